Background: an optimization exercise with open tools, aiming at small area, a short achievable clock period and few clock cycles. Do not read the settings as production practice.
Only simulation tests tie the RTL to the original design; equivalence was not proved.
Order is by start time. A run may have started before the one above it ended, and the first run may already hold edits.
The series may have gaps, and a smaller design here may also do less where the tests do not look.
No activity file was given, so power comes from the tool's default toggle rates.

[flow/config.mk]
export PLATFORM = sky130hd
export DESIGN_NAME = bit_packed_decoder
export DESIGN_NICKNAME = bit_packed_decoder
export VERILOG_FILES = /design/flow/design.v
export SDC_FILE = /design/flow/constraint.sdc
export NUM_CORES = 4
export LEC_CHECK = 0
export CAP_MARGIN = 20
export CORE_MARGIN = 2
export CORE_UTILIZATION = 40
export SLEW_MARGIN = 20
[flow/constraint.sdc]
create_clock -name core_clock -period 12.0 [get_ports {clk}]
set_input_delay 2.4000 -clock core_clock [delete_from_list [all_inputs] [get_ports {clk}]]
set_output_delay 2.4000 -clock core_clock [all_outputs]
set_load 0.01 [all_outputs]
[flow/design.v]
module bit_packed_decoder (
    input  wire        clk,
    input  wire        rst,           
    input  wire        wr_en,
    input  wire [4:0]  wr_idx,
    input  wire [63:0] wr_data,
    output wire        wr_ready,
    input  wire [4:0]  rd_idx,
    output reg  [63:0] rd_data,
    output wire        mem_req,
    output wire [31:0] mem_addr,
    input  wire        mem_ack,
    input  wire [31:0] mem_rdata,
    input  wire        mem_err
);
    localparam [4:0] R_CMD    = 5'd0;
    localparam [4:0] R_STATUS = 5'd1;
    localparam [4:0] R_ARG0   = 5'd2;
    localparam [4:0] R_ARG1   = 5'd3;
    localparam [4:0] R_BASE   = 5'd4;
    localparam [4:0] R_TOTAL  = 5'd5;
    localparam [4:0] R_RES0   = 5'd6;
    localparam [4:0] R_RES1   = 5'd7;
    localparam [4:0] R_PARAM  = 5'd8;
    localparam [4:0] R_BLOCKN = 5'd9;
    localparam [63:0] PARAM_VAL  = 64'h0000_0000_0120_2020;
    localparam [63:0] BLOCKN_VAL = 64'd1024;
    localparam [3:0] OP_UNPACK  = 4'h1;
    localparam [3:0] OP_LOCATE  = 4'h2;
    localparam [3:0] OP_CHUNKAT = 4'h3;
    localparam [3:0] OP_GET     = 4'h4;
    localparam [3:0] E_NONE    = 4'd0;
    localparam [3:0] E_INDEX   = 4'd1;
    localparam [3:0] E_ILLEGAL = 4'd3;
    localparam [3:0] E_ADDR    = 4'd4;
    localparam [3:0] E_BUS     = 4'd5;
    localparam [2:0] S_IDLE  = 3'd0;
    localparam [2:0] S_CHUNK = 3'd1;    
    localparam [2:0] S_ADDR  = 3'd2;    
    localparam [2:0] S_RD0   = 3'd3;    
    localparam [2:0] S_RD1   = 3'd4;    
    reg [63:0] cmd_q, arg0_q, arg1_q, base_q, total_q, res0_q, res1_q;
    reg        done_q;
    reg [3:0]  err_q;
    reg [2:0]  state;
    wire busy = (state != S_IDLE);
    reg [63:0] p_cmd, p_arg0, p_arg1, p_base, p_total;
    assign wr_ready = !(wr_idx == R_CMD && busy);
    wire accept = wr_en && wr_idx == R_CMD && !busy;
    always @(*) begin
        case (rd_idx)
            R_CMD:    rd_data = cmd_q;
            R_STATUS: rd_data = {56'd0, err_q, 2'b00, done_q, busy};
            R_ARG0:   rd_data = arg0_q;
            R_ARG1:   rd_data = arg1_q;
            R_BASE:   rd_data = base_q;
            R_TOTAL:  rd_data = total_q;
            R_RES0:   rd_data = res0_q;
            R_RES1:   rd_data = res1_q;
            R_PARAM:  rd_data = PARAM_VAL;
            R_BLOCKN: rd_data = BLOCKN_VAL;
            default:  rd_data = 64'd0;
        endcase
    end
    wire [3:0] op = p_cmd[3:0];
    wire       u  = p_cmd[7];
    wire [7:0] w  = p_cmd[15:8];
    wire w_ok    = (w >= 8'd1) && (w <= 8'd32);
    wire illegal = (p_cmd[6:4] != 3'd0) || (p_cmd[63:16] != 48'd0) ||
                   !((op == OP_LOCATE) ||
                     ((op == OP_UNPACK || op == OP_CHUNKAT || op == OP_GET) && w_ok));
    wire [10:0] cl = {w[5:0], 5'd0};
    wire [63:0] blk      = (op == OP_GET) ? {10'd0, p_arg0[63:10]} : p_arg0;
    wire [74:0] blk_off  = blk * cl;
    wire [75:0] chunk_c  = {12'd0, p_base} + {1'b0, blk_off};
    reg idx_err;
    always @(*) begin
        idx_err = 1'b0;
        if (!u) begin
            case (op)
                OP_UNPACK:  idx_err = (p_arg0 >= 64'd1024);
                OP_LOCATE:  idx_err = (p_arg0 >= p_total);
                OP_GET:     idx_err = (p_arg0 >= p_total);
                OP_CHUNKAT: idx_err = ({p_arg0, 10'd0} >= {10'd0, p_total});
                default:    idx_err = 1'b0;
            endcase
        end
    end
    reg [75:0] chunk_q;
    reg [3:0]  pre_err_q;    
    wire [63:0] off      = (op == OP_GET) ? {54'd0, p_arg0[9:0]} : p_arg0;
    wire [75:0] chunk_a  = (op == OP_GET) ? chunk_q : {12'd0, p_arg1};
    wire [69:0] bitpos   = off * w[5:0];
    wire [64:0] first_wd = bitpos[69:5];
    wire [4:0]  biw      = bitpos[4:0];
    wire        span     = ({1'b0, biw} + w[5:0]) > 6'd32;
    wire [76:0] a0       = {1'b0, chunk_a} + {12'd0, first_wd};
    wire [76:0] a_last   = a0 + {76'd0, span};
    wire        rd_range_err = (a_last[76:32] != 45'd0);
    wire [76:0] c_last   = {1'b0, chunk_q} + {66'd0, cl} - 77'd1;
    wire        ck_range_err = (c_last[76:32] != 45'd0);
    reg [31:0] a0_q;
    reg        span_q;
    reg [4:0]  biw_q;
    reg [31:0] w0_q;
    wire [31:0] w0_src  = (state == S_RD0) ? mem_rdata : w0_q;
    wire [31:0] w1_src  = (state == S_RD1) ? mem_rdata : 32'd0;
    wire [63:0] pair    = {w1_src, w0_src} >> biw_q;
    wire [31:0] fmask   = (w[5:0] == 6'd32) ? 32'hFFFF_FFFF : ((32'd1 << w[5:0]) - 32'd1);
    wire [31:0] value   = pair[31:0] & fmask;
    assign mem_req  = (state == S_RD0) || (state == S_RD1);
    assign mem_addr = (state == S_RD1) ? a0_q + 32'd1 : a0_q;
    always @(posedge clk) begin
        if (rst) begin
            cmd_q   <= 64'd0;
            arg0_q  <= 64'd0;
            arg1_q  <= 64'd0;
            base_q  <= 64'd0;
            total_q <= 64'd0;
            res0_q  <= 64'd0;
            res1_q  <= 64'd0;
            done_q  <= 1'b0;
            err_q   <= 4'd0;
            state   <= S_IDLE;
        end else begin
            if (wr_en) begin
                case (wr_idx)
                    R_ARG0:  arg0_q  <= wr_data;
                    R_ARG1:  arg1_q  <= wr_data;
                    R_BASE:  base_q  <= wr_data;
                    R_TOTAL: total_q <= wr_data;
                    default: ;
                endcase
            end
            case (state)
                S_IDLE: begin
                    if (accept) begin
                        cmd_q   <= wr_data;
                        p_cmd   <= wr_data;
                        p_arg0  <= arg0_q;
                        p_arg1  <= arg1_q;
                        p_base  <= base_q;
                        p_total <= total_q;
                        done_q  <= 1'b0;
                        err_q   <= E_NONE;
                        state   <= S_CHUNK;
                    end
                end
                S_CHUNK: begin
                    chunk_q <= chunk_c;
                    if (illegal)
                        pre_err_q <= E_ILLEGAL;
                    else if (idx_err)
                        pre_err_q <= E_INDEX;
                    else
                        pre_err_q <= E_NONE;
                    state <= S_ADDR;
                end
                S_ADDR: begin
                    a0_q   <= a0[31:0];
                    span_q <= span;
                    biw_q  <= biw;
                    if (pre_err_q != E_NONE) begin
                        err_q  <= pre_err_q;
                        done_q <= 1'b1;
                        state  <= S_IDLE;
                    end else if (op == OP_LOCATE) begin
                        res0_q <= {10'd0, p_arg0[63:10]};
                        res1_q <= {54'd0, p_arg0[9:0]};
                        done_q <= 1'b1;
                        state  <= S_IDLE;
                    end else if (op == OP_CHUNKAT) begin
                        if (ck_range_err) begin
                            err_q <= E_ADDR;
                        end else begin
                            res0_q <= chunk_q[63:0];
                            res1_q <= {53'd0, cl};
                        end
                        done_q <= 1'b1;
                        state  <= S_IDLE;
                    end else if (rd_range_err) begin
                        err_q  <= E_ADDR;
                        done_q <= 1'b1;
                        state  <= S_IDLE;
                    end else begin
                        state <= S_RD0;
                    end
                end
                S_RD0: begin
                    if (mem_ack) begin
                        if (mem_err) begin
                            err_q  <= E_BUS;
                            done_q <= 1'b1;
                            state  <= S_IDLE;
                        end else if (span_q) begin
                            w0_q  <= mem_rdata;
                            state <= S_RD1;
                        end else begin
                            res0_q <= {32'd0, value};
                            res1_q <= 64'd0;
                            done_q <= 1'b1;
                            state  <= S_IDLE;
                        end
                    end
                end
                S_RD1: begin
                    if (mem_ack) begin
                        if (mem_err) begin
                            err_q <= E_BUS;
                        end else begin
                            res0_q <= {32'd0, value};
                            res1_q <= 64'd1;
                        end
                        done_q <= 1'b1;
                        state  <= S_IDLE;
                    end
                end
                default: state <= S_IDLE;
            endcase
        end
    end
endmodule
[flow/run.sh]
#!/bin/bash
# synth_recipe.tcl (not shown) runs the flow's synth.tcl, then flattens the netlist and writes it again
# the make line also repeats each setting of config.mk as NAME=value (left out here)
make -C /OpenROAD-flow-scripts/flow DESIGN_CONFIG=/design/flow/config.mk WORK_HOME=/design/flow/orfs CLKGATE_MAP_FILE= SYNTH_SCRIPT=/design/flow/synth_recipe.tcl finish
==> results of run 1 <==
==> final timing paths <==
check | from | end | slack (ps) | cells after the start
max | p_cmd[1] | state[0] | 630 | 42
min reg2reg | arg1_q[40] | p_arg1[40] | 430 | 0
min | arg1_q[40] | p_arg1[40] | 430 | 0
max reg2reg | p_cmd[1] | state[0] | 630 | 42
==> per-stage QoR <==
stage | area (um2) | hold slack (ps) | setup WS [ps]
after floorplan | 76000 | 400 | 1200
after global placement | 80700 | 409 | 431
after detailed placement | 80700 | 413 | 309
after CTS | 84000 | 399 | 330
after global routing | 84200 | 433 | 38.4
final | 84200 | 428 | 628
==> routing by layer <==
layer	share of wire	up-vias
met5	0.00042	-
met4	0.040	18
met3	0.12	484
met2	0.41	3321
met1	0.43	33600
li1	-	31100
==> sequential cells by signal, summed over array words and instances (netlist names), 32 cells and up <==
name     cells
p_base      64
base_q      64
total_q     64
a0_q        32
w0_q        32
p_arg0      64
res0_q      64
arg0_q      64
arg1_q      64
cmd_q       64
p_cmd       64
p_total     64
p_arg1      64
chunk_q     76
==> worst max-delay path: cells and delay by family, from the launching register on <==
kind,cells,cell delay (ps)
flops,1,480
compound gates,19,4220
buf+inv,5,840
simple gates,11,3070
fa+ha+maj,5,2350
xor+xnor,2,320
==> logic make-up after synthesis <==
family | synth area share
simple gates | 0.201
compound gates | 0.173
buf+inv | 0.0613
fa+ha+maj | 0.202
flops | 0.291
xor+xnor | 0.0349
mux | 0.0365
==> power breakdown <==
part | total [mW] | internal, mW | switching, mW
registers | 3.21 | 3.19 | 0.0198
clock network | 3.19 | 1.82 | 1.36
logic | 2.41 | 0.892 | 1.52
total | 8.81 | 5.90 | 2.90
==> synthesized netlist by cell type (all sizes together), types with 61 or more instances <==
cell type,count
a211oi,76
a21o,227
a21oi,802
a222oi,109
a31oi,61
and2,326
clkbuf,452
dfxtp,402
edfxtp,468
fa,473
ha,471
inv,701
mux2i,220
nand2,1808
nand2b,81
nand3,163
nand4,147
nor2,364
nor3,105
o211ai,64
o21ai,348
xnor2,206
xor2,96
==> layout make-up <==
type	count	area, um2
sequential	870	22100
clock buffer	126	2660
timing repair buffer	376	3470
tap	2495	3120
multi-input combinational	6865	49400
inverter	707	2650
fill	18700	104000
antenna	4	10.0
clock inverter	56	722
==> what timing repair did <==
| action | CTS | global route |
|---|---|---|
| resized for setup | 0 | 15 |
| setup buffers | 0 | 1 |
| setup endpoints to repair | 0 | 6 |
==> results.py, run 1 <==
metrics = {
    "run_status": {
        "outcome": "finished clean",
    },
    "timing": {
        "worstMarginPinSlew_ps": 1250,
        "clock.fmax_ghz": 0.0879,
        "relSlewSlack": 0.158,
        "min_period_over_period": 0.948,
        "grt_setup_unrepaired": "false",
        "setup_violations": 0,
        "period_needed_ps": 11370,
        "finalHoldViolCount": 0,
        "finClkSkew_ps": 106,
        "slew_violations": 0,
        "fin_setup_tns_ps": 0,
    },
    "drt": {
        "drtAntennaViolNets": 0,
        "via_count": 68500,
        "via_per_inst": 5.96,
        "drtIter0Drc": 8574,
        "wire_per_inst_um": 25.7,
        "routed_wirelength_mm": 295,
        "drcViolationCount": 0,
        "drt-pass1-iter-count": 10,
    },
    "setup_path": {
        "cp_slowest_cell": "a221oi_1",
        "critical_path_class": "reg2reg",
        "crit_path_end_kind": "flop",
        "cpPeakStageDelay_ps": 710,
        "start_kind": "flop",
        "critPathArrivalTime_ps": 12070,
        "critical_path_required_ps": 12690,
        "crit_fanout": 23,
    },
    "placement": {
        "numPortBuffers": 208,
        "hpwl_mm": 226,
        "dp_cells": 11300,
        "gp_congestion": 1.03,
    },
    "clock_tree": {
        "clk_pin_slew_ps": 70,
        "cts_buffer_depth": 3,
        "cts-root-buf": "clkbuf_16",
        "cts_buffers": 96,
        "ctsHoldBuffers": 0,
        "worst_skew_pair.late_latency_ps": 780,
        "cts_sinks": 870,
        "cts_tree": "done",
        "cts-htree-levels": 3,
    },
    "logic_synthesis": {
        "syn-cell-area_um2": 76000,
        "synth_cells": 8944,
        "synthFlopType": "edfxtp_1",
        "syn_area_per_cell_um2": 8.50,
        "synth_top_area_cell": "edfxtp_1",
        "synth_top_area_frac": 0.185,
        "synth-edff-count": 468,
        "synth-seq-cells": 870,
        "async_reset_ff_frac": 0,
        "yosysSeqAreaShare": 0.291,
        "synth.area.top_cells": "edfxtp_1, fa_1, dfxtp_1",
        "syn_nets": 9999,
        "ys_warn_count": 1,
        "synth_cell_types": 110,
    },
    "pwr": {
        "p_total_mw": 8.81,
        "total_leakage_power_nw": 34.6,
        "peakVddDrop_mv": 0.148,
        "power.density_nw_per_um2": 105,
    },
    "global_route": {
        "grt_pass1_vias": 66200,
        "grt-ovfl-total": 0,
        "grt.busiest_layer": "met2",
        "grt_use_total": 0.298,
        "met1_usage": 0.422,
        "grt_pass1_wl_mm": 433,
        "antenna_found_initial": 27,
        "use_met2": 0.429,
        "grtUsageMet3": 0.0829,
        "grt_max_degree": 160,
    },
    "run": {
        "maxCapViolCount": 0,
    },
    "floorplan": {
        "rows": 159,
        "start_util": 0.404,
        "die_area_um2": 193000,
        "io_pins": 209,
        "die_w_um": 440,
        "die_h_um": 440,
        "core_um2": 188000,
    },
    "finish": {
        "fin_util": 0.447,
        "final_nets": 9971,
        "mostFrequentLayoutCell": "nand2_1",
        "area_growth_pct": 10.8,
        "final_layout_size_suffix_gt1_frac": 0.0532,
        "fin_cells": 11500,
        "final_cell_mix": "nand2_1, a21oi_1, inv_1",
    },
    "worst_hold_path": {
        "hold_class": "reg2reg",
    },
}
Testbench counts, summed over its fixed seeds: cycles 14,480.
==> run 2: changes to the inputs <==
==> flow/design.v (replaced) <==
module bit_packed_decoder (
    input  wire        clk,
    input  wire        rst,           
    input  wire        wr_en,
    input  wire [4:0]  wr_idx,
    input  wire [63:0] wr_data,
    output wire        wr_ready,
    input  wire [4:0]  rd_idx,
    output reg  [63:0] rd_data,
    output wire        mem_req,
    output wire [31:0] mem_addr,
    input  wire        mem_ack,
    input  wire [31:0] mem_rdata,
    input  wire        mem_err
);
    localparam [4:0] R_CMD    = 5'd0;
    localparam [4:0] R_STATUS = 5'd1;
    localparam [4:0] R_ARG0   = 5'd2;
    localparam [4:0] R_ARG1   = 5'd3;
    localparam [4:0] R_BASE   = 5'd4;
    localparam [4:0] R_TOTAL  = 5'd5;
    localparam [4:0] R_RES0   = 5'd6;
    localparam [4:0] R_RES1   = 5'd7;
    localparam [4:0] R_PARAM  = 5'd8;
    localparam [4:0] R_BLOCKN = 5'd9;
    localparam [63:0] PARAM_VAL  = 64'h0000_0000_0120_2020;
    localparam [63:0] BLOCKN_VAL = 64'd1024;
    localparam [3:0] OP_UNPACK  = 4'h1;
    localparam [3:0] OP_LOCATE  = 4'h2;
    localparam [3:0] OP_CHUNKAT = 4'h3;
    localparam [3:0] OP_GET     = 4'h4;
    localparam [2:0] E_NONE    = 3'd0;
    localparam [2:0] E_INDEX   = 3'd1;
    localparam [2:0] E_ILLEGAL = 3'd3;
    localparam [2:0] E_ADDR    = 3'd4;
    localparam [2:0] E_BUS     = 3'd5;
    reg [63:0] cmd_q, arg0_q, arg1_q, base_q, total_q;
    reg [53:0] res0_q;       
    reg [10:0] res1_q;       
    reg        busy_q, done_q;
    reg [2:0]  err_q;
    reg [31:0] a_q;
    reg [4:0]  biw_q;
    reg        span_q;       
    reg        second_q;     
    reg [31:1] w0_q;         
    assign wr_ready = !(wr_idx == R_CMD && busy_q);
    wire accept = wr_en && wr_idx == R_CMD && !busy_q;
    always @(*) begin
        case (rd_idx)
            R_CMD:    rd_data = cmd_q;
            R_STATUS: rd_data = {56'd0, 1'b0, err_q, 2'b00, done_q, busy_q};
            R_ARG0:   rd_data = arg0_q;
            R_ARG1:   rd_data = arg1_q;
            R_BASE:   rd_data = base_q;
            R_TOTAL:  rd_data = total_q;
            R_RES0:   rd_data = {10'd0, res0_q};
            R_RES1:   rd_data = {53'd0, res1_q};
            R_PARAM:  rd_data = PARAM_VAL;
            R_BLOCKN: rd_data = BLOCKN_VAL;
            default:  rd_data = 64'd0;
        endcase
    end
    wire [3:0] op = wr_data[3:0];
    wire       u  = wr_data[7];
    wire [7:0] w  = wr_data[15:8];
    wire [5:0] w6 = wr_data[13:8];
    wire w_ok    = (w >= 8'd1) && (w <= 8'd32);
    wire illegal = (wr_data[6:4] != 3'd0) || (wr_data[63:16] != 48'd0) ||
                   !((op == OP_LOCATE) ||
                     ((op == OP_UNPACK || op == OP_CHUNKAT || op == OP_GET) && w_ok));
    wire ge_total = (arg0_q >= total_q);
    wire ge_n     = (arg0_q[63:10] != 54'd0);
    wire ck_idx   = ({arg0_q, 10'd0} >= {10'd0, total_q});
    reg idx_err;
    always @(*) begin
        case (op)
            OP_UNPACK:  idx_err = !u && ge_n;
            OP_LOCATE:  idx_err = !u && ge_total;
            OP_GET:     idx_err = !u && ge_total;
            OP_CHUNKAT: idx_err = !u && ck_idx;
            default:    idx_err = 1'b0;
        endcase
    end
    wire        a0_big = (arg0_q[63:37] != 27'd0);
    wire [42:0] prod   = arg0_q[36:0] * w6;
    wire [63:0] chunk  = (op == OP_UNPACK) ? arg1_q : base_q;
    wire [38:0] a0_sum = {7'd0, chunk[31:0]} + {1'b0, prod[42:5]};
    wire [4:0]  biw    = prod[4:0];
    wire        span   = ({1'b0, biw} + w6) > 6'd32;
    wire        rd_err = (chunk[63:32] != 32'd0) || a0_big || (a0_sum[38:32] != 7'd0) ||
                         (span && a0_sum[31:0] == 32'hFFFF_FFFF);
    wire [32:0] ck_addr = {1'b0, base_q[31:0]} + {1'b0, prod[26:0], 5'd0};
    wire [33:0] ck_last = {1'b0, ck_addr} + {23'd0, w6, 5'd0} - 34'd1;
    wire        ck_err  = (base_q[63:32] != 32'd0) || a0_big || (prod[42:27] != 16'd0) ||
                          (ck_last[33:32] != 2'd0);
    wire [5:0]  pw    = cmd_q[13:8];
    wire [31:0] w0    = second_q ? {w0_q, 1'b0} : mem_rdata;
    wire [63:0] pair  = {mem_rdata, w0} >> biw_q;
    wire [31:0] fmask = (pw == 6'd32) ? 32'hFFFF_FFFF : ((32'd1 << pw) - 32'd1);
    wire [31:0] value = pair[31:0] & fmask;
    assign mem_req  = busy_q;
    assign mem_addr = a_q;
    always @(posedge clk) begin
        if (rst) begin
            cmd_q    <= 64'd0;
            arg0_q   <= 64'd0;
            arg1_q   <= 64'd0;
            base_q   <= 64'd0;
            total_q  <= 64'd0;
            res0_q   <= 54'd0;
            res1_q   <= 11'd0;
            busy_q   <= 1'b0;
            done_q   <= 1'b0;
            err_q    <= E_NONE;
            second_q <= 1'b0;
        end else begin
            if (wr_en) begin
                case (wr_idx)
                    R_ARG0:  arg0_q  <= wr_data;
                    R_ARG1:  arg1_q  <= wr_data;
                    R_BASE:  base_q  <= wr_data;
                    R_TOTAL: total_q <= wr_data;
                    default: ;
                endcase
            end
            if (accept) begin
                cmd_q  <= wr_data;
                done_q <= 1'b1;
                err_q  <= E_NONE;
                if (illegal) begin
                    err_q <= E_ILLEGAL;
                end else if (idx_err) begin
                    err_q <= E_INDEX;
                end else if (op == OP_LOCATE) begin
                    res0_q <= arg0_q[63:10];
                    res1_q <= {1'b0, arg0_q[9:0]};
                end else if (op == OP_CHUNKAT) begin
                    if (ck_err) begin
                        err_q <= E_ADDR;
                    end else begin
                        res0_q <= {22'd0, ck_addr[31:0]};
                        res1_q <= {w6, 5'd0};
                    end
                end else if (rd_err) begin
                    err_q <= E_ADDR;
                end else begin
                    done_q   <= 1'b0;
                    busy_q   <= 1'b1;
                    second_q <= 1'b0;
                    a_q      <= a0_sum[31:0];
                    biw_q    <= biw;
                    span_q   <= span;
                end
            end else if (busy_q && mem_ack) begin
                if (mem_err) begin
                    err_q  <= E_BUS;
                    done_q <= 1'b1;
                    busy_q <= 1'b0;
                end else if (span_q && !second_q) begin
                    w0_q     <= mem_rdata[31:1];
                    a_q      <= a_q + 32'd1;
                    second_q <= 1'b1;
                end else begin
                    res0_q <= {22'd0, value};
                    res1_q <= {10'd0, second_q};
                    done_q <= 1'b1;
                    busy_q <= 1'b0;
                end
            end
        end
    end
endmodule
==> run 2 against run 1 <==
Still clean on timing, DRC and antenna. Setup slack worse by 44 ps. Die area down 49%. Sequential share of layout area down 3.5 points. Global-route usage up 1.2 points. Non-clock buffer count down 69. Critical endpoint is now res0_q[7].
==> results.py, run 2 <==
metrics = {
    "logic_synthesis": {
        "synth.area.top_cells": "dfxtp_1, nand2_1, ha_1",
        "synth_top_area_frac": 0.205,
        "synth_cell_types": 88,
        "async_reset_ff_frac": 0,
        "synth-edff-count": 69,
        "syn_area_per_cell_um2": 7.80,
        "synth_cells": 4906,
        "synth-seq-cells": 460,
        "synthFlopType": "dfxtp_1",
        "yosysSeqAreaShare": 0.259,
        "synthTopCellsByCount": "nand2_1, a21oi_1, dfxtp_1",
        "synth_top_area_cell": "dfxtp_1",
        "syn_nets": 5426,
        "syn-cell-area_um2": 38300,
        "ys_warn_count": 1,
        "yosysMostFrequentCell": "nand2_1",
    },
    "setup_path": {
        "critPathArrivalTime_ps": 11920,
        "worstReg2RegEnd": "res0_q[7]",
        "crit_path_frequent_cell": "a21o_1",
        "critical_path_required_ps": 12500,
        "crit-reg2reg-launch": "arg0_q[4]",
        "r2r_setup_slack_ps": 2390,
        "endpoint": "res0_q[7]",
        "critical_path_class": "in2reg",
        "startpoint": "wr_data[10]",
        "cpPeakStageDelay_ps": 940,
        "cp_slowest_cell": "clkdlybuf4s50_1",
        "crit_path_end_kind": "flop",
        "crit_fanout": 32,
        "start_kind": "input port",
        "r2r_cells": 33,
    },
    "placement": {
        "dp_cells": 6126,
        "hpwl_mm": 114,
        "numPortBuffers": 208,
        "gp_congestion": 0.980,
    },
    "drt": {
        "routed_wirelength_mm": 157,
        "wire_per_inst_um": 25.2,
        "drtIter0Drc": 4651,
        "drt-pass1-iter-count": 6,
        "drcViolationCount": 0,
        "via_per_inst": 6.09,
        "via_count": 37900,
        "drtAntennaViolNets": 0,
    },
    "finish": {
        "final_cell_mix": "nand2_1, a21oi_1, dfxtp_1",
        "mostFrequentLayoutCell": "nand2_1",
        "fin_cells": 6235,
        "area_growth_pct": 13.5,
        "final_layout_size_suffix_gt1_frac": 0.0693,
        "final_nets": 5438,
    },
    "floorplan": {
        "die_w_um": 313,
        "die_area_um2": 98100,
        "core_um2": 94900,
        "rows": 113,
        "io_pins": 209,
        "die_h_um": 313,
        "start_util": 0.403,
    },
    "timing": {
        "min_period_over_period": 0.951,
        "grt_setup_unrepaired": "false",
        "relSlewSlack": 0.262,
        "holdWs_ps": 455,
        "finClkSkew_ps": 45.9,
        "clock.fmax_ghz": 0.0876,
        "slew_violations": 0,
        "fin_setup_tns_ps": 0,
        "finalHoldViolCount": 0,
        "period_needed_ps": 11420,
        "worstMarginPinSlew_ps": 1110,
        "setup_violations": 0,
    },
    "clock_tree": {
        "clk_pin_slew_ps": 60,
        "worst_skew_pair.late_latency_ps": 670,
        "post_cts_buffers": 0,
        "ctsHoldBuffers": 0,
        "cts-root-buf": "clkbuf_16",
        "cts-htree-levels": 2,
        "cts_sinks": 460,
        "cts.repair.resized": 0,
        "cts_buffer_depth": 3,
        "cts_tree": "done",
        "cts_buffers": 55,
    },
    "global_route": {
        "grt-ovfl-total": 0,
        "antenna_found_initial": 17,
        "grt_use_total": 0.310,
        "grt_pass1_vias": 35500,
        "grt_max_degree": 106,
        "grt_pass1_wl_mm": 232,
    },
    "worst_hold_path": {
        "hold_class": "reg2reg",
    },
    "pwr": {
        "peakVddDrop_mv": 0.115,
        "clkPwrFrac": 0.477,
        "total_leakage_power_nw": 17.2,
        "combinationalPowerShare": 0.104,
        "power.density_nw_per_um2": 87.0,
        "swShare": 0.270,
        "seqPwrFrac": 0.419,
        "p_int_mw": 2.76,
        "netSwitchingPower_mw": 1.02,
    },
    "run_status": {
        "outcome": "finished clean",
    },
    "run": {
        "maxCapViolCount": 0,
    },
}
-- run 2: cell count changes after synthesis, sizes merged, moves of 155 or more --
cell	change
a21oi	-220
and2	-173
edfxtp	-399
fa	-329
ha	-206
inv	-444
mux2i	-155
nand2	-788
nor2	-188
-- run 2: per-stage QoR --
stage / worst slack [ps] / power (mW) / cell area (um2) / util
after global placement: 148 / 2.00 / 41400 / 0.437
after floorplan: 1380 / 1.82 / 38300 / -
final: 583 / 3.78 / 43400 / 0.458
after detailed placement: 67.2 / 2.00 / 41500 / 0.437
after CTS: 676 / 3.77 / 43400 / 0.457
after global routing: 145 / 3.87 / 43400 / 0.457
-- run 2: worst max-delay path: cells and delay by family --
family	cells	cell delay, ps
adder cells (fa/ha/maj)	6	2410
AND/OR/NAND/NOR	7	1490
buffers and inverters	3	1480
AO/OA/AOI/OAI	17	3420
XOR/XNOR	3	680
-- run 2: layout make-up --
| cell class | instances | area [um2] |
|---|---|---|
| antenna | 6 | 15.0 |
| clock buffer | 76 | 1570 |
| clock inverter | 27 | 370 |
| fill | 9413 | 51500 |
| inverter | 258 | 968 |
| multi-input combinational | 3836 | 26200 |
| sequential | 460 | 9900 |
| tap | 1265 | 1580 |
| timing repair buffer | 307 | 2840 |
-- run 2: power groups by stage --
stage / registers, mW / logic [mW] / clock network [mW]
6_report: 1.58 / 0.395 / 1.80
5_1_grt: 1.58 / 0.418 / 1.87
4_1_cts: 1.58 / 0.385 / 1.81
3_5_place_dp: 1.61 / 0.383 / 0
3_3_place_gp: 1.61 / 0.381 / 0
2_1_floorplan: 1.61 / 0.212 / 0
-- run 2: how the worst min path moves through the flow --
stage / from / slack [ps] / endpoint / cells past startpoint
2_1_floorplan: res1_q[10] / 430 / res1_q[10] / 1
3_3_place_gp: cmd_q[19] / 440 / cmd_q[19] / 2
3_5_place_dp: cmd_q[56] / 450 / cmd_q[56] / 2
4_1_cts: cmd_q[56] / 460 / cmd_q[56] / 2
5_1_grt: cmd_q[56] / 470 / cmd_q[56] / 2
6_report: cmd_q[2] / 450 / cmd_q[2] / 2
-- run 2: kinds of logic (layout without fill, tap and decap cells) --
family	Yosys count	in the layout	synth area share
XOR/XNOR	133	133	0.0304
multiplexers	167	167	0.0606
AO/OA/AOI/OAI	1337	1337	0.216
other	0	6	0
flip-flops	460	460	0.259
buffers and inverters	610	668	0.0603
adder cells (fa/ha/maj)	409	409	0.162
AND/OR/NAND/NOR	1790	1790	0.211
-- run 2: metal layers --
metal | wire length (um) | global-route usage
met4 | 7790 | 0.132
met1 | 65500 | 0.428
met3 | 16300 | 0.0651
met2 | 67100 | 0.467
met5 | 162 | 0
Testbench counts for the RTL of run 2, summed over its fixed seeds: cycles 9,680.
==> run 3: changes to the inputs <==
--- a/flow/design.v
+++ b/flow/design.v
@@ -82,18 +82,23 @@
             default:    idx_err = 1'b0;
         endcase
     end
-    wire        a0_big = (arg0_q[63:37] != 27'd0);
-    wire [42:0] prod   = arg0_q[36:0] * w6;
-    wire [63:0] chunk  = (op == OP_UNPACK) ? arg1_q : base_q;
-    wire [38:0] a0_sum = {7'd0, chunk[31:0]} + {1'b0, prod[42:5]};
-    wire [4:0]  biw    = prod[4:0];
+    wire        ck     = (op == OP_CHUNKAT);
+    wire [63:0] x      = (op == OP_UNPACK) ? arg1_q : base_q;
+    wire        m_big  = ck ? (arg0_q[63:27] != 37'd0) : (arg0_q[63:37] != 27'd0);
+    wire [36:0] m      = ck ? {arg0_q[26:0], 10'd0} : arg0_q[36:0];
+    wire [42:0] pp0 = {6'd0, w6[0] ? m : 37'd0} | {1'b0, w6[5] ? m : 37'd0, 5'd0};
+    wire [42:0] pp1 = {5'd0, w6[1] ? m : 37'd0, 1'd0};
+    wire [42:0] pp2 = {4'd0, w6[2] ? m : 37'd0, 2'd0};
+    wire [42:0] pp3 = {3'd0, w6[3] ? m : 37'd0, 3'd0};
+    wire [42:0] pp4 = {2'd0, w6[4] ? m : 37'd0, 4'd0};
+    wire [43:0] t   = {7'd0, x[31:0], 5'd0} + pp0 + pp1 + pp2 + pp3 + pp4;
+    wire [31:0] addr   = t[36:5];
+    wire [4:0]  biw    = t[4:0];
     wire        span   = ({1'b0, biw} + w6) > 6'd32;
-    wire        rd_err = (chunk[63:32] != 32'd0) || a0_big || (a0_sum[38:32] != 7'd0) ||
-                         (span && a0_sum[31:0] == 32'hFFFF_FFFF);
-    wire [32:0] ck_addr = {1'b0, base_q[31:0]} + {1'b0, prod[26:0], 5'd0};
-    wire [33:0] ck_last = {1'b0, ck_addr} + {23'd0, w6, 5'd0} - 34'd1;
-    wire        ck_err  = (base_q[63:32] != 32'd0) || a0_big || (prod[42:27] != 16'd0) ||
-                          (ck_last[33:32] != 2'd0);
+    wire        a_ovf  = (x[63:32] != 32'd0) || m_big || (t[43:37] != 7'd0);
+    wire        rd_err = a_ovf || (span && addr == 32'hFFFF_FFFF);
+    wire [6:0]  ck_tail = {1'b0, addr[10:5]} + {1'b0, w6} + {6'd0, (base_q[4:0] != 5'd0)};
+    wire        ck_err  = a_ovf || (&addr[31:11] && ck_tail > 7'd64);
     wire [5:0]  pw    = cmd_q[13:8];
     wire [31:0] w0    = second_q ? {w0_q, 1'b0} : mem_rdata;
     wire [63:0] pair  = {mem_rdata, w0} >> biw_q;
@@ -125,9 +130,13 @@
                 endcase
             end
             if (accept) begin
-                cmd_q  <= wr_data;
-                done_q <= 1'b1;
-                err_q  <= E_NONE;
+                cmd_q    <= wr_data;
+                done_q   <= 1'b1;
+                err_q    <= E_NONE;
+                second_q <= 1'b0;
+                a_q      <= addr;
+                biw_q    <= biw;
+                span_q   <= span;
                 if (illegal) begin
                     err_q <= E_ILLEGAL;
                 end else if (idx_err) begin
@@ -139,7 +148,7 @@
                     if (ck_err) begin
                         err_q <= E_ADDR;
                     end else begin
-                        res0_q <= {22'd0, ck_addr[31:0]};
+                        res0_q <= {22'd0, addr};
                         res1_q <= {w6, 5'd0};
                     end
                 end else if (rd_err) begin
@@ -147,10 +156,6 @@
                 end else begin
                     done_q   <= 1'b0;
                     busy_q   <= 1'b1;
-                    second_q <= 1'b0;
-                    a_q      <= a0_sum[31:0];
-                    biw_q    <= biw;
-                    span_q   <= span;
                 end
             end else if (busy_q && mem_ack) begin
                 if (mem_err) begin
==> run 3 against run 2 <==
Register-to-register slack better by 1500 ps. Clock skew is 10 ps lower. Fmax is 6.6% higher. Sequential cell count stayed put. Final cell count is 6.7% lower. Design area is 6.4% lower. Sequential share of layout area is 1.6 points higher. Critical path type unchanged. Highest routed layer unchanged. Power is 3.6% lower. Via count is 6.6% lower. Largest cell class unchanged. Global-route usage hardly changed. Count of clock-buffer cells in the layout is 9 lower. Clock power is 6% lower. Still clean on timing, DRC and antenna.
==> results.py, run 3 <==
metrics = {
    "run_status": {
        "outcome": "finished clean",
    },
    "drt": {
        "via_per_inst": 6.09,
        "routed_wirelength_mm": 145,
        "drtAntennaViolNets": 0,
        "drcViolationCount": 0,
        "wire_per_inst_um": 25.0,
        "drtIter0Drc": 4637,
        "via_count": 35400,
        "drt-pass1-iter-count": 27,
    },
    "floorplan": {
        "die_area_um2": 91800,
        "rows": 109,
        "io_pins": 209,
        "core_um2": 88500,
        "start_util": 0.404,
        "die_w_um": 303,
        "die_h_um": 303,
    },
    "global_route": {
        "antenna_found_initial": 11,
        "grt-ovfl-total": 0,
        "grt_max_degree": 98,
        "grt_pass1_wl_mm": 216,
        "grt_use_total": 0.310,
        "grt_pass1_vias": 33000,
    },
    "logic_synthesis": {
        "synth_cell_types": 94,
        "synth.area.top_cells": "dfxtp_1, nand2_1, fa_1",
        "synthTopCellsByCount": "nand2_1, a21oi_1, dfxtp_1",
        "ys_warn_count": 1,
        "synth_cells": 4588,
        "yosysSeqAreaShare": 0.277,
        "synth-seq-cells": 460,
        "synthFlopType": "dfxtp_1",
        "syn_area_per_cell_um2": 7.79,
        "synth_top_area_cell": "dfxtp_1",
        "yosysMostFrequentCell": "nand2_1",
        "synth_top_area_frac": 0.219,
        "syn_nets": 5026,
        "async_reset_ff_frac": 0,
        "syn-cell-area_um2": 35800,
        "synth-edff-count": 69,
    },
    "clock_tree": {
        "cts_buffers": 53,
        "cts_buffer_depth": 3,
        "ctsHoldBuffers": 0,
        "cts.repair.resized": 0,
        "cts-htree-levels": 2,
        "post_cts_buffers": 0,
        "clk_pin_slew_ps": 60,
        "worst_skew_pair.late_latency_ps": 650,
        "cts_sinks": 460,
        "cts-root-buf": "clkbuf_16",
        "cts_tree": "done",
    },
    "setup_path": {
        "crit_fanout": 50,
        "worstReg2RegEnd": "res1_q[0]",
        "critPathArrivalTime_ps": 11190,
        "critical_path_class": "in2reg",
        "r2r_cells": 28,
        "crit-reg2reg-launch": "arg0_q[6]",
        "startpoint": "wr_data[2]",
        "crit_path_end_kind": "flop",
        "critical_path_required_ps": 12480,
        "endpoint": "res1_q[0]",
        "r2r_setup_slack_ps": 3860,
        "start_kind": "input port",
    },
    "timing": {
        "setup_violations": 0,
        "slew_violations": 0,
        "fin_setup_tns_ps": 0,
        "finalHoldViolCount": 0,
        "period_needed_ps": 10710,
        "min_period_over_period": 0.893,
        "worstMarginPinSlew_ps": 1120,
        "clock.fmax_ghz": 0.0933,
        "relSlewSlack": 0.251,
        "finClkSkew_ps": 35.7,
        "grt_setup_unrepaired": "false",
    },
    "placement": {
        "dp_cells": 5713,
        "numPortBuffers": 208,
        "hpwl_mm": 105,
        "gp_congestion": 0.980,
        "place_area_um2": 38800,
    },
    "finish": {
        "final_nets": 5041,
        "area_growth_pct": 13.7,
        "fin_cells": 5819,
        "final_cell_mix": "nand2_1, a21oi_1, dfxtp_1",
        "fillers": 8734,
        "mostFrequentLayoutCell": "nand2_1",
        "fin_area_um2": 40600,
        "final_layout_size_suffix_gt1_frac": 0.0734,
    },
    "pwr": {
        "total_leakage_power_nw": 15.4,
        "peakVddDrop_mv": 0.108,
        "power.density_nw_per_um2": 89.6,
    },
    "worst_hold_path": {
        "hold_class": "reg2reg",
    },
    "run": {
        "maxCapViolCount": 0,
    },
}
## run 3: critical path: stages
cell             delay (ps)
clkdlybuf4s50_1         700
nand4bb_4               780
o21ai_0                 870
a32o_1                  240
fa_1                    450
fa_1                    540
inv_1                    50
fa_1                    530
inv_1                    40
ha_1                    370
a21oi_1                 300
nand2_1                 140
xor2_1                  450
ha_1                    320
nor2b_1                 130
o21a_1                  180
o21ai_0                 230
a21boi_0                130
o21ai_0                 180
o31ai_1                 100
a32oi_1                 260
nor4b_1                 260
a31o_1                  340
buf_4                   270
a21o_1                  690
a211oi_1                190
## run 3: cells by family after synthesis
family                     count (synthesis)  share of synthesized area
AOI/OAI and AO/OA                       1166                      0.206
xor gates and xnor gates                  67                     0.0164
adders and majority gates                327                      0.145
buffers and inverters                    602                     0.0649
DFF                                      460                      0.277
muxes                                    184                     0.0702
and+or+nand+nor                         1782                      0.221
## run 3: how the worst min path moves through the flow
stage | depth (start not counted) | slack, ps | to | startpoint
after floorplan | 1 | 430 | res1_q[10] | res1_q[10]
after global placement | 2 | 440 | cmd_q[55] | cmd_q[55]
after detailed placement | 2 | 450 | cmd_q[55] | cmd_q[55]
after CTS | 2 | 450 | cmd_q[55] | cmd_q[55]
after global routing | 2 | 470 | cmd_q[44] | cmd_q[44]
final | 2 | 450 | cmd_q[48] | cmd_q[48]
## run 3: cell type report
| type | count | area [um2] | area share |
|---|---|---|---|
| multi-input combinational | 3526 | 23700 | 0.583 |
| clock inverter | 31 | 374 | 0.00921 |
| inverter | 263 | 987 | 0.0243 |
| sequential | 460 | 9900 | 0.244 |
| clock buffer | 67 | 1430 | 0.0352 |
| timing repair buffer | 299 | 2780 | 0.0684 |
| antenna | 8 | 20.0 | 0.000493 |
| tap | 1165 | 1460 | 0.0359 |
## run 3: metrics by stage
stage	worst slack, ps	hold WS [ps]	utilization	power, mW
global route	744	470	0.459	3.74
CTS	1530	454	0.459	3.65
finish	1290	454	0.459	3.64
global placement	949	442	0.438	1.97
detailed placement	900	446	0.438	1.97
floorplan	2400	426	-	1.80
## run 3: power by group
| group | total [mW] | switching (mW) | internal [mW] |
|---|---|---|---|
| combinational | 0.366 | 0.245 | 0.121 |
| sequential | 1.58 | 0.0112 | 1.57 |
| clock | 1.69 | 0.733 | 0.961 |
## run 3: layer usage
| metal | up-vias | part of all wire | wire, um | GRT usage |
|---|---|---|---|---|
| met4 | 10 | 0.040 | 5790 | 0.115 |
| met3 | 319 | 0.099 | 14400 | 0.0571 |
| li1 | 16200 | - | - | - |
| met1 | 17100 | 0.42 | 60900 | 0.428 |
| met5 | - | 0.00044 | 64 | 0 |
| met2 | 1873 | 0.44 | 64300 | 0.481 |
Testbench counts for the RTL of run 3, summed over its fixed seeds: cycles 9,680.
==> run 4: changes to the inputs <==
--- a/flow/config.mk
+++ b/flow/config.mk
@@ -5,7 +5,9 @@
 export SDC_FILE = /design/flow/constraint.sdc
 export NUM_CORES = 4
 export LEC_CHECK = 0
+export ABC_CLOCK_PERIOD_IN_PS = 5000
 export CAP_MARGIN = 20
 export CORE_MARGIN = 2
-export CORE_UTILIZATION = 40
+export CORE_UTILIZATION = 55
+export SETUP_SLACK_MARGIN = 5
 export SLEW_MARGIN = 20
==> run 4 against run 3 <==
Fmax grew 25%. Sequential share of layout area down 1.4 points. Still clean on timing, DRC and antenna. Via count up 4.8%. Design area grew 6.2%. Die area decreased by 27%.
==> results.py, run 4 <==
metrics = {
    "setup_path": {
        "critical_path_required_ps": 12540,
        "path_delay_family": "adder cells",
        "critPathArrivalTime_ps": 9140,
        "critical_path_class": "in2reg",
        "crit_fanout": 7,
        "cpPeakStageDelay_ps": 540,
        "path_buf_inv": 10,
        "cp_slowest_cell": "fa_1",
        "crit_path_end_kind": "flop",
        "start_kind": "input port",
    },
    "floorplan": {
        "core_um2": 64300,
        "start_util": 0.556,
        "io_pins": 209,
        "die_h_um": 259,
        "rows": 93,
        "die_area_um2": 67100,
        "die_w_um": 259,
    },
    "pwr": {
        "total_leakage_power_nw": 17.1,
        "power.density_nw_per_um2": 86.7,
        "peakVddDrop_mv": 0.105,
    },
    "finish": {
        "final_cell_mix": "nand2_1, a21oi_1, dfxtp_1",
        "fillers": 5495,
        "final_layout_size_suffix_gt1_frac": 0.134,
        "area_growth_pct": 20.7,
        "mostFrequentLayoutCell": "nand2_1",
        "final_nets": 5152,
    },
    "placement": {
        "gp_congestion": 1.02,
        "post-place-ws_ps": 976,
        "numPortBuffers": 208,
        "hpwl_mm": 100,
    },
    "global_route": {
        "grt-ovfl-total": 0,
        "grt.busiest_layer": "met2",
        "antenna_found_initial": 5,
        "use_met2": 0.640,
        "met1_usage": 0.569,
        "grt_max_degree": 219,
        "grt_pass1_wl_mm": 220,
        "grt_use_total": 0.433,
        "grt_pass1_vias": 34100,
        "grtUsageMet3": 0.118,
    },
    "logic_synthesis": {
        "synth-seq-cells": 460,
        "syn_nets": 5026,
        "synth_top_area_cell": "dfxtp_1",
        "ys_warn_count": 1,
        "synth-edff-count": 69,
        "syn_area_per_cell_um2": 7.79,
        "synth_cells": 4588,
        "synth_cell_types": 94,
        "syn-cell-area_um2": 35800,
        "synthFlopType": "dfxtp_1",
        "yosysMostFrequentCell": "nand2_1",
        "synth_top_area_frac": 0.219,
        "synthTopCellsByCount": "nand2_1, a21oi_1, dfxtp_1",
        "yosysSeqAreaShare": 0.277,
        "async_reset_ff_frac": 0,
        "synth.area.top_cells": "dfxtp_1, nand2_1, fa_1",
    },
    "drt": {
        "drcViolationCount": 0,
        "drtIter0Drc": 5743,
        "drtAntennaViolNets": 0,
        "drt-pass1-iter-count": 9,
        "via_per_inst": 6.61,
        "via_count": 37100,
        "routed_wirelength_mm": 150,
        "wire_per_inst_um": 26.7,
    },
    "clock_tree": {
        "cts_buffer_depth": 3,
        "cts_tree": "done",
        "worst_skew_pair.late_latency_ps": 640,
        "cts_buffers": 51,
        "cts-root-buf": "clkbuf_16",
        "clk_pin_slew_ps": 60,
        "cts-htree-levels": 2,
        "ctsHoldBuffers": 0,
        "cts_sinks": 460,
    },
    "timing": {
        "min_period_over_period": 0.717,
        "worst_slack_ps": 3400,
        "worstMarginPinSlew_ps": 1160,
        "slew_violations": 0,
        "relSlewSlack": 0.219,
        "setup_violations": 0,
        "finClkSkew_ps": 33.4,
        "finalHoldViolCount": 0,
        "grt_setup_unrepaired": "true",
        "clock.fmax_ghz": 0.116,
        "fin_setup_tns_ps": 0,
        "period_needed_ps": 8600,
    },
    "worst_hold_path": {
        "hold_class": "reg2reg",
    },
    "run": {
        "maxCapViolCount": 0,
    },
    "run_status": {
        "outcome": "finished clean",
    },
}
## run 4: cell counts after synthesis
No cell type changed its count.
## run 4: report_power, final
group | internal, mW | switching, mW | total [mW]
clock | 1.02 | 0.725 | 1.74
sequential | 1.57 | 0.0124 | 1.58
combinational | 0.151 | 0.270 | 0.421
total | 2.74 | 1.01 | 3.74
## run 4: area by class of cell
class                           count  area, um2  area share
Multi-Input combinational cell   3533      25100       0.583
Tap cell                          855       1070      0.0248
Clock inverter                     20        324     0.00751
Clock buffer                       75       1520      0.0352
Antenna cell                        4       10.0    0.000232
Timing Repair Buffer              405       4210      0.0975
Sequential cell                   460       9900       0.229
Inverter                          263        987      0.0229
## run 4: timing repair
action,4_1_cts,5_1_grt
pin swaps,116,65
setup buffers,77,37
gates cloned,18,2
gates resized for setup,335,97
endpoints found under the setup margin,158,127
## run 4: cells by family (layout without fill, tap and decap cells)
logic type,Yosys count,after routing,synth area share
xor gates and xnor gates,67,67,0.0164
DFF,460,460,0.277
and+or+nand+nor,1782,1787,0.221
muxes,184,184,0.0702
AOI/OAI and AO/OA,1166,1168,0.206
buffers and inverters,602,763,0.0649
other,0,4,0
adders and majority gates,327,327,0.145
## run 4: path summary, 6_finish.rpt
check | start | end | slack, ps | depth (start not counted)
setup / recovery | wr_data[0] | res0_q[13] | 3400 | 32
hold / removal | cmd_q[57] | cmd_q[57] | 450 | 2
setup reg to reg | arg0_q[4] | res0_q[13] | 5070 | 29
hold reg to reg | cmd_q[57] | cmd_q[57] | 450 | 2
## run 4: through the flow
stage,hold WS [ps],total power [mW],area [um2],util,std cells
2_1_floorplan,426,1.80,36000,-,4588
6_report,455,3.74,43200,0.671,5615
3_5_place_dp,446,1.97,38400,0.597,5382
4_1_cts,455,3.71,42500,0.660,5572
5_1_grt,469,3.81,43200,0.671,5611
3_3_place_gp,442,1.96,38400,0.597,5382
## run 4: worst min-delay path, delay by kind of cell, from the launching register on
kind | cells | cell delay (ps)
simple gates | 1 | 50
flops | 1 | 310
compound gates | 1 | 50
## run 4: per-layer routing
| layer | part of all wire | wire length [um] |
|---|---|---|
| met4 | 0.069 | 10400 |
| met2 | 0.43 | 63900 |
| met5 | 0.000067 | 10 |
| met1 | 0.38 | 57000 |
| met3 | 0.12 | 18700 |
==> run 5: changes to the inputs <==
==> flow/design.v (replaced) <==
module bit_packed_decoder (
    input  wire        clk,
    input  wire        rst,           
    input  wire        wr_en,
    input  wire [4:0]  wr_idx,
    input  wire [63:0] wr_data,
    output wire        wr_ready,
    input  wire [4:0]  rd_idx,
    output reg  [63:0] rd_data,
    output wire        mem_req,
    output wire [31:0] mem_addr,
    input  wire        mem_ack,
    input  wire [31:0] mem_rdata,
    input  wire        mem_err
);
    localparam [4:0] R_CMD    = 5'd0;
    localparam [4:0] R_STATUS = 5'd1;
    localparam [4:0] R_ARG0   = 5'd2;
    localparam [4:0] R_ARG1   = 5'd3;
    localparam [4:0] R_BASE   = 5'd4;
    localparam [4:0] R_TOTAL  = 5'd5;
    localparam [4:0] R_RES0   = 5'd6;
    localparam [4:0] R_RES1   = 5'd7;
    localparam [4:0] R_PARAM  = 5'd8;
    localparam [4:0] R_BLOCKN = 5'd9;
    localparam [63:0] PARAM_VAL  = 64'h0000_0000_0120_2020;
    localparam [63:0] BLOCKN_VAL = 64'd1024;
    localparam [3:0] OP_UNPACK  = 4'h1;
    localparam [3:0] OP_LOCATE  = 4'h2;
    localparam [3:0] OP_CHUNKAT = 4'h3;
    localparam [3:0] OP_GET     = 4'h4;
    localparam [2:0] E_NONE    = 3'd0;
    localparam [2:0] E_INDEX   = 3'd1;
    localparam [2:0] E_ILLEGAL = 3'd3;
    localparam [2:0] E_ADDR    = 3'd4;
    localparam [2:0] E_BUS     = 3'd5;
    reg [63:0] cmd_q, arg0_q, arg1_q, base_q, total_q;
    reg [53:0] res0_q;       
    reg [10:0] res1_q;       
    reg        busy_q, done_q;
    reg [2:0]  err_q;
    reg [36:0] ts_q, tc_q;   
    reg        hi_q;         
    reg        ck_q;         
    reg        second_q;     
    reg [31:1] w0_q;         
    assign wr_ready = !(wr_idx == R_CMD && busy_q);
    wire accept = wr_en && wr_idx == R_CMD && !busy_q;
    always @(*) begin
        case (rd_idx)
            R_CMD:    rd_data = cmd_q;
            R_STATUS: rd_data = {56'd0, 1'b0, err_q, 2'b00, done_q, busy_q};
            R_ARG0:   rd_data = arg0_q;
            R_ARG1:   rd_data = arg1_q;
            R_BASE:   rd_data = base_q;
            R_TOTAL:  rd_data = total_q;
            R_RES0:   rd_data = {10'd0, res0_q};
            R_RES1:   rd_data = {53'd0, res1_q};
            R_PARAM:  rd_data = PARAM_VAL;
            R_BLOCKN: rd_data = BLOCKN_VAL;
            default:  rd_data = 64'd0;
        endcase
    end
    wire [3:0] op = wr_data[3:0];
    wire       u  = wr_data[7];
    wire [7:0] w  = wr_data[15:8];
    wire [5:0] w6 = wr_data[13:8];
    wire w_ok    = (w >= 8'd1) && (w <= 8'd32);
    wire illegal = (wr_data[6:4] != 3'd0) || (wr_data[63:16] != 48'd0) ||
                   !((op == OP_LOCATE) ||
                     ((op == OP_UNPACK || op == OP_CHUNKAT || op == OP_GET) && w_ok));
    wire is_ck = (op == OP_CHUNKAT);
    wire        ck_now = busy_q && ck_q;
    wire [63:0] cmp_a  = ck_now ? {arg0_q[53:0], 10'd0} : arg0_q;
    wire        ge_cmp = (ck_now && arg0_q[63:54] != 10'd0) || (cmp_a >= total_q);
    wire        ge_n   = (arg0_q[63:10] != 54'd0);
    reg idx_err;
    always @(*) begin
        case (op)
            OP_UNPACK:  idx_err = !u && ge_n;
            OP_LOCATE,
            OP_GET:     idx_err = !u && ge_cmp;
            default:    idx_err = 1'b0;      
        endcase
    end
    wire [31:0] x     = (op == OP_UNPACK) ? arg1_q[31:0] : base_q[31:0];
    wire        x_big = (op == OP_UNPACK) ? (arg1_q[63:32] != 32'd0) : (base_q[63:32] != 32'd0);
    wire        m_big = is_ck ? (arg0_q[63:27] != 37'd0) : (arg0_q[63:37] != 27'd0);
    wire [36:0] m     = is_ck ? {arg0_q[26:0], 10'd0} : arg0_q[36:0];
    wire [43:0] p0 = {7'd0, w6[0] ? m : 37'd0} | {2'd0, w6[5] ? m : 37'd0, 5'd0};
    wire [43:0] p1 = {6'd0, w6[1] ? m : 37'd0, 1'd0};
    wire [43:0] p2 = {5'd0, w6[2] ? m : 37'd0, 2'd0};
    wire [43:0] p3 = {4'd0, w6[3] ? m : 37'd0, 3'd0};
    wire [43:0] p4 = {3'd0, w6[4] ? m : 37'd0, 4'd0};
    wire [43:0] px = {7'd0, x[31:0], 5'd0};
    wire [43:0] s1 = px ^ p0 ^ p1;
    wire [43:0] c1 = {(px & p0 | px & p1 | p0 & p1), 1'b0};
    wire [43:0] s2 = p2 ^ p3 ^ p4;
    wire [43:0] c2 = {(p2 & p3 | p2 & p4 | p3 & p4), 1'b0};
    wire [43:0] s3 = s1 ^ c1 ^ s2;
    wire [43:0] c3 = {(s1 & c1 | s1 & s2 | c1 & s2), 1'b0};
    wire [43:0] ts = s3 ^ c3 ^ c2;
    wire [43:0] tc = {(s3 & c3 | s3 & c2 | c3 & c2), 1'b0};
    wire t_hi = (ts[43:37] != 7'd0) || (tc[43:37] != 7'd0) ||
                x_big || m_big;
    wire [37:0] t    = {1'b0, ts_q} + {1'b0, tc_q};
    wire [31:0] addr = t[36:5];
    wire [4:0]  biw  = t[4:0];
    wire        ovf  = hi_q || t[37];
    wire [5:0]  pw   = cmd_q[13:8];
    wire        span = ({1'b0, biw} + pw) > 6'd32;
    wire rd_err = ovf || (span && addr == 32'hFFFF_FFFF);
    wire [6:0] ck_tail = {1'b0, addr[10:5]} + {1'b0, pw} + {6'd0, (addr[4:0] != 5'd0)};
    wire       ck_err  = ovf || (&addr[31:11] && ck_tail > 7'd64);
    wire [31:0] w0    = second_q ? {w0_q, 1'b0} : mem_rdata;
    wire [63:0] pair  = {mem_rdata, w0} >> biw;
    wire [31:0] fmask = (pw == 6'd32) ? 32'hFFFF_FFFF : ((32'd1 << pw) - 32'd1);
    wire [31:0] value = pair[31:0] & fmask;
    wire rd_busy = busy_q && !ck_q;
    assign mem_req  = rd_busy && (second_q || !rd_err);
    assign mem_addr = addr;
    wire [63:0] wd = wr_data & {64{!rst}};
    wire we_arg0  = wr_en && wr_idx == R_ARG0;
    wire we_arg1  = wr_en && wr_idx == R_ARG1;
    wire we_base  = wr_en && wr_idx == R_BASE;
    wire we_total = wr_en && wr_idx == R_TOTAL;
    always @(posedge clk) begin
        if (rst || accept)   cmd_q   <= wd;
        if (rst || we_arg0)  arg0_q  <= wd;
        if (rst || we_arg1)  arg1_q  <= wd;
        if (rst || we_base)  base_q  <= wd;
        if (rst || we_total) total_q <= wd;
    end
    wire acc_ok   = accept && !illegal && !idx_err;
    wire ck_done  = ck_now;                                
    wire ck_ierr  = !cmd_q[7] && ge_cmp;
    wire rd_fail  = rd_busy && !second_q && rd_err;        
    wire rd_ack   = mem_req && mem_ack;
    wire rd_first = rd_ack && !mem_err && span && !second_q;
    wire rd_last  = rd_ack && !mem_err && !rd_first;
    reg        res_we;
    reg [53:0] res0_d;
    reg [10:0] res1_d;
    always @(*) begin
        res_we = 1'b0;
        res0_d = {22'd0, value};
        res1_d = {10'd0, second_q};
        if (acc_ok && op == OP_LOCATE) begin
            res_we = 1'b1;
            res0_d = arg0_q[63:10];
            res1_d = {1'b0, arg0_q[9:0]};
        end else if (ck_done) begin
            res_we = !ck_ierr && !ck_err;
            res0_d = {22'd0, addr};
            res1_d = {pw, 5'd0};
        end else if (rd_last) begin
            res_we = 1'b1;
        end
    end
    always @(posedge clk) begin
        if (rst || res_we) begin
            res0_q <= res0_d & {54{!rst}};
            res1_q <= res1_d & {11{!rst}};
        end
    end
    always @(posedge clk) begin
        if (rst) begin
            busy_q <= 1'b0;
            done_q <= 1'b0;
            err_q  <= E_NONE;
        end else if (accept) begin
            done_q <= 1'b1;
            err_q  <= E_NONE;
            if (illegal)
                err_q <= E_ILLEGAL;
            else if (idx_err)
                err_q <= E_INDEX;
            else if (op != OP_LOCATE) begin
                done_q <= 1'b0;
                busy_q <= 1'b1;
            end
        end else if (ck_done) begin
            if (ck_ierr)
                err_q <= E_INDEX;
            else if (ck_err)
                err_q <= E_ADDR;
            done_q <= 1'b1;
            busy_q <= 1'b0;
        end else if (rd_fail) begin
            err_q  <= E_ADDR;
            done_q <= 1'b1;
            busy_q <= 1'b0;
        end else if (rd_ack) begin
            if (mem_err) begin
                err_q  <= E_BUS;
                done_q <= 1'b1;
                busy_q <= 1'b0;
            end else if (rd_last) begin
                done_q <= 1'b1;
                busy_q <= 1'b0;
            end
        end
    end
    always @(posedge clk) begin
        if (accept) begin
            ts_q     <= ts[36:0];
            tc_q     <= tc[36:0];
            hi_q     <= t_hi;
            ck_q     <= is_ck;
            second_q <= 1'b0;
        end else if (rd_first) begin
            ts_q     <= t[36:0];
            tc_q     <= 37'd32;
            second_q <= 1'b1;
            w0_q     <= mem_rdata[31:1];
        end
    end
endmodule
==> run 5 against run 4 <==
Final cell count fell by 23%. First-iteration DRC count decreased by 37%. Critical path type is now in2out. Largest cell class unchanged. Synthesized cell count fell by 27%. Sequential share of layout area grew 15 points. Still clean. Power increased by 27%. Setup slack improved by 1600 ps. Clock power shrank 9%. Register-to-register slack improved by 1000 ps.
==> results.py, run 5 <==
metrics = {
    "finish": {
        "final_layout_size_suffix_gt1_frac": 0.0805,
        "fillers": 4958,
        "area_growth_pct": 15.2,
        "final_nets": 3863,
        "fin_area_um2": 39100,
        "mostFrequentLayoutCell": "nand2_1",
        "fin_cells": 4320,
        "final_cell_mix": "nand2_1, edfxtp_1, inv_1",
    },
    "timing": {
        "setup_violations": 0,
        "grt_setup_unrepaired": "true",
        "min_period_over_period": 0.582,
        "clock.fmax_ghz": 0.143,
        "slew_violations": 0,
        "worstMarginPinSlew_ps": 1160,
        "finClkSkew_ps": 53.8,
        "finalHoldViolCount": 0,
        "holdWs_ps": 488,
        "relSlewSlack": 0.224,
        "worst_slack_ps": 5020,
        "period_needed_ps": 6980,
        "fin_setup_tns_ps": 0,
    },
    "placement": {
        "place_area_um2": 36700,
        "dp_cells": 4182,
        "gp_congestion": 0.942,
        "numPortBuffers": 208,
        "hpwl_mm": 85.7,
        "post-place-ws_ps": 3500,
    },
    "drt": {
        "via_per_inst": 6.56,
        "routed_wirelength_mm": 123,
        "drtAntennaViolNets": 0,
        "drtIter0Drc": 3603,
        "wire_per_inst_um": 28.5,
        "drt-pass1-iter-count": 8,
        "via_count": 28400,
        "drcViolationCount": 0,
    },
    "pwr": {
        "peakVddDrop_mv": 0.157,
        "swShare": 0.311,
        "p_int_mw": 3.28,
        "power.density_nw_per_um2": 122,
        "combinationalPowerShare": 0.221,
        "total_leakage_power_nw": 16.3,
        "seqPwrFrac": 0.447,
        "netSwitchingPower_mw": 1.48,
        "clkPwrFrac": 0.332,
    },
    "run_status": {
        "outcome": "finished clean",
    },
    "logic_synthesis": {
        "synth_top_area_frac": 0.432,
        "yosysMostFrequentCell": "nand2_1",
        "async_reset_ff_frac": 0,
        "synth_top_area_cell": "edfxtp_1",
        "ys_warn_count": 1,
        "synth.area.top_cells": "edfxtp_1, fa_1, nand2_1",
        "synth_cell_types": 86,
        "synthFlopType": "edfxtp_1",
        "syn-cell-area_um2": 34000,
        "syn_nets": 3727,
        "syn_area_per_cell_um2": 10.1,
        "yosysSeqAreaShare": 0.435,
        "synth_cells": 3352,
        "synth-seq-cells": 494,
        "synth-edff-count": 488,
        "synthTopCellsByCount": "nand2_1, edfxtp_1, inv_1",
    },
    "floorplan": {
        "start_util": 0.553,
        "io_pins": 209,
        "core_um2": 61400,
        "die_w_um": 252,
        "die_h_um": 252,
        "rows": 91,
        "die_area_um2": 63700,
    },
    "setup_path": {
        "start_kind": "input port",
        "critical_path_class": "in2out",
        "crit_fanout": 12,
        "critical_path_required_ps": 9600,
        "cp_slowest_cell": "or3_4",
        "critPathArrivalTime_ps": 4580,
        "crit_path_frequent_cell": "buf_12",
        "crit_chain": "clkdlybuf4s50_1, or3_4, nor3_4, buf_12, buf_12, buf_16, a22o_1, a221oi_1, nand3_1, clkdlybuf4s15_1",
        "cpPeakStageDelay_ps": 470,
        "crit_path_end_kind": "output pin",
    },
    "global_route": {
        "grt_max_degree": 80,
        "antenna_found_initial": 5,
        "grt_pass1_wl_mm": 179,
        "grt-ovfl-total": 0,
        "grt_use_total": 0.379,
        "grt_pass1_vias": 27600,
    },
    "clock_tree": {
        "cts_buffer_depth": 3,
        "cts_sinks": 494,
        "ctsHoldBuffers": 0,
        "clk_pin_slew_ps": 70,
        "cts-root-buf": "clkbuf_16",
        "cts_tree": "done",
        "cts_buffers": 52,
        "worst_skew_pair.late_latency_ps": 650,
        "cts-htree-levels": 2,
    },
    "worst_hold_path": {
        "hold_class": "reg2reg",
    },
    "run": {
        "maxCapViolCount": 0,
    },
}
run 5: cell families (layout without fill, tap and decap cells):
| kind of cell | after synthesis | count (layout) | synth area share |
|---|---|---|---|
| and+or+nand+nor | 1258 | 1259 | 0.178 |
| AOI/OAI and AO/OA | 670 | 670 | 0.136 |
| adders and majority gates | 264 | 264 | 0.129 |
| muxes | 200 | 200 | 0.0648 |
| xor gates and xnor gates | 33 | 33 | 0.00851 |
| other | 0 | 2 | 0 |
| buffers and inverters | 433 | 608 | 0.0487 |
| DFF | 494 | 494 | 0.435 |
run 5: what timing repair did:
| action | 4_1_cts | 5_1_grt |
|---|---|---|
| pin swaps | 15 | 9 |
| setup buffers | 26 | 7 |
| resized for setup | 94 | 35 |
| setup endpoints to repair | 66 | 45 |
| cloned | 6 | 2 |
run 5: layout make-up:
cell class,instances,area (um2),share of cell area
multi-input combinational,2426,17800,0.455
clock inverter,28,246,0.00630
timing repair buffer,302,3110,0.0796
antenna,2,5.00,0.000128
clock buffer,66,1370,0.0351
timing repair inverter,1,5.00,0.000128
sequential,494,14800,0.378
inverter,211,796,0.0204
tap,790,988,0.0253
run 5: layer usage:
layer / share of wire / wire, um / track usage
met5: 0.00040 / 49 / 0
met4: 0.055 / 6740 / 0.171
met3: 0.11 / 12900 / 0.0823
met2: 0.45 / 55400 / 0.595
met1: 0.39 / 47900 / 0.506
run 5: final timing paths:
path                   from    endpoint  slack, ps  depth (start not counted)
hold reg to reg    err_q[1]    err_q[1]        490                          2
hold / removal     err_q[1]    err_q[1]        490                          2
setup / recovery  rd_idx[4]  rd_data[4]       5020                         10
setup reg to reg    ts_q[4]  res0_q[17]       6110                         19
run 5: per-stage QoR:
step / power (mW) / util
2_1_floorplan: 2.75 / -
3_3_place_gp: 3.15 / 0.598
3_5_place_dp: 3.18 / 0.598
4_1_cts: 4.73 / 0.634
5_1_grt: 4.93 / 0.637
6_report: 4.76 / 0.637
run 5: power by group through the flow:
stage	Combinational [mW]	Sequential [mW]	Clock (mW)
after floorplan	0.649	2.10	0
after global placement	0.998	2.16	0
after detailed placement	1.02	2.15	0
after CTS	1.03	2.12	1.57
after global routing	1.16	2.13	1.64
final	1.05	2.13	1.58
run 5: critical path, delay by kind of cell:
family / cells / cell delay (ps)
AOI/OAI and AO/OA: 2 / 190
buffers and inverters: 5 / 1190
and+or+nand+nor: 3 / 790
Testbench counts for the RTL of run 5, summed over its fixed seeds: cycles 9,944.
==> run 6: changes to the inputs <==
==> flow/flow/run.sh (new file) <==
#!/bin/bash
# The standard layout, with timing repair aiming 6 ns below the clock period
# (the period and the constraints are unchanged).
set -euo pipefail
bash standard.sh SETUP_SLACK_MARGIN=6 finish > standard.log 2>&1
==> flow/standard.sh (new file) <==
#!/bin/bash
# synth_recipe.tcl (not shown) runs the flow's synth.tcl, then flattens the netlist and writes it again
# the make line also repeats each setting of config.mk as NAME=value (left out here)
make -C /OpenROAD-flow-scripts/flow DESIGN_CONFIG=/design/flow/config.mk WORK_HOME=/design/flow/orfs CLKGATE_MAP_FILE= SYNTH_SCRIPT=/design/flow/synth_recipe.tcl "${@:-finish}"
--- a/flow/config.mk
+++ b/flow/config.mk
@@ -9,5 +9,4 @@
 export CAP_MARGIN = 20
 export CORE_MARGIN = 2
 export CORE_UTILIZATION = 55
-export SETUP_SLACK_MARGIN = 5
 export SLEW_MARGIN = 20
removed: flow/run.sh
==> run 6 against run 5 <==
Design area up 6.8%. Global-route usage increased by 2.4 points. Utilization grew 4.3 points. Count of clock-buffer cells in the layout down 1. Critical endpoint is now rd_data[3].
==> results.py, run 6 <==
metrics = {
    "global_route": {
        "grtUsageMet3": 0.102,
        "grt_use_total": 0.403,
        "grt-ovfl-total": 0,
        "grt_pass1_wl_mm": 189,
        "grt.busiest_layer": "met2",
        "antenna_found_initial": 9,
        "grt_pass1_vias": 28900,
        "met1_usage": 0.522,
        "grt_max_degree": 83,
        "use_met2": 0.628,
    },
    "floorplan": {
        "core_um2": 61400,
        "die_area_um2": 63700,
        "die_w_um": 252,
        "io_pins": 209,
        "rows": 91,
        "start_util": 0.553,
        "die_h_um": 252,
    },
    "setup_path": {
        "crit_path_end_kind": "output pin",
        "start_kind": "input port",
        "endpoint": "rd_data[3]",
        "worstReg2RegEnd": "res0_q[11]",
        "r2r_setup_slack_ps": 6320,
        "critical_path_required_ps": 9600,
        "crit_fanout": 5,
        "critPathArrivalTime_ps": 4050,
        "crit_chain": "buf_8, or3_4, nor3_4, buf_4, buf_6, buf_16, buf_8, a22oi_2, nand3_2, buf_6",
        "r2r_cells": 17,
        "crit-reg2reg-launch": "ck_q",
        "startpoint": "rd_idx[4]",
        "cp_slowest_cell": "or3_4",
        "cpPeakStageDelay_ps": 460,
        "critical_path_class": "in2out",
    },
    "timing": {
        "min_period_over_period": 0.538,
        "worst_slack_ps": 5550,
        "period_needed_ps": 6450,
        "relSlewSlack": 0.198,
        "clock.fmax_ghz": 0.155,
        "fin_setup_tns_ps": 0,
        "setup_violations": 0,
        "grt_setup_unrepaired": "true",
        "finClkSkew_ps": 45.3,
        "finalHoldViolCount": 0,
        "slew_violations": 0,
        "worstMarginPinSlew_ps": 1200,
    },
    "logic_synthesis": {
        "syn_nets": 3727,
        "yosysMostFrequentCell": "nand2_1",
        "synthTopCellsByCount": "nand2_1, edfxtp_1, inv_1",
        "async_reset_ff_frac": 0,
        "synth.area.top_cells": "edfxtp_1, fa_1, nand2_1",
        "synthFlopType": "edfxtp_1",
        "synth-edff-count": 488,
        "synth_top_area_cell": "edfxtp_1",
        "yosysSeqAreaShare": 0.435,
        "synth_top_area_frac": 0.432,
        "synth_cell_types": 86,
        "syn_area_per_cell_um2": 10.1,
        "ys_warn_count": 1,
        "syn-cell-area_um2": 34000,
        "synth-seq-cells": 494,
        "synth_cells": 3352,
    },
    "finish": {
        "final_layout_size_suffix_gt1_frac": 0.180,
        "mostFrequentLayoutCell": "nand2_1",
        "fin_util": 0.680,
        "fillers": 4633,
        "final_cell_mix": "nand2_1, edfxtp_1, inv_1",
        "final_nets": 3962,
        "area_growth_pct": 23.0,
        "fin_area_um2": 41800,
    },
    "drt": {
        "wire_per_inst_um": 29.4,
        "drtIter0Drc": 3699,
        "drtAntennaViolNets": 0,
        "via_per_inst": 6.70,
        "routed_wirelength_mm": 130,
        "drt-pass1-iter-count": 8,
        "drcViolationCount": 0,
        "via_count": 29600,
    },
    "pwr": {
        "peakVddDrop_mv": 0.161,
        "power.density_nw_per_um2": 116,
        "total_leakage_power_nw": 17.2,
        "netSwitchingPower_mw": 1.53,
        "p_int_mw": 3.32,
        "p_total_mw": 4.84,
        "clkPwrFrac": 0.330,
        "combinationalPowerShare": 0.229,
        "swShare": 0.315,
        "seqPwrFrac": 0.441,
    },
    "clock_tree": {
        "cts-root-buf": "clkbuf_16",
        "cts-htree-levels": 2,
        "cts_tree": "done",
        "cts_sinks": 494,
        "cts_buffer_depth": 3,
        "cts_buffers": 52,
        "worst_skew_pair.late_latency_ps": 640,
        "clk_pin_slew_ps": 70,
    },
    "run_status": {
        "outcome": "finished clean",
    },
    "worst_hold_path": {
        "hold_class": "reg2reg",
    },
    "run": {
        "maxCapViolCount": 0,
    },
    "placement": {
        "numPortBuffers": 208,
        "post-place-ws_ps": 3400,
        "hpwl_mm": 85.5,
        "place_area_um2": 37200,
        "gp_congestion": 0.937,
    },
}
-- run 6: through the flow --
stage / std cells / hold WS, ps
6_report: 4422 / 515
5_1_grt: 4419 / 515
4_1_cts: 4385 / 498
3_5_place_dp: 4178 / 487
3_3_place_gp: 4178 / 484
2_1_floorplan: 3352 / 434
-- run 6: layer usage --
metal  wire, um  share of wire
met1      47600           0.37
met3      15300           0.12
met5        101        0.00078
met2      58300           0.45
met4       8700          0.067
-- run 6: critical path: cells and delay by family --
kind / cells / cell delay [ps]
AO/OA/AOI/OAI: 1 / 60
buffers and inverters: 6 / 780
AND/OR/NAND/NOR: 3 / 800
-- run 6: layout make-up --
class / instances / area (um2) / share of cell area
diodes: 3 / 7.51 / 0.000180
clock buffers: 65 / 1370 / 0.0328
clock inverters: 31 / 272 / 0.00650
inverters: 211 / 796 / 0.0191
multi-input cells: 2428 / 19000 / 0.454
flip-flops and latches: 494 / 14800 / 0.354
well taps: 790 / 988 / 0.0237
repair buffers: 400 / 4570 / 0.110
-- run 6: worst min-delay path by stage --
stage	cells after the start	slack, ps	end	from
floorplan	2	430	err_q[0]	err_q[0]
global placement	2	480	err_q[1]	err_q[1]
detailed placement	2	490	err_q[1]	err_q[1]
CTS	2	500	err_q[1]	err_q[1]
global route	1	520	err_q[2]	err_q[2]
finish	2	520	err_q[0]	err_q[0]
-- run 6: power by group through the flow --
stage          sequential (mW)  combinational (mW)  clock [mW]
3_3_place_gp              2.16                1.01           0
2_1_floorplan             2.10               0.658           0
6_report                  2.14                1.11        1.60
4_1_cts                   2.13                1.08        1.60
3_5_place_dp              2.16                1.03           0
5_1_grt                   2.14                1.22        1.66
-- run 6: what timing repair did --
action	in CTS	in global routing
cloned	21	2
endpoints found under the setup margin	214	158
setup buffers	90	32
pin swaps	77	61
hold buffers	0	0
gates resized for setup	528	88
-- run 6: kinds of logic (layout without fill, tap and decap cells) --
logic type	count (synthesis)	count (layout)	share of synthesized area
DFF	494	494	0.435
xor gates and xnor gates	33	33	0.00851
AOI/OAI and AO/OA	670	670	0.136
other	0	3	0
buffers and inverters	433	707	0.0487
adders and majority gates	264	264	0.129
muxes	200	200	0.0648
and+or+nand+nor	1258	1261	0.178
==> run 7: changes to the inputs <==
--- a/flow/design.v
+++ b/flow/design.v
@@ -43,7 +43,6 @@
     reg        hi_q;         
     reg        ck_q;         
     reg        second_q;     
-    reg [31:1] w0_q;         
     assign wr_ready = !(wr_idx == R_CMD && busy_q);
     wire accept = wr_en && wr_idx == R_CMD && !busy_q;
     always @(*) begin
@@ -103,7 +102,8 @@
     wire [43:0] tc = {(s3 & c3 | s3 & c2 | c3 & c2), 1'b0};
     wire t_hi = (ts[43:37] != 7'd0) || (tc[43:37] != 7'd0) ||
                 x_big || m_big;
-    wire [37:0] t    = {1'b0, ts_q} + {1'b0, tc_q};
+    wire [36:0] tcx  = second_q ? 37'd32 : tc_q;       
+    wire [37:0] t    = {1'b0, ts_q} + {1'b0, tcx};
     wire [31:0] addr = t[36:5];
     wire [4:0]  biw  = t[4:0];
     wire        ovf  = hi_q || t[37];
@@ -112,7 +112,7 @@
     wire rd_err = ovf || (span && addr == 32'hFFFF_FFFF);
     wire [6:0] ck_tail = {1'b0, addr[10:5]} + {1'b0, pw} + {6'd0, (addr[4:0] != 5'd0)};
     wire       ck_err  = ovf || (&addr[31:11] && ck_tail > 7'd64);
-    wire [31:0] w0    = second_q ? {w0_q, 1'b0} : mem_rdata;
+    wire [31:0] w0    = second_q ? {tc_q[36:6], 1'b0} : mem_rdata;    
     wire [63:0] pair  = {mem_rdata, w0} >> biw;
     wire [31:0] fmask = (pw == 6'd32) ? 32'hFFFF_FFFF : ((32'd1 << pw) - 32'd1);
     wire [31:0] value = pair[31:0] & fmask;
@@ -209,10 +209,9 @@
             ck_q     <= is_ck;
             second_q <= 1'b0;
         end else if (rd_first) begin
-            ts_q     <= t[36:0];
-            tc_q     <= 37'd32;
-            second_q <= 1'b1;
-            w0_q     <= mem_rdata[31:1];
+            ts_q        <= t[36:0];
+            tc_q[36:6]  <= mem_rdata[31:1];
+            second_q    <= 1'b1;
         end
     end
 endmodule
==> flow/run.sh (new file) <==
#!/bin/bash
# synth_recipe.tcl (not shown) runs the flow's synth.tcl, then flattens the netlist and writes it again
# the make line also repeats each setting of config.mk as NAME=value (left out here)
make -C /OpenROAD-flow-scripts/flow DESIGN_CONFIG=/design/flow/config.mk WORK_HOME=/design/flow/orfs CLKGATE_MAP_FILE= SYNTH_SCRIPT=/design/flow/synth_recipe.tcl finish
--- a/flow/config.mk
+++ b/flow/config.mk
@@ -5,8 +5,8 @@
 export SDC_FILE = /design/flow/constraint.sdc
 export NUM_CORES = 4
 export LEC_CHECK = 0
-export ABC_CLOCK_PERIOD_IN_PS = 5000
 export CAP_MARGIN = 20
 export CORE_MARGIN = 2
-export CORE_UTILIZATION = 55
+export CORE_UTILIZATION = 65
+export SETUP_SLACK_MARGIN = 5
 export SLEW_MARGIN = 20
removed: flow/flow/run.sh
removed: flow/standard.sh
==> run 7 against run 6 <==
Setup slack lost 620 ps. Register-to-register slack got worse by 1200 ps. Power down 5.2%. Die area fell by 17%. Final cell count down 3.2%. Global-route usage grew 5.9 points. Critical path type unchanged. Largest cell class unchanged. Highest routed layer is now met4.
==> results.py, run 7 <==
metrics = {
    "logic_synthesis": {
        "syn_area_per_cell_um2": 9.73,
        "synth-edff-count": 457,
        "synth.area.top_cells": "edfxtp_1, fa_1, nand2_1",
        "synth_top_area_cell": "edfxtp_1",
        "synth_cell_types": 78,
        "async_reset_ff_frac": 0,
        "synth_top_area_frac": 0.415,
        "synthTopCellsByCount": "nand2_1, edfxtp_1, inv_1",
        "ys_warn_count": 1,
        "yosysSeqAreaShare": 0.418,
        "synth_cells": 3399,
        "synth-seq-cells": 463,
        "syn-cell-area_um2": 33100,
        "yosysMostFrequentCell": "nand2_1",
        "syn_nets": 3774,
        "synthFlopType": "edfxtp_1",
    },
    "floorplan": {
        "io_pins": 209,
        "start_util": 0.659,
        "die_h_um": 230,
        "die_w_um": 230,
        "rows": 82,
        "die_area_um2": 52700,
        "core_um2": 50200,
    },
    "clock_tree": {
        "cts-root-buf": "clkbuf_16",
        "cts_buffers": 48,
        "worst_skew_pair.late_latency_ps": 620,
        "cts_tree": "done",
        "cts-htree-levels": 2,
        "clk_pin_slew_ps": 60,
        "cts_buffer_depth": 3,
        "cts_sinks": 463,
    },
    "placement": {
        "post-place-ws_ps": 3780,
        "hpwl_mm": 83.6,
        "numPortBuffers": 208,
        "gp_congestion": 1.06,
    },
    "setup_path": {
        "critical_path_required_ps": 9600,
        "crit_fanout": 13,
        "r2r_setup_slack_ps": 5080,
        "crit_path_end_kind": "output pin",
        "path_delay_family": "buffers and inverters",
        "path_buf_inv": 2,
        "critPathArrivalTime_ps": 4670,
        "worstReg2RegEnd": "res0_q[42]",
        "start_kind": "input port",
        "cp_slowest_cell": "clkdlybuf4s50_1",
        "critical_path_class": "in2out",
        "crit-reg2reg-launch": "busy_q",
        "r2r_cells": 18,
        "cpPeakStageDelay_ps": 590,
        "crit_chain": "clkdlybuf4s18_2, nor2b_4, nand2_1, mux2_2, nor3_1, a221oi_1, nand3_1, clkdlybuf4s50_1",
    },
    "timing": {
        "finClkSkew_ps": 23.2,
        "min_period_over_period": 0.590,
        "worst_slack_ps": 4930,
        "fin_setup_tns_ps": 0,
        "relSlewSlack": 0.210,
        "clock.fmax_ghz": 0.141,
        "period_needed_ps": 7070,
        "grt_setup_unrepaired": "true",
        "holdWs_ps": 520,
        "slew_violations": 0,
        "setup_violations": 0,
        "worstMarginPinSlew_ps": 1180,
        "finalHoldViolCount": 0,
    },
    "drt": {
        "drt-pass1-iter-count": 8,
        "wire_per_inst_um": 29.3,
        "drcViolationCount": 0,
        "via_per_inst": 7.06,
        "routed_wirelength_mm": 125,
        "drtIter0Drc": 5431,
        "drtAntennaViolNets": 0,
        "via_count": 30200,
    },
    "worst_hold_path": {
        "hold_class": "reg2reg",
        "min_to": "err_q[0]",
        "hold_path_depth": 2,
        "min-delay-start": "err_q[0]",
    },
    "run_status": {
        "outcome": "finished clean",
    },
    "global_route": {
        "grt-ovfl-total": 0,
        "grt_pass1_vias": 29600,
        "antenna_found_initial": 7,
        "grt_max_degree": 88,
        "grt_pass1_wl_mm": 182,
        "grt_use_total": 0.463,
    },
    "pwr": {
        "total_leakage_power_nw": 15.9,
        "power.density_nw_per_um2": 119,
        "peakVddDrop_mv": 0.204,
        "p_total_mw": 4.59,
    },
    "finish": {
        "ff_latch_area_um2": 13800,
        "mostFrequentLayoutCell": "nand2_1",
        "multi_input_area_um2": 18000,
        "final_layout_size_suffix_gt1_frac": 0.0900,
        "fillers": 3263,
        "fin_util": 0.767,
        "final_nets": 3936,
        "final_cell_mix": "nand2_1, edfxtp_1, inv_1",
        "area_growth_pct": 16.3,
    },
    "run": {
        "maxCapViolCount": 0,
    },
}
==> run 7: cell count changes after synthesis, moves of 12 or more <==
| cell | previous run | this run |
|---|---|---|
| and2_1 | 153 | 122 |
| nor2b_1 | 85 | 117 |
| buf_1 | 22 | 9 |
| a21o_1 | 36 | 15 |
| mux2i_1 | 159 | 136 |
| edfxtp_1 | 488 | 457 |
| nand2_1 | 529 | 652 |
| clkbuf_1 | 183 | 196 |
| nor2_1 | 178 | 190 |
==> run 7: how the worst max path moves through the flow <==
stage / start / endpoint / slack [ps] / depth (start not counted)
2_1_floorplan: wr_idx[3] / base_q[0] / 4090 / 3
3_3_place_gp: rd_idx[0] / rd_data[12] / 3820 / 7
3_5_place_dp: rd_idx[0] / rd_data[12] / 3780 / 7
4_1_cts: second_q / mem_req / 4830 / 17
5_1_grt: second_q / mem_req / 4830 / 18
6_report: rd_idx[1] / rd_data[10] / 4930 / 8
==> run 7: area by class of cell <==
cell class,instances,area share
repair buffers,326,0.0878
repair inverters,1,0.000130
inverters,218,0.0214
diodes,7,0.000455
clock inverters,36,0.00972
multi-input cells,2503,0.467
flip-flops and latches,463,0.360
clock buffers,53,0.0323
well taps,672,0.0218
==> run 7: repair_timing <==
action	CTS	global route
cloned	10	2
setup endpoints to repair	77	51
setup buffers	27	23
gates resized for setup	78	79
hold buffers	0	0
hold endpoints to repair	0	0
pin swaps	16	18
==> run 7: per-layer routing <==
metal / vias up / GRT usage / wire length [um]
met5: - / 0 / 0
li1: 12500 / - / -
met2: 2749 / 0.734 / 57100
met4: 0 / 0.305 / 10700
met3: 723 / 0.116 / 16700
met1: 14300 / 0.563 / 41000
==> run 7: kinds of logic after synthesis <==
family          Yosys count  synth area share
buf+inv                 436            0.0514
mux                     179            0.0623
flops                   463             0.418
xor+xnor                 40            0.0106
fa+ha+maj               264             0.133
simple gates           1384             0.195
compound gates          633             0.129
==> run 7: worst register-to-register path, cell delays in order, from the launching register on <==
cell	delay, ps
dfxtp_1	680
and2_4	560
buf_4	730
nand2_1	240
nand2_1	120
ha_1	250
a21oi_1	160
nor2b_1	60
o211ai_1	170
a21oi_1	100
a2111oi_0	600
o21ai_0	190
a21oi_1	670
o21ai_0	330
nor3_2	160
buf_4	360
or3_1	190
a41o_2	100
buf_4	780
==> run 7: power by group <==
part / total [mW] / switching [mW] / internal (mW) / leakage (nW)
logic: 1.01 / 0.614 / 0.392 / 10.7
clock network: 1.58 / 0.695 / 0.883 / 0.776
registers: 2.01 / 0.115 / 1.90 / 4.50
==> run 7: metrics by stage <==
| step | cells | area [um2] |
|---|---|---|
| 5_1_grt | 4275 | 38500 |
| 2_1_floorplan | 3399 | 33100 |
| 3_3_place_gp | 4120 | 35700 |
| 4_1_cts | 4246 | 37900 |
| 3_5_place_dp | 4120 | 35700 |
| 6_report | 4279 | 38500 |
Testbench counts for the RTL of run 7, summed over its fixed seeds: cycles 9,944.
==> run 8: changes to the inputs <==
==> flow/flow/run.sh (new file) <==
#!/bin/bash
# The standard layout, with two changes to how it is made (the period and
# the constraints are unchanged):
#  - every port still gets its own buffer, but a plain buf_1 rather than the
#    delay buffer the resizer picks by default;
#  - timing repair aims 5.5 ns below the clock period.
set -euo pipefail
bash standard.sh "BUFFER_PORTS_ARGS=-buffer_cell sky130_fd_sc_hd__buf_1" \
    SETUP_SLACK_MARGIN=5.5 finish > standard.log 2>&1
==> flow/standard.sh (new file) <==
#!/bin/bash
# synth_recipe.tcl (not shown) runs the flow's synth.tcl, then flattens the netlist and writes it again
# the make line also repeats each setting of config.mk as NAME=value (left out here)
make -C /OpenROAD-flow-scripts/flow DESIGN_CONFIG=/design/flow/config.mk WORK_HOME=/design/flow/orfs CLKGATE_MAP_FILE= SYNTH_SCRIPT=/design/flow/synth_recipe.tcl "${@:-finish}"
--- a/flow/config.mk
+++ b/flow/config.mk
@@ -8,5 +8,4 @@
 export CAP_MARGIN = 20
 export CORE_MARGIN = 2
 export CORE_UTILIZATION = 65
-export SETUP_SLACK_MARGIN = 5
 export SLEW_MARGIN = 20
removed: flow/run.sh
==> run 8 against run 7 <==
Combinational power shrank 5%. Critical path depth grew 7. Die area stayed put. Critical endpoint is now mem_req. Largest power group unchanged. Highest routed layer is now met5.
==> results.py, run 8 <==
metrics = {
    "setup_path": {
        "endpoint": "mem_req",
        "r2r_setup_slack_ps": 5750,
        "r2r_cells": 18,
        "critPathArrivalTime_ps": 4330,
        "critical_path_required_ps": 9600,
        "startpoint": "second_q",
        "worstReg2RegEnd": "res0_q[46]",
        "crit_path_end_kind": "output pin",
        "critical_path_class": "reg2out",
        "crit_fanout": 25,
        "crit-reg2reg-launch": "busy_q",
        "start_kind": "flop",
    },
    "timing": {
        "slew_violations": 0,
        "relSlewSlack": 0.231,
        "finClkSkew_ps": 31.7,
        "worstMarginPinSlew_ps": 1150,
        "fin_setup_tns_ps": 0,
        "finalHoldViolCount": 0,
        "period_needed_ps": 6730,
        "setup_violations": 0,
        "clock.fmax_ghz": 0.149,
        "grt_setup_unrepaired": "true",
        "min_period_over_period": 0.561,
    },
    "clock_tree": {
        "ctsHoldBuffers": 0,
        "cts_buffers": 48,
        "cts_tree": "done",
        "cts-htree-levels": 2,
        "cts_buffer_depth": 3,
        "clk_pin_slew_ps": 60,
        "cts-root-buf": "clkbuf_16",
        "worst_skew_pair.late_latency_ps": 620,
        "cts_sinks": 463,
    },
    "placement": {
        "numPortBuffers": 208,
        "hpwl_mm": 83.2,
        "gp_congestion": 1.11,
        "dp_cells": 4116,
    },
    "logic_synthesis": {
        "syn_nets": 3774,
        "synthFlopType": "edfxtp_1",
        "synth_cell_types": 78,
        "syn_area_per_cell_um2": 9.73,
        "synthTopCellsByCount": "nand2_1, edfxtp_1, inv_1",
        "yosysMostFrequentCell": "nand2_1",
        "synth-seq-cells": 463,
        "ys_warn_count": 1,
        "syn-cell-area_um2": 33100,
        "async_reset_ff_frac": 0,
        "synth.area.top_cells": "edfxtp_1, fa_1, nand2_1",
        "synth_cells": 3399,
        "synth_top_area_frac": 0.415,
        "yosysSeqAreaShare": 0.418,
        "synth_top_area_cell": "edfxtp_1",
        "synth-edff-count": 457,
    },
    "drt": {
        "routed_wirelength_mm": 121,
        "via_per_inst": 6.95,
        "drtAntennaViolNets": 0,
        "drcViolationCount": 0,
        "wire_per_inst_um": 28.5,
        "drtIter0Drc": 5020,
        "drt-pass1-iter-count": 8,
        "via_count": 29600,
    },
    "pwr": {
        "seqPwrFrac": 0.444,
        "combinationalPowerShare": 0.211,
        "power.density_nw_per_um2": 122,
        "clkPwrFrac": 0.344,
        "swShare": 0.310,
        "p_int_mw": 3.12,
        "total_leakage_power_nw": 14.9,
        "netSwitchingPower_mw": 1.40,
        "peakVddDrop_mv": 0.190,
    },
    "global_route": {
        "antenna_found_initial": 4,
        "grt_max_degree": 90,
        "grt_use_total": 0.456,
        "grt_pass1_wl_mm": 181,
        "grt_pass1_vias": 29100,
        "grt-ovfl-total": 0,
    },
    "finish": {
        "fillers": 3536,
        "final_nets": 3926,
        "mostFrequentLayoutCell": "nand2_1",
        "diodes": 0,
        "final_layout_size_suffix_gt1_frac": 0.0995,
        "fin_cells": 4261,
        "final_cell_mix": "nand2_1, edfxtp_1, inv_1",
        "area_growth_pct": 12.5,
    },
    "floorplan": {
        "die_w_um": 230,
        "io_pins": 209,
        "core_um2": 50200,
        "die_area_um2": 52700,
        "rows": 82,
        "start_util": 0.659,
        "die_h_um": 230,
    },
    "worst_hold_path": {
        "hold_class": "reg2reg",
        "min-delay-start": "err_q[1]",
    },
    "run": {
        "maxCapViolCount": 0,
    },
    "run_status": {
        "outcome": "finished clean",
    },
}
run 8: cell counts after synthesis:
Identical to the previous run, type by type.
run 8: layout make-up:
| type | count | area [um2] | share of cell area |
|---|---|---|---|
| inverter | 218 | 822 | 0.0221 |
| multi-input combinational | 2504 | 18100 | 0.487 |
| sequential | 463 | 13800 | 0.372 |
| clock buffer | 49 | 1200 | 0.0324 |
| timing repair buffer | 315 | 1940 | 0.0522 |
| tap | 672 | 841 | 0.0226 |
| clock inverter | 39 | 417 | 0.0112 |
| timing repair inverter | 1 | 5.00 | 0.000135 |
run 8: what timing repair did:
| action | CTS | global route |
|---|---|---|
| setup buffers | 38 | 9 |
| gates cloned | 7 | 3 |
| gates resized for setup | 82 | 76 |
| setup endpoints to repair | 146 | 153 |
| pin swaps | 25 | 19 |
run 8: power groups by stage:
stage	sequential, mW	combinational, mW	clock [mW]
global route	2.01	1.06	1.61
floorplan	1.98	0.609	0
finish	2.01	0.955	1.56
global placement	2.03	0.870	0
detailed placement	2.03	0.908	0
CTS	2.00	0.927	1.55
run 8: metal layers:
metal | track usage | routed length [um] | up-vias
met4 | 0.267 | 9330 | 4
met2 | 0.724 | 55300 | 2485
li1 | - | - | 12400
met1 | 0.578 | 41700 | 14100
met3 | 0.0991 | 14900 | 592
met5 | 0 | 61 | -
run 8: how the worst min path moves through the flow:
stage,cells past startpoint,to
3_3_place_gp,2,err_q[1]
3_5_place_dp,2,err_q[1]
2_1_floorplan,2,err_q[0]
6_report,2,err_q[1]
4_1_cts,2,err_q[0]
5_1_grt,2,err_q[0]
run 8: worst max-delay path: stages, from the launching register on:
cell and delay [ps]:
dfxtp_4 440, buf_16 180, nor2b_1 60, ha_1 380
a21oi_1 310, o21ai_1 290, a221oi_2 410, o21ai_0 180
nor2_2 220, xnor2_1 150, buf_4 170, and3_1 160
and4_4 330, a31oi_4 110, and2_4 190, buf_6 110
run 8: cell families after synthesis:
group | count (synthesis) | share of synthesized area
fa+ha+maj | 264 | 0.133
mux | 179 | 0.0623
simple gates | 1384 | 0.195
xor+xnor | 40 | 0.0106
buf+inv | 436 | 0.0514
compound gates | 633 | 0.129
flops | 463 | 0.418
run 8: metrics by stage:
step | util | cell area (um2) | hold slack (ps) | setup WS [ps] | power [mW]
after global routing | 0.741 | 37200 | 516 | 5150 | 4.68
after detailed placement | 0.685 | 34400 | 481 | 4340 | 2.94
final | 0.741 | 37200 | 511 | 5270 | 4.52
after global placement | 0.685 | 34400 | 491 | 4350 | 2.90
after CTS | 0.733 | 36800 | 503 | 5190 | 4.48
after floorplan | - | 33100 | 434 | 4090 | 2.58
==> run 9: changes to the inputs <==
--- a/flow/design.v
+++ b/flow/design.v
@@ -42,6 +42,7 @@
     reg [36:0] ts_q, tc_q;   
     reg        hi_q;         
     reg        ck_q;         
+    reg        ok_q;         
     reg        second_q;     
     assign wr_ready = !(wr_idx == R_CMD && busy_q);
     wire accept = wr_en && wr_idx == R_CMD && !busy_q;
@@ -102,6 +103,7 @@
     wire [43:0] tc = {(s3 & c3 | s3 & c2 | c3 & c2), 1'b0};
     wire t_hi = (ts[43:37] != 7'd0) || (tc[43:37] != 7'd0) ||
                 x_big || m_big;
+    wire t_safe = !t_hi && !ts[36] && !tc[36] && !(ts[35] && tc[35]);
     wire [36:0] tcx  = second_q ? 37'd32 : tc_q;       
     wire [37:0] t    = {1'b0, ts_q} + {1'b0, tcx};
     wire [31:0] addr = t[36:5];
@@ -117,7 +119,7 @@
     wire [31:0] fmask = (pw == 6'd32) ? 32'hFFFF_FFFF : ((32'd1 << pw) - 32'd1);
     wire [31:0] value = pair[31:0] & fmask;
     wire rd_busy = busy_q && !ck_q;
-    assign mem_req  = rd_busy && (second_q || !rd_err);
+    assign mem_req  = rd_busy && ok_q;
     assign mem_addr = addr;
     wire [63:0] wd = wr_data & {64{!rst}};
     wire we_arg0  = wr_en && wr_idx == R_ARG0;
@@ -134,7 +136,8 @@
     wire acc_ok   = accept && !illegal && !idx_err;
     wire ck_done  = ck_now;                                
     wire ck_ierr  = !cmd_q[7] && ge_cmp;
-    wire rd_fail  = rd_busy && !second_q && rd_err;        
+    wire rd_check = rd_busy && !ok_q;                      
+    wire rd_fail  = rd_check && rd_err;                    
     wire rd_ack   = mem_req && mem_ack;
     wire rd_first = rd_ack && !mem_err && span && !second_q;
     wire rd_last  = rd_ack && !mem_err && !rd_first;
@@ -207,7 +210,10 @@
             tc_q     <= tc[36:0];
             hi_q     <= t_hi;
             ck_q     <= is_ck;
+            ok_q     <= t_safe;
             second_q <= 1'b0;
+        end else if (rd_check) begin
+            ok_q     <= 1'b1;                    
         end else if (rd_first) begin
             ts_q        <= t[36:0];
             tc_q[36:6]  <= mem_rdata[31:1];
==> run 9 against run 8 <==
Largest power group unchanged. Count of clock-buffer cells in the layout up 9. Clock skew up 8.5 ps. Critical path type is now in2out. Critical path depth down 7. Final cell count down 1.4%. Setup slack better by 210 ps. Non-clock buffer count down 36. Utilization down 1.1 points.
==> results.py, run 9 <==
metrics = {
    "run_status": {
        "outcome": "finished clean",
    },
    "global_route": {
        "grt_max_degree": 87,
        "antenna_found_initial": 4,
        "grt-ovfl-total": 0,
        "grt_use_total": 0.448,
        "grt_pass1_vias": 28200,
        "grt_pass1_wl_mm": 177,
    },
    "drt": {
        "drcViolationCount": 0,
        "routed_wirelength_mm": 120,
        "wire_per_inst_um": 28.5,
        "drtIter0Drc": 4621,
        "via_per_inst": 6.95,
        "drt-pass1-iter-count": 9,
        "via_count": 29200,
        "drtAntennaViolNets": 0,
    },
    "setup_path": {
        "critical_path_required_ps": 9600,
        "critical_path_class": "in2out",
        "crit_path_end_kind": "output pin",
        "crit_fanout": 23,
        "crit_chain": "buf_1, or3_4, nor3_4, buf_4, buf_12, a22oi_1, nand3_2, buf_1",
        "crit-reg2reg-launch": "busy_q",
        "crit_path_frequent_cell": "buf_1",
        "start_kind": "input port",
        "r2r_setup_slack_ps": 5720,
        "r2r_cells": 16,
        "worstReg2RegEnd": "res0_q[17]",
        "cp_slowest_cell": "or3_4",
        "cpPeakStageDelay_ps": 460,
        "critPathArrivalTime_ps": 4130,
    },
    "logic_synthesis": {
        "yosysSeqAreaShare": 0.419,
        "ys_warn_count": 1,
        "synthFlopType": "edfxtp_1",
        "synth-edff-count": 458,
        "syn_nets": 3752,
        "synth_cells": 3377,
        "syn-cell-area_um2": 33100,
        "synth-seq-cells": 464,
        "synth_top_area_cell": "edfxtp_1",
        "synthTopCellsByCount": "nand2_1, edfxtp_1, inv_1",
        "synth.area.top_cells": "edfxtp_1, fa_1, nand2_1",
        "async_reset_ff_frac": 0,
        "yosysMostFrequentCell": "nand2_1",
        "syn_area_per_cell_um2": 9.79,
        "synth_top_area_frac": 0.416,
        "synth_cell_types": 81,
    },
    "timing": {
        "finalHoldViolCount": 0,
        "relSlewSlack": 0.231,
        "min_period_over_period": 0.544,
        "clock.fmax_ghz": 0.153,
        "worstMarginPinSlew_ps": 1150,
        "fin_setup_tns_ps": 0,
        "period_needed_ps": 6530,
        "holdWs_ps": 479,
        "finClkSkew_ps": 40.2,
        "slew_violations": 0,
        "grt_setup_unrepaired": "true",
        "setup_violations": 0,
    },
    "finish": {
        "fin_area_um2": 36700,
        "final_cell_mix": "nand2_1, edfxtp_1, inv_1",
        "mostFrequentLayoutCell": "nand2_1",
        "final_nets": 3861,
        "fin_util": 0.731,
        "final_layout_size_suffix_gt1_frac": 0.0746,
        "area_growth_pct": 10.8,
    },
    "floorplan": {
        "die_area_um2": 52700,
        "core_um2": 50200,
        "rows": 82,
        "die_w_um": 230,
        "start_util": 0.659,
        "io_pins": 209,
        "die_h_um": 230,
    },
    "clock_tree": {
        "cts_tree": "done",
        "cts_buffers": 49,
        "cts-root-buf": "clkbuf_16",
        "cts_sinks": 464,
        "cts-htree-levels": 2,
        "worst_skew_pair.late_latency_ps": 630,
        "cts_buffer_depth": 3,
        "clk_pin_slew_ps": 70,
    },
    "placement": {
        "numPortBuffers": 208,
        "hpwl_mm": 83.2,
        "gp_congestion": 1.01,
        "place_area_um2": 34400,
    },
    "pwr": {
        "peakVddDrop_mv": 0.154,
        "total_leakage_power_nw": 14.6,
        "power.density_nw_per_um2": 127,
    },
    "worst_hold_path": {
        "hold_class": "reg2reg",
        "hold_path_depth": 2,
        "min_to": "err_q[0]",
        "min-delay-start": "err_q[0]",
    },
    "run": {
        "maxCapViolCount": 0,
    },
}
==> run 9: changes by cell type in the layout (fill, tap and decap cells not counted), moves of 6 or more <==
cell      change
nand2_1      -41
buf_4        -30
buf_1        +17
nor2_1       -12
nor3_1       +11
o211ai_1     -11
clkbuf_2     -10
and2_1        +8
buf_6         -7
nor4_1        +7
mux2i_1       +6
o21ai_0       +6
==> run 9: per-stage QoR <==
| stage | std cells | power, mW | setup WS (ps) |
|---|---|---|---|
| floorplan | 3377 | 2.64 | 4280 |
| global placement | 4083 | 2.97 | 4760 |
| detailed placement | 4083 | 3.01 | 4460 |
| CTS | 4191 | 4.61 | 5510 |
| global route | 4199 | 4.81 | 5300 |
| finish | 4201 | 4.65 | 5470 |
==> run 9: critical path: cells and delay by family <==
| kind | cells | cell delay (ps) |
|---|---|---|
| simple gates | 3 | 890 |
| buf+inv | 4 | 700 |
| compound gates | 1 | 130 |
==> run 9: what timing repair did <==
| action | in CTS | in global routing |
|---|---|---|
| gates resized for setup | 34 | 28 |
| setup buffers | 11 | 6 |
| endpoints found under the setup margin | 114 | 128 |
| pin swaps | 6 | 4 |
| cloned | 5 | 2 |
| hold buffers | 0 | 0 |
==> run 9: area by class of cell <==
class | instances | area [um2]
Inverter | 212 | 800
Clock buffer | 58 | 1300
Timing Repair Buffer | 279 | 1560
Timing Repair inverter | 1 | 5.00
Sequential cell | 464 | 13900
Multi-Input combinational cell | 2479 | 17900
Tap cell | 672 | 841
Clock inverter | 34 | 420
Fill cell | 3588 | 13500
Antenna cell | 2 | 5.00
==> run 9: worst max-delay path by stage <==
| stage | start | end | slack [ps] | depth (start not counted) |
|---|---|---|---|---|
| 6_report | rd_idx[2] | rd_data[11] | 5470 | 8 |
| 3_5_place_dp | wr_data[2] | ok_q | 4460 | 16 |
| 2_1_floorplan | wr_idx[3] | arg1_q[0] | 4280 | 3 |
| 4_1_cts | rd_idx[4] | rd_data[1] | 5510 | 7 |
| 5_1_grt | wr_data[2] | ok_q | 5300 | 16 |
| 3_3_place_gp | wr_data[2] | ok_q | 4760 | 16 |
==> run 9: layer usage <==
| layer | share of wire | vias up | GRT usage | routed length (um) |
|---|---|---|---|---|
| met5 | 0 | - | 0 | 0 |
| met1 | 0.34 | 14000 | 0.563 | 41100 |
| met4 | 0.071 | 0 | 0.250 | 8510 |
| met3 | 0.12 | 502 | 0.0942 | 14700 |
| li1 | - | 12300 | - | - |
| met2 | 0.46 | 2342 | 0.726 | 55500 |
==> run 9: power breakdown <==
group	internal [mW]	total [mW]	switching, mW
Clock	0.936	1.63	0.695
Combinational	0.369	1.01	0.636
Sequential	1.90	2.02	0.115
==> run 9: logic make-up after synthesis <==
group,count (synthesis),synth area share
AO/OA/AOI/OAI,641,0.133
XOR/XNOR,39,0.0106
adder cells (fa/ha/maj),264,0.133
buffers and inverters,435,0.0499
flip-flops,464,0.419
multiplexers,183,0.0624
AND/OR/NAND/NOR,1351,0.192
Testbench counts for the RTL of run 9, summed over its fixed seeds: cycles 9,944.
==> run 10: changes to the inputs <==
--- a/flow/design.v
+++ b/flow/design.v
@@ -43,6 +43,7 @@
     reg        hi_q;         
     reg        ck_q;         
     reg        ok_q;         
+    reg        pass_q;       
     reg        second_q;     
     assign wr_ready = !(wr_idx == R_CMD && busy_q);
     wire accept = wr_en && wr_idx == R_CMD && !busy_q;
@@ -134,8 +135,10 @@
         if (rst || we_total) total_q <= wd;
     end
     wire acc_ok   = accept && !illegal && !idx_err;
-    wire ck_done  = ck_now;                                
     wire ck_ierr  = !cmd_q[7] && ge_cmp;
+    wire ck_fast  = ck_now && ok_q && !pass_q;              
+    wire ck_check = ck_now && !ok_q;                        
+    wire ck_late  = busy_q && ck_q && pass_q;               
     wire rd_check = rd_busy && !ok_q;                      
     wire rd_fail  = rd_check && rd_err;                    
     wire rd_ack   = mem_req && mem_ack;
@@ -152,8 +155,8 @@
             res_we = 1'b1;
             res0_d = arg0_q[63:10];
             res1_d = {1'b0, arg0_q[9:0]};
-        end else if (ck_done) begin
-            res_we = !ck_ierr && !ck_err;
+        end else if (ck_fast || ck_late) begin
+            res_we = ck_late || !ck_ierr;
             res0_d = {22'd0, addr};
             res1_d = {pw, 5'd0};
         end else if (rd_last) begin
@@ -182,11 +185,18 @@
                 done_q <= 1'b0;
                 busy_q <= 1'b1;
             end
-        end else if (ck_done) begin
+        end else if (ck_fast) begin
             if (ck_ierr)
                 err_q <= E_INDEX;
-            else if (ck_err)
-                err_q <= E_ADDR;
+            done_q <= 1'b1;
+            busy_q <= 1'b0;
+        end else if (ck_check) begin
+            if (ck_ierr || ck_err) begin
+                err_q  <= ck_ierr ? E_INDEX : E_ADDR;
+                done_q <= 1'b1;
+                busy_q <= 1'b0;
+            end
+        end else if (ck_late) begin
             done_q <= 1'b1;
             busy_q <= 1'b0;
         end else if (rd_fail) begin
@@ -211,7 +221,11 @@
             hi_q     <= t_hi;
             ck_q     <= is_ck;
             ok_q     <= t_safe;
+            pass_q   <= 1'b0;
             second_q <= 1'b0;
+        end else if (ck_check) begin
+            ok_q     <= 1'b1;                    
+            pass_q   <= 1'b1;
         end else if (rd_check) begin
             ok_q     <= 1'b1;                    
         end else if (rd_first) begin
--- a/flow/config.mk
+++ b/flow/config.mk
@@ -7,5 +7,6 @@
 export LEC_CHECK = 0
 export CAP_MARGIN = 20
 export CORE_MARGIN = 2
-export CORE_UTILIZATION = 65
+export CORE_UTILIZATION = 70
+export PLACE_DENSITY = 0.7
 export SLEW_MARGIN = 20
==> run 10 against run 9 <==
Sequential cell count increased by 1. Sequential share of layout area shrank 0.56 points. Final cell count down 1.9%. Via count rose by 4.9%. First-iteration DRC count up 24%. Synthesized area grew 1.8%. Non-clock buffer count grew 12. Sequential power about the same. Count of clock-buffer cells in the layout is 3 lower. Worst hold slack improved by 85 ps. Critical endpoint is now ok_q.
==> results.py, run 10 <==
metrics = {
    "run_status": {
        "outcome": "finished clean",
    },
    "finish": {
        "mostFrequentLayoutCell": "nand2_1",
        "final_cell_mix": "nand2_1, edfxtp_1, inv_1",
        "final_layout_size_suffix_gt1_frac": 0.0993,
        "area_growth_pct": 10.7,
        "final_nets": 3843,
    },
    "setup_path": {
        "crit_path_end_kind": "flop",
        "cpPeakStageDelay_ps": 650,
        "crit-reg2reg-launch": "busy_q",
        "r2r_setup_slack_ps": 5660,
        "crit_path_frequent_cell": "fa_1",
        "startpoint": "wr_data[0]",
        "crit_fanout": 34,
        "cp_slowest_cell": "mux2i_1",
        "start_kind": "input port",
        "worstReg2RegEnd": "res0_q[28]",
        "endpoint": "ok_q",
        "critical_path_required_ps": 12410,
        "critical_path_class": "in2reg",
        "crit_chain": "buf_1, nor4b_2, buf_6, mux2i_1, fa_1, fa_1, inv_1, fa_1, nor4_1, nand4_1, a21oi_1, o211ai_1, o41ai_1",
        "r2r_cells": 16,
        "critPathArrivalTime_ps": 7000,
    },
    "floorplan": {
        "rows": 80,
        "core_um2": 47600,
        "die_h_um": 223,
        "io_pins": 209,
        "start_util": 0.707,
        "die_area_um2": 49900,
        "die_w_um": 223,
    },
    "logic_synthesis": {
        "synth-edff-count": 458,
        "syn-cell-area_um2": 33700,
        "syn_nets": 3722,
        "synthTopCellsByCount": "nand2_1, edfxtp_1, inv_1",
        "yosysMostFrequentCell": "nand2_1",
        "synth_top_area_frac": 0.408,
        "synth_cell_types": 80,
        "synth-seq-cells": 465,
        "async_reset_ff_frac": 0,
        "synthFlopType": "edfxtp_1",
        "ys_warn_count": 1,
        "synth.area.top_cells": "edfxtp_1, fa_1, nand2_1",
        "synth_cells": 3347,
        "synth_top_area_cell": "edfxtp_1",
        "yosysSeqAreaShare": 0.413,
        "syn_area_per_cell_um2": 10.1,
    },
    "timing": {
        "min_period_over_period": 0.549,
        "finClkSkew_ps": 40.6,
        "finalHoldViolCount": 0,
        "holdWs_ps": 564,
        "grt_setup_unrepaired": "true",
        "worstMarginPinSlew_ps": 1210,
        "slew_violations": 0,
        "fin_setup_tns_ps": 0,
        "setup_violations": 0,
        "period_needed_ps": 6590,
        "clock.fmax_ghz": 0.152,
        "relSlewSlack": 0.194,
    },
    "clock_tree": {
        "cts-htree-levels": 2,
        "cts_sinks": 465,
        "clk_pin_slew_ps": 70,
        "worst_skew_pair.late_latency_ps": 640,
        "cts_buffers": 48,
        "ctsHoldBuffers": 0,
        "cts_buffer_depth": 3,
        "cts_tree": "done",
        "cts-root-buf": "clkbuf_16",
    },
    "worst_hold_path": {
        "min-delay-start": "err_q[2]",
        "hold_class": "reg2reg",
    },
    "global_route": {
        "grt-ovfl-total": 0,
        "grt_max_degree": 78,
        "grt_use_total": 0.500,
        "grt_pass1_vias": 29500,
        "antenna_found_initial": 4,
        "grt_pass1_wl_mm": 185,
    },
    "drt": {
        "drcViolationCount": 0,
        "drtAntennaViolNets": 0,
        "via_per_inst": 7.43,
        "drtIter0Drc": 5729,
        "routed_wirelength_mm": 128,
        "wire_per_inst_um": 30.9,
        "via_count": 30600,
        "drt-pass1-iter-count": 7,
    },
    "pwr": {
        "peakVddDrop_mv": 0.182,
        "power.density_nw_per_um2": 125,
        "total_leakage_power_nw": 14.7,
        "p_total_mw": 4.65,
    },
    "placement": {
        "gp_congestion": 1.03,
        "hpwl_mm": 86.1,
        "numPortBuffers": 208,
    },
    "run": {
        "maxCapViolCount": 0,
    },
}
==> run 10: per-layer routing <==
metal	GRT usage	wire length [um]
met1	0.617	40500
met2	0.770	55600
met3	0.133	18900
met4	0.353	12500
met5	0	39
==> run 10: critical path: cells and delay by family <==
kind / cells / cell delay [ps]
AOI/OAI and AO/OA: 3 / 670
adders and majority gates: 3 / 1500
buffers and inverters: 3 / 940
muxes: 1 / 650
and+or+nand+nor: 3 / 810
==> run 10: logic make-up after synthesis <==
family	count (synthesis)	share of synthesized area
flip-flops	465	0.413
buffers and inverters	427	0.0492
multiplexers	234	0.0783
AO/OA/AOI/OAI	682	0.145
AND/OR/NAND/NOR	1247	0.178
XOR/XNOR	28	0.00728
adder cells (fa/ha/maj)	264	0.130
==> run 10: worst min path at each step <==
stage	endpoint	cells past startpoint
3_3_place_gp	err_q[2]	2
4_1_cts	err_q[2]	2
2_1_floorplan	err_q[0]	2
6_report	err_q[2]	2
5_1_grt	err_q[2]	2
3_5_place_dp	err_q[2]	2
==> run 10: what timing repair did <==
action	in CTS	in global routing
setup buffers	13	5
setup endpoints to repair	154	147
gates cloned	5	5
pin swaps	8	8
resized for setup	43	32
==> run 10: power by group <==
group | total, mW | internal, mW | switching, mW
clock network | 1.61 | 0.913 | 0.694
logic | 1.01 | 0.373 | 0.640
registers | 2.03 | 1.91 | 0.122
total | 4.65 | 3.20 | 1.46
==> run 10: cell type report <==
type / count / area [um2]
diodes: 2 / 5.00
clock buffers: 55 / 1230
clock inverters: 33 / 409
fillers: 2973 / 10400
inverters: 205 / 773
multi-input cells: 2456 / 18400
flip-flops and latches: 465 / 13900
well taps: 615 / 769
repair buffers: 291 / 1750
repair inverters: 1 / 5.00
==> run 10: metrics by stage <==
step	util	setup slack [ps]	cells	cell area [um2]
after floorplan	-	4090	3347	33700
after global placement	0.733	4690	4004	34900
after detailed placement	0.733	4370	4004	34900
after CTS	0.776	5470	4110	37000
after global routing	0.782	5260	4121	37300
final	0.782	5410	4123	37300
Testbench counts for the RTL of run 10, summed over its fixed seeds: cycles 9,944.
==> run 11: changes to the inputs <==
--- a/flow/config.mk
+++ b/flow/config.mk
@@ -7,6 +7,6 @@
 export LEC_CHECK = 0
 export CAP_MARGIN = 20
 export CORE_MARGIN = 2
-export CORE_UTILIZATION = 70
-export PLACE_DENSITY = 0.7
+export CORE_UTILIZATION = 65
+export CTS_BUF_LIST = sky130_fd_sc_hd__clkbuf_2 sky130_fd_sc_hd__clkbuf_4 sky130_fd_sc_hd__clkbuf_8
 export SLEW_MARGIN = 20
==> run 11 against run 10 <==
Utilization shrank 5.4 points. Critical path depth shrank 6. Register-to-register slack lost 30 ps. Final cell count grew 2.9%.
==> results.py, run 11 <==
metrics = {
    "logic_synthesis": {
        "syn_nets": 3722,
        "async_reset_ff_frac": 0,
        "synth-edff-count": 458,
        "synth_top_area_cell": "edfxtp_1",
        "synthTopCellsByCount": "nand2_1, edfxtp_1, inv_1",
        "yosysSeqAreaShare": 0.413,
        "synth_cell_types": 80,
        "synth_top_area_frac": 0.408,
        "synth-seq-cells": 465,
        "synthFlopType": "edfxtp_1",
        "yosysMostFrequentCell": "nand2_1",
        "synth.area.top_cells": "edfxtp_1, fa_1, nand2_1",
        "ys_warn_count": 1,
        "syn-cell-area_um2": 33700,
        "synth_cells": 3347,
        "syn_area_per_cell_um2": 10.1,
    },
    "clock_tree": {
        "cts-root-buf": "clkbuf_8",
        "cts_tree": "done",
        "cts-htree-levels": 3,
        "cts_sinks": 465,
        "ctsHoldBuffers": 0,
        "worst_skew_pair.late_latency_ps": 700,
        "cts_buffer_depth": 3,
        "clk_pin_slew_ps": 60,
        "cts_buffers": 79,
    },
    "pwr": {
        "power.density_nw_per_um2": 122,
        "total_leakage_power_nw": 14.7,
        "peakVddDrop_mv": 0.162,
    },
    "setup_path": {
        "r2r_cells": 15,
        "crit-reg2reg-launch": "busy_q",
        "r2r_setup_slack_ps": 5630,
        "start_kind": "input port",
        "crit_chain": "buf_1, or3_4, nor2_4, buf_12, a222oi_1, nand3_1, clkbuf_2",
        "critPathArrivalTime_ps": 4200,
        "path_delay_family": "simple AND/OR/NAND/NOR gates",
        "path_buf_inv": 3,
        "worstReg2RegEnd": "res0_q[9]",
        "cpPeakStageDelay_ps": 460,
        "critical_path_required_ps": 9600,
        "cp_slowest_cell": "or3_4",
        "crit_fanout": 29,
        "critical_path_class": "in2out",
        "crit_path_end_kind": "output pin",
    },
    "floorplan": {
        "die_area_um2": 53600,
        "rows": 83,
        "die_w_um": 232,
        "io_pins": 209,
        "core_um2": 51300,
        "die_h_um": 232,
        "start_util": 0.656,
    },
    "timing": {
        "fin_setup_tns_ps": 0,
        "setup_violations": 0,
        "min_period_over_period": 0.550,
        "finalHoldViolCount": 0,
        "clock.fmax_ghz": 0.152,
        "worstMarginPinSlew_ps": 1250,
        "finClkSkew_ps": 38.9,
        "grt_setup_unrepaired": "true",
        "period_needed_ps": 6600,
        "slew_violations": 0,
        "relSlewSlack": 0.158,
    },
    "drt": {
        "routed_wirelength_mm": 127,
        "via_count": 30100,
        "drcViolationCount": 0,
        "drtAntennaViolNets": 0,
        "drt-pass1-iter-count": 8,
        "drtIter0Drc": 4923,
        "via_per_inst": 7.09,
        "wire_per_inst_um": 29.8,
    },
    "run_status": {
        "outcome": "finished clean",
    },
    "placement": {
        "hpwl_mm": 87.3,
        "place_area_um2": 35000,
        "numPortBuffers": 208,
        "gp_congestion": 1.01,
    },
    "worst_hold_path": {
        "min-delay-start": "err_q[2]",
        "min_to": "err_q[2]",
        "hold_class": "reg2reg",
        "hold_path_depth": 2,
    },
    "global_route": {
        "grt-ovfl-total": 0,
        "grt_max_degree": 78,
        "grt_use_total": 0.468,
        "grt_pass1_wl_mm": 185,
        "antenna_found_initial": 2,
        "grt_pass1_vias": 29100,
    },
    "finish": {
        "final_nets": 3875,
        "fin_util": 0.728,
        "final_cell_mix": "nand2_1, edfxtp_1, buf_1",
        "fin_area_um2": 37300,
        "mostFrequentLayoutCell": "nand2_1",
        "area_growth_pct": 10.9,
        "final_layout_size_suffix_gt1_frac": 0.113,
    },
    "run": {
        "maxCapViolCount": 0,
    },
}
run 11: cell counts after synthesis:
Identical to the previous run, type by type.
run 11: area by class of cell:
type / instances / area [um2]
Clock buffer: 104 / 1290
Antenna cell: 2 / 5.00
Tap cell: 680 / 851
Clock inverter: 39 / 345
Sequential cell: 465 / 13900
Inverter: 205 / 773
Timing Repair inverter: 1 / 5.00
Multi-Input combinational cell: 2455 / 18400
Fill cell: 3728 / 14000
Timing Repair Buffer: 293 / 1760
run 11: what timing repair did:
| item | in CTS | in global routing |
|---|---|---|
| setup buffers | 14 | 2 |
| gates cloned | 7 | 3 |
| gates resized for setup | 49 | 27 |
| setup endpoints to repair | 91 | 135 |
| pin swaps | 9 | 4 |
run 11: worst max-delay path by stage:
stage | start | endpoint | cells past startpoint | slack [ps]
after detailed placement | wr_data[2] | ok_q | 17 | 4340
after global routing | wr_data[2] | ok_q | 18 | 5380
after global placement | wr_data[2] | ok_q | 17 | 4630
after CTS | rd_idx[2] | rd_data[7] | 7 | 5510
after floorplan | wr_idx[3] | base_q[0] | 3 | 4090
final | rd_idx[3] | rd_data[7] | 7 | 5400
run 11: cell families (layout without fill, tap and decap cells):
kind of cell,count (synthesis),after routing,synth area share
muxes,234,234,0.0783
other,0,2,0
DFF,465,465,0.413
and+or+nand+nor,1247,1247,0.178
buffers and inverters,427,642,0.0492
adders and majority gates,264,264,0.130
AOI/OAI and AO/OA,682,682,0.145
xor gates and xnor gates,28,28,0.00728
run 11: metrics by stage:
stage	setup WS, ps	power, mW	hold slack [ps]	std cells
4_1_cts	5510	4.50	507	4237
3_3_place_gp	4630	2.97	497	4072
5_1_grt	5380	4.71	531	4242
3_5_place_dp	4340	3.01	496	4073
6_report	5400	4.56	523	4244
2_1_floorplan	4090	2.63	438	3347
run 11: layer usage:
layer	share of wire	GRT usage	wire, um
met5	0	0	0
met4	0.079	0.280	10100
met3	0.14	0.108	17400
met2	0.45	0.737	56800
met1	0.33	0.593	42400
run 11: report_power, final:
group | internal (mW) | switching [mW]
logic | 0.372 | 0.634
registers | 1.91 | 0.115
clock network | 0.818 | 0.711
run 11: worst reg2reg max path: stages, from the launching register on:
cell	delay [ps]
dfxtp_1	610
and2_2	280
buf_4	580
mux2_2	460
ha_1	300
a21o_1	190
a21o_1	180
a221o_1	290
a221o_1	350
a21o_1	220
a2111oi_4	440
nand2_1	150
a2111oi_4	500
nand2_2	490
nand4_1	380
buf_8	560
==> run 12: changes to the inputs <==
--- a/flow/design.v
+++ b/flow/design.v
@@ -43,7 +43,6 @@
     reg        hi_q;         
     reg        ck_q;         
     reg        ok_q;         
-    reg        pass_q;       
     reg        second_q;     
     assign wr_ready = !(wr_idx == R_CMD && busy_q);
     wire accept = wr_en && wr_idx == R_CMD && !busy_q;
@@ -135,10 +134,8 @@
         if (rst || we_total) total_q <= wd;
     end
     wire acc_ok   = accept && !illegal && !idx_err;
+    wire ck_done  = ck_now;                                
     wire ck_ierr  = !cmd_q[7] && ge_cmp;
-    wire ck_fast  = ck_now && ok_q && !pass_q;              
-    wire ck_check = ck_now && !ok_q;                        
-    wire ck_late  = busy_q && ck_q && pass_q;               
     wire rd_check = rd_busy && !ok_q;                      
     wire rd_fail  = rd_check && rd_err;                    
     wire rd_ack   = mem_req && mem_ack;
@@ -155,8 +152,8 @@
             res_we = 1'b1;
             res0_d = arg0_q[63:10];
             res1_d = {1'b0, arg0_q[9:0]};
-        end else if (ck_fast || ck_late) begin
-            res_we = ck_late || !ck_ierr;
+        end else if (ck_done) begin
+            res_we = !ck_ierr && !ck_err;
             res0_d = {22'd0, addr};
             res1_d = {pw, 5'd0};
         end else if (rd_last) begin
@@ -185,18 +182,11 @@
                 done_q <= 1'b0;
                 busy_q <= 1'b1;
             end
-        end else if (ck_fast) begin
+        end else if (ck_done) begin
             if (ck_ierr)
                 err_q <= E_INDEX;
-            done_q <= 1'b1;
-            busy_q <= 1'b0;
-        end else if (ck_check) begin
-            if (ck_ierr || ck_err) begin
-                err_q  <= ck_ierr ? E_INDEX : E_ADDR;
-                done_q <= 1'b1;
-                busy_q <= 1'b0;
-            end
-        end else if (ck_late) begin
+            else if (ck_err)
+                err_q <= E_ADDR;
             done_q <= 1'b1;
             busy_q <= 1'b0;
         end else if (rd_fail) begin
@@ -221,11 +211,7 @@
             hi_q     <= t_hi;
             ck_q     <= is_ck;
             ok_q     <= t_safe;
-            pass_q   <= 1'b0;
             second_q <= 1'b0;
-        end else if (ck_check) begin
-            ok_q     <= 1'b1;                    
-            pass_q   <= 1'b1;
         end else if (rd_check) begin
             ok_q     <= 1'b1;                    
         end else if (rd_first) begin
==> run 12 against run 11 <==
Still clean. Final cell count is 0.19% higher. Register-to-register slack better by 110 ps. Clock power is 3% higher. Fmax is 0.96% higher. Synthesized cell count is 0.90% higher. Utilization is 0.30 points higher. Highest routed layer unchanged.
==> results.py, run 12 <==
metrics = {
    "logic_synthesis": {
        "synthFlopType": "edfxtp_1",
        "synth_top_area_frac": 0.416,
        "ys_warn_count": 1,
        "synthTopCellsByCount": "nand2_1, edfxtp_1, inv_1",
        "syn-cell-area_um2": 33100,
        "syn_nets": 3752,
        "synth_cell_types": 81,
        "synth-seq-cells": 464,
        "syn_area_per_cell_um2": 9.79,
        "synth_top_area_cell": "edfxtp_1",
        "async_reset_ff_frac": 0,
        "synth.area.top_cells": "edfxtp_1, fa_1, nand2_1",
        "synth-edff-count": 458,
        "synth_cells": 3377,
        "yosysSeqAreaShare": 0.419,
        "yosysMostFrequentCell": "nand2_1",
    },
    "timing": {
        "relSlewSlack": 0.242,
        "setup_violations": 0,
        "slew_violations": 0,
        "grt_setup_unrepaired": "true",
        "finClkSkew_ps": 33.5,
        "worst_slack_ps": 5470,
        "finalHoldViolCount": 0,
        "worstMarginPinSlew_ps": 1140,
        "min_period_over_period": 0.545,
        "fin_setup_tns_ps": 0,
        "clock.fmax_ghz": 0.153,
        "period_needed_ps": 6530,
    },
    "drt": {
        "via_count": 29400,
        "via_per_inst": 6.91,
        "drcViolationCount": 0,
        "drt-pass1-iter-count": 9,
        "drtIter0Drc": 4816,
        "drtAntennaViolNets": 0,
        "routed_wirelength_mm": 120,
        "wire_per_inst_um": 28.1,
    },
    "global_route": {
        "grt_pass1_vias": 28400,
        "grt_use_total": 0.450,
        "grt_pass1_wl_mm": 177,
        "antenna_found_initial": 4,
        "grt-ovfl-total": 0,
        "grt_max_degree": 87,
    },
    "pwr": {
        "power.density_nw_per_um2": 126,
        "peakVddDrop_mv": 0.150,
        "total_leakage_power_nw": 14.7,
    },
    "finish": {
        "area_growth_pct": 10.9,
        "final_cell_mix": "nand2_1, edfxtp_1, inv_1",
        "mostFrequentLayoutCell": "nand2_1",
        "fin_util": 0.731,
        "final_layout_size_suffix_gt1_frac": 0.0892,
        "final_nets": 3891,
        "fillers": 3605,
        "ff_latch_area_um2": 13900,
        "multi_input_area_um2": 17900,
    },
    "floorplan": {
        "die_area_um2": 52700,
        "io_pins": 209,
        "start_util": 0.659,
        "die_w_um": 230,
        "core_um2": 50200,
        "die_h_um": 230,
        "rows": 82,
    },
    "clock_tree": {
        "worst_skew_pair.late_latency_ps": 730,
        "cts_sinks": 464,
        "cts_buffer_depth": 3,
        "ctsHoldBuffers": 0,
        "cts_buffers": 79,
        "cts-root-buf": "clkbuf_8",
        "cts-htree-levels": 3,
        "cts_tree": "done",
        "clk_pin_slew_ps": 60,
    },
    "setup_path": {
        "critical_path_class": "in2out",
        "cp_slowest_cell": "buf_6",
        "crit_path_end_kind": "output pin",
        "crit_chain": "buf_1, nor2_1, nand2_1, nor3_2, buf_6, a22oi_1, nand3_1, buf_1",
        "start_kind": "input port",
        "critical_path_required_ps": 9600,
        "critPathArrivalTime_ps": 4130,
        "crit_fanout": 37,
        "crit_path_frequent_cell": "buf_1",
        "r2r_cells": 16,
        "cpPeakStageDelay_ps": 380,
    },
    "run": {
        "maxCapViolCount": 0,
    },
    "worst_hold_path": {
        "hold_path_depth": 2,
        "hold_class": "reg2reg",
    },
    "placement": {
        "post-place-ws_ps": 4460,
        "hpwl_mm": 83.2,
        "gp_congestion": 1.01,
        "numPortBuffers": 208,
    },
    "run_status": {
        "outcome": "finished clean",
    },
}
run 12: cell types whose count changed in the layout (fill, tap and decap cells not counted), sizes merged, moves of 8 or more:
| cell | change |
|---|---|
| and3 | -30 |
| a21oi | -17 |
| mux2 | -50 |
| a21o | -19 |
| and2 | +29 |
| o21ai | +10 |
| xor2 | +9 |
| clkbuf | -8 |
| buf | -10 |
| o211ai | -11 |
| a311oi | -8 |
| nor3 | +21 |
| nand2 | +106 |
run 12: logic make-up after synthesis:
group                    count (synthesis)  synth area share
AO/OA/AOI/OAI                          641             0.133
XOR/XNOR                                39            0.0106
adder cells (fa/ha/maj)                264             0.133
buffers and inverters                  435            0.0499
flip-flops                             464             0.419
multiplexers                           183            0.0624
AND/OR/NAND/NOR                       1351             0.192
run 12: metrics by stage:
stage | instances | instance area, um2 | power (mW) | hold WS, ps
after floorplan | 3377 | 33100 | 2.64 | 428
after global routing | 4248 | 36700 | 4.78 | 483
after global placement | 4083 | 34400 | 2.97 | 455
after CTS | 4237 | 36400 | 4.56 | 471
after detailed placement | 4083 | 34400 | 3.01 | 456
final | 4252 | 36700 | 4.61 | 475
run 12: worst max-delay path: cells and delay by family:
kind | cells | cell delay (ps)
AO/OA/AOI/OAI | 1 | 170
buffers and inverters | 3 | 680
AND/OR/NAND/NOR | 4 | 850
run 12: where the power goes:
part           internal [mW]  switching (mW)
logic                  0.372           0.638
clock network          0.858           0.724
registers               1.90           0.115
run 12: repair_timing:
| action | CTS | global route |
|---|---|---|
| cloned | 6 | 0 |
| setup buffers | 7 | 11 |
| endpoints found under the setup margin | 86 | 129 |
| resized for setup | 37 | 38 |
| pin swaps | 5 | 6 |
run 12: layout make-up:
cell class | count | share of cell area
multi-input cells | 2479 | 0.488
flip-flops and latches | 464 | 0.378
repair buffers | 279 | 0.0427
clock buffers | 101 | 0.0347
well taps | 672 | 0.0229
inverters | 212 | 0.0218
clock inverters | 40 | 0.0114
diodes | 4 | 0.000273
repair inverters | 1 | 0.000136
run 12: path summary, 6_finish.rpt:
path	from	end	slack, ps
worst max-delay path	rd_idx[4]	rd_data[32]	5470
worst min-delay path	err_q[0]	err_q[0]	470
worst max register to register	busy_q	res0_q[26]	5740
worst min register to register	err_q[0]	err_q[0]	470
run 12: per-layer routing:
metal	GRT usage	up-vias	share of wire
li1	-	12400	-
met1	0.564	14000	0.34
met2	0.716	2390	0.46
met3	0.110	561	0.12
met4	0.261	0	0.074
met5	0	-	0
Testbench counts for the RTL of run 12, summed over its fixed seeds: cycles 9,944.
==> run 13: changes to the inputs <==
--- a/flow/config.mk
+++ b/flow/config.mk
@@ -8,5 +8,7 @@
 export CAP_MARGIN = 20
 export CORE_MARGIN = 2
 export CORE_UTILIZATION = 65
-export CTS_BUF_LIST = sky130_fd_sc_hd__clkbuf_2 sky130_fd_sc_hd__clkbuf_4 sky130_fd_sc_hd__clkbuf_8
+export CTS_BUF_LIST = sky130_fd_sc_hd__clkbuf_4 sky130_fd_sc_hd__clkbuf_8
+export CTS_CLUSTER_DIAMETER = 60
+export CTS_CLUSTER_SIZE = 10
 export SLEW_MARGIN = 20
==> run 13 against run 12 <==
Count of clock-buffer cells in the layout shrank 25. Worst hold slack gained 0.88 ps. Clock power shrank 29%. Die area is the same. Fmax grew 0.87%. Via count shrank 0.82%. Clock skew grew 8.6 ps. Design area shrank 2.0%.
==> results.py, run 13 <==
metrics = {
    "worst_hold_path": {
        "hold_class": "reg2reg",
        "min-delay-start": "err_q[0]",
        "min_to": "err_q[0]",
        "hold_path_depth": 2,
    },
    "clock_tree": {
        "cts_sinks": 464,
        "cts_tree": "done",
        "ctsHoldBuffers": 0,
        "clk_pin_slew_ps": 80,
        "cts_buffer_depth": 3,
        "cts-root-buf": "clkbuf_8",
        "cts-htree-levels": 2,
        "worst_skew_pair.late_latency_ps": 700,
        "cts_buffers": 55,
    },
    "finish": {
        "final_cell_mix": "nand2_1, edfxtp_1, inv_1",
        "final_layout_size_suffix_gt1_frac": 0.0775,
        "area_growth_pct": 8.61,
        "fin_util": 0.716,
        "mostFrequentLayoutCell": "nand2_1",
        "final_nets": 3867,
        "fin_area_um2": 35900,
    },
    "global_route": {
        "antenna_found_initial": 4,
        "grt-ovfl-total": 0,
        "grt_pass1_vias": 28000,
        "grt_max_degree": 87,
        "grt_use_total": 0.444,
        "grt_pass1_wl_mm": 175,
    },
    "placement": {
        "gp_congestion": 1.01,
        "hpwl_mm": 83.2,
        "numPortBuffers": 208,
        "place_area_um2": 34400,
    },
    "logic_synthesis": {
        "synth_cell_types": 81,
        "synth_cells": 3377,
        "yosysMostFrequentCell": "nand2_1",
        "ys_warn_count": 1,
        "synthTopCellsByCount": "nand2_1, edfxtp_1, inv_1",
        "synth-seq-cells": 464,
        "syn_area_per_cell_um2": 9.79,
        "yosysSeqAreaShare": 0.419,
        "async_reset_ff_frac": 0,
        "syn_nets": 3752,
        "synthFlopType": "edfxtp_1",
        "synth.area.top_cells": "edfxtp_1, fa_1, nand2_1",
        "syn-cell-area_um2": 33100,
        "synth_top_area_frac": 0.416,
        "synth_top_area_cell": "edfxtp_1",
        "synth-edff-count": 458,
    },
    "timing": {
        "min_period_over_period": 0.540,
        "finalHoldViolCount": 0,
        "finClkSkew_ps": 42.2,
        "slew_violations": 0,
        "grt_setup_unrepaired": "true",
        "relSlewSlack": 0.233,
        "period_needed_ps": 6480,
        "fin_setup_tns_ps": 0,
        "clock.fmax_ghz": 0.154,
        "worstMarginPinSlew_ps": 1150,
        "setup_violations": 0,
        "holdWs_ps": 476,
    },
    "drt": {
        "routed_wirelength_mm": 118,
        "drt-pass1-iter-count": 13,
        "drcViolationCount": 0,
        "drtIter0Drc": 5008,
        "via_count": 29100,
        "wire_per_inst_um": 28.2,
        "drtAntennaViolNets": 0,
        "via_per_inst": 6.94,
    },
    "setup_path": {
        "r2r_cells": 16,
        "worstReg2RegEnd": "res0_q[38]",
        "crit_path_end_kind": "output pin",
        "start_kind": "input port",
        "r2r_setup_slack_ps": 5730,
        "critical_path_class": "in2out",
        "critical_path_required_ps": 9600,
        "crit_fanout": 23,
        "crit-reg2reg-launch": "busy_q",
        "critPathArrivalTime_ps": 4080,
    },
    "run": {
        "maxCapViolCount": 0,
    },
    "floorplan": {
        "core_um2": 50200,
        "io_pins": 209,
        "die_h_um": 230,
        "rows": 82,
        "die_w_um": 230,
        "start_util": 0.659,
        "die_area_um2": 52700,
    },
    "pwr": {
        "total_leakage_power_nw": 14.3,
        "power.density_nw_per_um2": 115,
        "peakVddDrop_mv": 0.157,
    },
    "run_status": {
        "outcome": "finished clean",
    },
}
[run 13: cell types whose count changed in the layout (fill, tap and decap cells not counted), moves of 2 or more]
cell	previous run	this run
buf_12	10	6
buf_4	53	55
bufinv_16	7	1
clkbuf_4	21	23
clkbuf_8	82	55
clkinv_1	16	2
clkinv_2	11	3
mux2i_2	0	2
mux2i_4	2	0
nand3_2	1	3
[run 13: worst max path at each step]
stage | start | end | cells after the start
2_1_floorplan | wr_idx[3] | arg1_q[0] | 3
3_3_place_gp | wr_data[2] | ok_q | 16
3_5_place_dp | wr_data[2] | ok_q | 16
4_1_cts | second_q | mem_addr[29] | 12
5_1_grt | wr_data[2] | ok_q | 17
6_report | rd_idx[2] | rd_data[11] | 8
[run 13: cell type report]
type / count / area, um2
sequential: 464 / 13900
timing repair inverter: 1 / 5.00
clock inverter: 10 / 106
clock buffer: 76 / 915
timing repair buffer: 279 / 1520
multi-input combinational: 2479 / 17900
tap: 672 / 841
antenna: 3 / 7.51
fill: 3742 / 14200
inverter: 212 / 800
[run 13: timing repair]
action                                  4_1_cts  5_1_grt
gates cloned                                  5        1
pin swaps                                     6        7
endpoints found under the setup margin       85      103
resized for setup                            36       27
setup buffers                                 8       10
[run 13: through the flow]
| stage | instances | worst slack [ps] | total power, mW |
|---|---|---|---|
| CTS | 4182 | 5500 | 4.10 |
| global route | 4193 | 5360 | 4.30 |
| floorplan | 3377 | 4280 | 2.64 |
| detailed placement | 4083 | 4460 | 3.01 |
| global placement | 4083 | 4760 | 2.97 |
| finish | 4196 | 5520 | 4.13 |
[run 13: logic make-up after synthesis]
| family | synth area share |
|---|---|
| and+or+nand+nor | 0.192 |
| AOI/OAI and AO/OA | 0.133 |
| DFF | 0.419 |
| buffers and inverters | 0.0499 |
| adders and majority gates | 0.133 |
| muxes | 0.0624 |
| xor gates and xnor gates | 0.0106 |
[run 13: power breakdown]
part	internal (mW)	switching [mW]	total, mW	leakage (nW)
Combinational	0.368	0.634	1.00	9.29
Sequential	1.90	0.113	2.01	4.48
Clock	0.515	0.604	1.12	0.543
[run 13: critical path, cell delays in order]
cell and delay, ps:
buf_1 120, or3_4 460, nor3_4 220, buf_4 160, buf_12 210, a22oi_1 120
nand3_2 190, buf_1 190
[run 13: layer usage]
| layer | GRT usage | vias up | wire, um |
|---|---|---|---|
| li1 | - | 12300 | - |
| met1 | 0.564 | 13900 | 40700 |
| met2 | 0.710 | 2353 | 54400 |
| met3 | 0.0929 | 536 | 14800 |
| met4 | 0.252 | 0 | 8590 |
| met5 | 0 | - | 0 |

[static timing again, ports no longer ideal]
No port has a modelled driver above. Below, the same layouts with a new extraction and two added sets of constraints.
Step 1, drivers: a clkbuf_16 drives clk and a buf_2 each remaining input, both assumed.
Step 2 times the ports against the registers' clock, not the clock port: input delays grow and output delays shrink by t, the midpoint of the rising clock arrivals with the driver on.
Three values: ideal ports, drivers, drivers and shift; two values: the first two.
| run | t, ns | setup slack, ns | hold WS [ns] | worst setup path at the end | latest minus earliest clock arrival (ns) |
|---|---|---|---|---|---|
| run 1 | 0.813 | 0.628 / 0.628 / 0.628 | 0.428 / 0.428 / 0.428 | register to register | 0.106 / 0.106 |
| run 2 | 0.724 | 0.583 / 0.630 / -0.094 | 0.455 / 0.455 / 0.455 | input to register | 0.048 / 0.048 |
| run 3 | 0.709 | 1.287 / 1.337 / 0.628 | 0.454 / 0.454 / 0.454 | input to register | 0.035 / 0.036 |
| run 4 | 0.691 | 3.400 / 3.399 / 2.708 | 0.455 / 0.455 / 0.455 | input to register | 0.034 / 0.034 |
| run 5 | 0.685 | 5.019 / 4.996 / 4.480 | 0.488 / 0.488 / 0.488 | input to register | 0.054 / 0.053 |
| run 6 | 0.685 | 5.546 / 5.496 / 5.319 | 0.515 / 0.515 / 0.515 | input to register | 0.046 / 0.046 |
| run 7 | 0.678 | 4.925 / 4.845 / 4.392 | 0.520 / 0.520 / 0.520 | input to register | 0.023 / 0.023 |
| run 8 | 0.673 | 5.267 / 5.203 / 5.031 | 0.511 / 0.511 / 0.511 | input to register | 0.033 / 0.032 |
| run 9 | 0.673 | 5.474 / 5.413 / 4.913 | 0.479 / 0.479 / 0.479 | input to register | 0.040 / 0.040 |
| run 10 | 0.681 | 5.412 / 5.349 / 4.755 | 0.564 / 0.564 / 0.564 | input to register | 0.040 / 0.041 |
| run 11 | 0.744 | 5.403 / 5.383 / 5.004 | 0.523 / 0.523 / 0.523 | input to register | 0.039 / 0.039 |
| run 12 | 0.766 | 5.466 / 5.404 / 4.856 | 0.475 / 0.475 / 0.475 | input to register | 0.034 / 0.035 |
| run 13 | 0.732 | 5.522 / 5.459 / 4.853 | 0.476 / 0.476 / 0.476 | input to register | 0.043 / 0.043 |
Met with ideal ports but missed after step 2: setup timing in run 2. The setup slack of run 4, which loses most, moves by -0.001 ns with the drivers and by -0.692 ns with both steps.
